This is an optimization exercise on Yosys and OpenROAD, whose aim is small area, a short achievable clock period and few clock cycles, not a production implementation. Only simulation tests tie the RTL to the original design; equivalence was not proved. Order is by start time. A run may have started before the one above it ended, and the first run may already hold edits. Not every run is shown, and edits may drop behaviour that the tests do not exercise.

==> design.v <==
module pvp_codec (
    input  wire        clk,
    input  wire        rst,
    input  wire        cmd_valid,
    input  wire [7:0]  cmd_data,
    input  wire        cmd_last,
    output wire        cmd_ready,
    output reg         done,
    output wire        rx_ready,
    input  wire        rx_valid,
    input  wire        rx_empty,
    input  wire [7:0]  rx_data,
    output wire        tx_valid,
    output wire [7:0]  tx_data,
    input  wire        tx_ready,
    output wire        tx_end,
    input  wire        tx_ack,
    input  wire [7:0]  tx_count,
    output reg  [7:0]  acc,
    output reg  [19:0] val,
    output reg  [9:0]  r_addr,
    output reg  [3:0]  r_dir,
    output reg  [9:0]  r_param,
    output reg  [6:0]  r_dlen,
    output reg         valid,
    output reg  [7:0]  wcnt,
    output reg         filt,
    output reg  [7:0]  status,
    output reg  [7:0]  info,
    output reg         phase,
    output reg         efilt,
    output reg  [6:0]  rcnt,
    output reg  [6:0]  flen
);
    localparam [7:0] OP_CSCLR   = 8'h10, OP_CSADD = 8'h11, OP_CSRNG = 8'h12,
                     OP_CSRD    = 8'h13, OP_CSPUT = 8'h14,
                     OP_DENC    = 8'h20, OP_DDEC  = 8'h21,
                     OP_FBCLR   = 8'h30, OP_FBPUT = 8'h31, OP_FBRD  = 8'h32,
                     OP_ENCREQ  = 8'h40, OP_ENCCMD = 8'h41, OP_SEND = 8'h42,
                     OP_RDFRAME = 8'h50, OP_FILTEN = 8'h51, OP_FILTDIS = 8'h52,
                     OP_DECODE  = 8'h60;
    localparam [7:0] ST_OK = 8'h00, ST_TOOSHORT = 8'h01, ST_BADTERM = 8'h02,
                     ST_BADCSUM = 8'h03, ST_PARSE = 8'h04, ST_UNDEF = 8'h05,
                     ST_RANGE = 8'h06, ST_LOGIC = 8'h07, ST_INVCHAR = 8'h08,
                     ST_ILLCMD = 8'h20, ST_ILLOPND = 8'h21, ST_FIELDOVF = 8'h22,
                     ST_BUFOVF = 8'h23;
    localparam [7:0] CR = 8'h0D;
    localparam [6:0] BUFCAP = 7'd113;
    localparam [4:0] S_IDLE    = 5'd0,  S_EXEC   = 5'd1,  S_BCD    = 5'd2,
                     S_WDIG    = 5'd3,  S_CSRNG  = 5'd4,  S_DDEC   = 5'd5,
                     S_RX      = 5'd6,  S_TX     = 5'd7,  S_TXEND  = 5'd8,
                     S_E_ADDRW = 5'd9,  S_E_DIR  = 5'd10, S_E_Z    = 5'd11,
                     S_E_PARAM = 5'd12, S_E_PARAMW = 5'd13, S_E_LEN = 5'd14,
                     S_E_LENW  = 5'd15, S_E_PAY  = 5'd16, S_E_REQT = 5'd17,
                     S_E_CS    = 5'd18, S_E_CSW  = 5'd19, S_E_CR   = 5'd20,
                     S_D_SUM   = 5'd21, S_D_CMP  = 5'd22, S_D_PARSE = 5'd23,
                     S_D_SENT  = 5'd24, S_CSPUTW = 5'd25, S_DENCW  = 5'd26;
    reg [4:0] state;
    reg [4:0] ret_state;           
    reg [6:0] fb   [0:112];
    reg [6:0] pbuf [0:98];
    reg [8:0] pcnt;                
    reg [7:0] op, b1, b2, b3, b4, b5;
    reg       pay_bad;             
    reg [6:0]  idx;                
    reg [6:0]  lim;                
    reg [2:0]  nd;                 
    reg        wacc;               
    reg [19:0] bin;                
    reg [23:0] bcd;                
    reg [4:0]  bcnt;               
    reg [19:0] tmp;                
    reg [9:0]  ta, tp;             
    reg [3:0]  td;                 
    reg [2:0]  smatch;             
    assign cmd_ready = (state == S_IDLE);
    assign rx_ready  = (state == S_RX);
    assign tx_valid  = (state == S_TX) && (idx < flen);
    assign tx_end    = (state == S_TXEND);
    wire [15:0] f_addr  = {b1, b2};
    wire [15:0] f_param = {b3, b4};
    wire [23:0] f_v     = {b2, b3, b4};
    wire [8:0]  off_n   = {1'b0, b1} + {1'b0, b2};        
    wire [8:0]  flen_w  = {2'b0, flen} + {1'b0, b1};       
    reg  [23:0] pow10;                                     
    always @(*) begin
        case (b1)
            8'd1: pow10 = 24'd10;
            8'd2: pow10 = 24'd100;
            8'd3: pow10 = 24'd1000;
            8'd4: pow10 = 24'd10000;
            8'd5: pow10 = 24'd100000;
            default: pow10 = 24'd1000000;
        endcase
    end
    reg       op_known;
    reg [8:0] op_len;
    always @(*) begin
        op_known = 1'b1;
        case (op)
            OP_CSCLR, OP_CSRD, OP_CSPUT, OP_FBCLR, OP_SEND,
            OP_FILTEN, OP_FILTDIS, OP_DECODE:  op_len = 9'd1;
            OP_CSADD, OP_FBPUT, OP_FBRD, OP_RDFRAME: op_len = 9'd2;
            OP_CSRNG, OP_DDEC:                 op_len = 9'd3;
            OP_DENC, OP_ENCREQ:                op_len = 9'd5;
            OP_ENCCMD:                         op_len = 9'd6 + {1'b0, b5};
            default: begin op_len = 9'd0; op_known = 1'b0; end
        endcase
    end
    wire len_ok = (op == OP_ENCCMD) ? (pcnt >= 9'd6 && pcnt == op_len) : (pcnt == op_len);
    reg  [6:0] rd_idx;
    always @(*) begin
        case (state)
            S_TX:      rd_idx = idx;
            S_CSRNG:   rd_idx = idx;
            S_DDEC:    rd_idx = idx;
            S_D_SUM:   rd_idx = idx;
            S_D_CMP:   rd_idx = flen - 7'd4 + idx;
            S_D_PARSE: rd_idx = (idx < 7'd4) ? idx : idx + 7'd1;
            S_D_SENT:  rd_idx = 7'd10 + idx;
            default:   rd_idx = flen - 7'd1;    
        endcase
    end
    wire [6:0] rd_ch    = fb[rd_idx];
    wire       rd_digit = (rd_ch >= 7'h30) && (rd_ch <= 7'h39);
    wire [3:0] rd_dval  = rd_ch[3:0];
    assign tx_data = {1'b0, rd_ch};
    wire [3:0] wdig     = bcd[{nd - 3'd1, 2'b00} +: 4];
    wire [1:0] cmp_sel  = 2'd2 - idx[1:0];
    wire [3:0] cmp_dig  = bcd[{1'b0, cmp_sel, 2'b00} +: 4];
    reg [23:0] bcd_adj;
    integer k;
    always @(*) begin
        for (k = 0; k < 6; k = k + 1)
            bcd_adj[4*k +: 4] = (bcd[4*k +: 4] >= 4'd5) ? bcd[4*k +: 4] + 4'd3 : bcd[4*k +: 4];
    end
    reg [6:0] sent0, sent1, sent2;
    always @(*) begin
        case (idx[2:0])
            3'd0: begin sent0 = "N"; sent1 = "_"; sent2 = "_"; end
            3'd1: begin sent0 = "O"; sent1 = "R"; sent2 = "L"; end
            3'd2: begin sent0 = "_"; sent1 = "A"; sent2 = "O"; end
            3'd3: begin sent0 = "D"; sent1 = "N"; sent2 = "G"; end
            3'd4: begin sent0 = "E"; sent1 = "G"; sent2 = "I"; end
            default: begin sent0 = "F"; sent1 = "E"; sent2 = "C"; end
        endcase
    end
    reg [6:0] req_tail;
    always @(*) begin
        case (idx[1:0])
            2'd0: req_tail = "0";
            2'd1: req_tail = "2";
            2'd2: req_tail = "=";
            default: req_tail = "?";
        endcase
    end
    reg       fb_we;
    reg [6:0] fb_wdata;
    always @(*) begin
        fb_we    = 1'b0;
        fb_wdata = 7'd0;
        case (state)
            S_EXEC:    if (op == OP_FBPUT) begin fb_we = 1'b1; fb_wdata = b1[6:0]; end
            S_WDIG:    begin fb_we = 1'b1; fb_wdata = {3'b011, wdig}; end
            S_E_DIR:   begin fb_we = 1'b1; fb_wdata = (op == OP_ENCCMD) ? 7'h31 : 7'h30; end
            S_E_Z:     begin fb_we = 1'b1; fb_wdata = 7'h30; end
            S_E_PAY:   if (idx < lim) begin fb_we = 1'b1; fb_wdata = pbuf[idx]; end
            S_E_REQT:  begin fb_we = 1'b1; fb_wdata = req_tail; end
            S_E_CR:    begin fb_we = 1'b1; fb_wdata = CR[6:0]; end
            S_RX:      if (rx_valid && !rx_empty && !rx_data[7]) begin
                           fb_we = 1'b1; fb_wdata = rx_data[6:0];
                       end
            default: ;
        endcase
    end
    wire refuse_chk = !op_known || !len_ok;
    always @(posedge clk) begin
        if (fb_we && flen < BUFCAP)
            fb[flen] <= fb_wdata;
    end
    always @(posedge clk) begin
        if (rst) begin
            pcnt    <= 9'd0;
            pay_bad <= 1'b0;
        end else if (state == S_IDLE && cmd_valid) begin
            case (pcnt)
                9'd0: op <= cmd_data;
                9'd1: b1 <= cmd_data;
                9'd2: b2 <= cmd_data;
                9'd3: b3 <= cmd_data;
                9'd4: b4 <= cmd_data;
                9'd5: b5 <= cmd_data;
                default: begin
                    if (pcnt < 9'd105) pbuf[pcnt - 9'd6] <= cmd_data[6:0];
                    if (cmd_data[7]) pay_bad <= 1'b1;
                end
            endcase
            if (pcnt != 9'h1FF) pcnt <= pcnt + 9'd1;
        end else if (state == S_EXEC) begin
            pcnt    <= 9'd0;
            pay_bad <= 1'b0;
        end
    end
    task finish(input [7:0] st, input [7:0] inf);
        begin
            status <= st;
            info   <= inf;
            done   <= 1'b1;
            state  <= S_IDLE;
        end
    endtask
    task start_bcd(input [19:0] v, input [4:0] ret);
        begin
            bin       <= v;
            bcd       <= 24'd0;
            bcnt      <= 5'd20;
            ret_state <= ret;
            state     <= S_BCD;
        end
    endtask
    task decode_fail(input [7:0] st, input [7:0] inf);
        begin
            r_addr  <= 10'd0;
            r_dir   <= 4'd0;
            r_param <= 10'd0;
            r_dlen  <= 7'd0;
            valid   <= 1'b0;
            finish(st, inf);
        end
    endtask
    always @(posedge clk) begin
        if (rst) begin
            state   <= S_IDLE;
            done    <= 1'b0;
            acc     <= 8'd0;
            val     <= 20'd0;
            r_addr  <= 10'd0;
            r_dir   <= 4'd0;
            r_param <= 10'd0;
            r_dlen  <= 7'd0;
            valid   <= 1'b0;
            wcnt    <= 8'd0;
            filt    <= 1'b0;
            status  <= ST_OK;
            info    <= 8'd0;
            phase   <= 1'b0;
            efilt   <= 1'b0;
            rcnt    <= 7'd0;
            flen    <= 7'd0;
        end else begin
            done <= 1'b0;
            case (state)
            S_IDLE: begin
                if (cmd_valid && cmd_last)
                    state <= S_EXEC;
            end
            S_EXEC: begin
                if (refuse_chk) begin
                    finish(ST_ILLCMD, op);
                end else begin
                    case (op)
                    OP_CSCLR: begin
                        acc <= 8'd0;
                        finish(ST_OK, 8'd0);
                    end
                    OP_CSADD: begin
                        if (b1[7]) finish(ST_ILLOPND, 8'd0);
                        else begin
                            acc <= acc + {1'b0, b1[6:0]};
                            finish(ST_OK, 8'd0);
                        end
                    end
                    OP_CSRNG: begin
                        if (off_n > {2'b0, flen}) finish(ST_ILLOPND, 8'd0);
                        else begin
                            idx   <= b1[6:0];
                            lim   <= off_n[6:0];
                            state <= S_CSRNG;
                        end
                    end
                    OP_CSRD: begin
                        val <= {12'd0, acc};
                        finish(ST_OK, 8'd0);
                    end
                    OP_CSPUT: begin
                        if ({1'b0, flen} + 8'd3 > {1'b0, BUFCAP}) finish(ST_BUFOVF, 8'd0);
                        else start_bcd({12'd0, acc}, S_CSPUTW);
                    end
                    OP_DENC: begin
                        if (b1 == 8'd0 || b1 > 8'd6)         finish(ST_ILLOPND, 8'd0);
                        else if (f_v >= pow10)               finish(ST_FIELDOVF, 8'd0);
                        else if (flen_w > {2'b0, BUFCAP})    finish(ST_BUFOVF, 8'd0);
                        else start_bcd(f_v[19:0], S_DENCW);
                    end
                    OP_DDEC: begin
                        if (b2 == 8'd0 || b2 > 8'd6)         finish(ST_ILLOPND, 8'd0);
                        else if (off_n > {2'b0, flen})       finish(ST_ILLOPND, 8'd0);
                        else begin
                            idx   <= b1[6:0];
                            lim   <= off_n[6:0];
                            tmp   <= 20'd0;
                            state <= S_DDEC;
                        end
                    end
                    OP_FBCLR: begin
                        flen  <= 7'd0;
                        valid <= 1'b0;
                        finish(ST_OK, 8'd0);
                    end
                    OP_FBPUT: begin
                        if (b1[7])                finish(ST_ILLOPND, 8'd0);
                        else if (flen == BUFCAP)  finish(ST_BUFOVF, 8'd0);
                        else begin
                            flen  <= flen + 7'd1;
                            valid <= 1'b0;
                            finish(ST_OK, 8'd0);
                        end
                    end
                    OP_FBRD: begin
                        if (b1 >= {1'b0, flen}) finish(ST_ILLOPND, 8'd0);
                        else begin
                            val <= {13'd0, fb[b1[6:0]]};
                            finish(ST_OK, 8'd0);
                        end
                    end
                    OP_ENCREQ, OP_ENCCMD: begin
                        if (op == OP_ENCCMD && pay_bad)
                            finish(ST_ILLOPND, 8'd0);
                        else if (f_addr > 16'd999 || f_param > 16'd999 ||
                                 (op == OP_ENCCMD && b5 > 8'd99))
                            finish(ST_FIELDOVF, 8'd0);
                        else begin
                            flen  <= 7'd0;
                            acc   <= 8'd0;
                            valid <= 1'b0;
                            wacc  <= 1'b1;
                            start_bcd({10'd0, f_addr[9:0]}, S_E_ADDRW);
                        end
                    end
                    OP_SEND: begin
                        idx   <= 7'd0;
                        state <= S_TX;
                    end
                    OP_RDFRAME: begin
                        if (b1 != 8'h00 && b1 != 8'h02 && b1 != 8'h03)
                            finish(ST_ILLOPND, 8'd0);
                        else begin
                            efilt  <= (b1 == 8'h00) ? filt : b1[0];
                            flen   <= 7'd0;
                            rcnt   <= 7'd0;
                            valid  <= 1'b0;
                            status <= ST_OK;
                            info   <= 8'd0;
                            phase  <= 1'b1;
                            state  <= S_RX;
                        end
                    end
                    OP_FILTEN: begin
                        filt <= 1'b1;
                        finish(ST_OK, 8'd0);
                    end
                    OP_FILTDIS: begin
                        filt <= 1'b0;
                        finish(ST_OK, 8'd0);
                    end
                    default: begin  
                        if (flen < 7'd14)
                            decode_fail(ST_TOOSHORT, 8'd0);
                        else if (rd_ch != CR[6:0])
                            decode_fail(ST_BADTERM, 8'd0);
                        else begin
                            acc   <= 8'd0;
                            idx   <= 7'd0;
                            lim   <= flen - 7'd4;
                            state <= S_D_SUM;
                        end
                    end
                    endcase
                end
            end
            S_BCD: begin
                {bcd, bin} <= {bcd_adj[22:0], bin, 1'b0};
                bcnt <= bcnt - 5'd1;
                if (bcnt == 5'd1)
                    state <= ret_state;
            end
            S_WDIG: begin
                flen <= flen + 7'd1;
                if (wacc) acc <= acc + {4'h3, wdig};
                nd <= nd - 3'd1;
                if (nd == 3'd1)
                    state <= ret_state;
            end
            S_CSRNG: begin
                if (idx < lim) begin
                    acc <= acc + {1'b0, rd_ch};
                    idx <= idx + 7'd1;
                end else
                    finish(ST_OK, 8'd0);
            end
            S_CSPUTW: begin
                nd        <= 3'd3;
                wacc      <= 1'b0;
                valid     <= 1'b0;
                ret_state <= S_IDLE;
                state     <= S_WDIG;
                status    <= ST_OK;
                info      <= 8'd0;
            end
            S_DENCW: begin
                nd        <= b1[2:0];
                wacc      <= 1'b0;
                valid     <= 1'b0;
                ret_state <= S_IDLE;
                state     <= S_WDIG;
                status    <= ST_OK;
                info      <= 8'd0;
            end
            S_DDEC: begin
                if (idx < lim) begin
                    if (!rd_digit) begin
                        val <= 20'd0;
                        finish(ST_PARSE, {1'b0, idx});
                    end else begin
                        tmp <= tmp * 20'd10 + {16'd0, rd_dval};
                        idx <= idx + 7'd1;
                    end
                end else begin
                    val <= tmp;
                    finish(ST_OK, 8'd0);
                end
            end
            S_E_ADDRW: begin
                nd <= 3'd3; ret_state <= S_E_DIR; state <= S_WDIG;
            end
            S_E_DIR: begin
                flen  <= flen + 7'd1;
                acc   <= acc + ((op == OP_ENCCMD) ? 8'h31 : 8'h30);
                state <= S_E_Z;
            end
            S_E_Z: begin
                flen  <= flen + 7'd1;
                acc   <= acc + 8'h30;
                state <= S_E_PARAM;
            end
            S_E_PARAM: begin
                start_bcd({10'd0, f_param[9:0]}, S_E_PARAMW);
            end
            S_E_PARAMW: begin
                nd <= 3'd3; ret_state <= S_E_LEN; state <= S_WDIG;
            end
            S_E_LEN: begin
                idx <= 7'd0;
                if (op == OP_ENCCMD) start_bcd({13'd0, b5[6:0]}, S_E_LENW);
                else                 state <= S_E_REQT;
            end
            S_E_LENW: begin
                idx <= 7'd0;
                lim <= b5[6:0];
                nd <= 3'd2; ret_state <= S_E_PAY; state <= S_WDIG;
            end
            S_E_PAY: begin
                if (idx < lim) begin
                    flen <= flen + 7'd1;
                    acc  <= acc + {1'b0, pbuf[idx]};
                    idx  <= idx + 7'd1;
                end else
                    state <= S_E_CS;
            end
            S_E_REQT: begin
                flen <= flen + 7'd1;
                acc  <= acc + {1'b0, req_tail};
                idx  <= idx + 7'd1;
                if (idx == 7'd3) state <= S_E_CS;
            end
            S_E_CS: begin
                wacc <= 1'b0;
                start_bcd({12'd0, acc}, S_E_CSW);
            end
            S_E_CSW: begin
                nd <= 3'd3; ret_state <= S_E_CR; state <= S_WDIG;
            end
            S_E_CR: begin
                flen  <= flen + 7'd1;
                idx   <= 7'd0;
                state <= S_TX;
            end
            S_TX: begin
                if (idx < flen) begin
                    if (tx_ready) idx <= idx + 7'd1;
                end else
                    state <= S_TXEND;
            end
            S_TXEND: begin
                if (tx_ack) begin
                    wcnt <= tx_count;
                    finish(ST_OK, 8'd0);
                end
            end
            S_RX: begin
                if (rx_valid) begin
                    rcnt <= rcnt + 7'd1;
                    if (rx_empty) begin
                        phase <= 1'b0;
                        finish(ST_OK, 8'd0);
                    end else if (rx_data[7]) begin
                        if (!efilt) begin
                            flen  <= 7'd0;
                            phase <= 1'b0;
                            finish(ST_INVCHAR, rx_data);
                        end else if (rcnt == 7'd63) begin
                            phase <= 1'b0;
                            finish(ST_OK, 8'd0);
                        end
                    end else begin
                        flen <= flen + 7'd1;
                        if (rx_data == CR || rcnt == 7'd63) begin
                            phase <= 1'b0;
                            finish(ST_OK, 8'd0);
                        end
                    end
                end
            end
            S_D_SUM: begin
                if (idx < lim) begin
                    acc <= acc + {1'b0, rd_ch};
                    idx <= idx + 7'd1;
                end else begin
                    idx <= 7'd0;
                    start_bcd({12'd0, acc}, S_D_CMP);
                end
            end
            S_D_CMP: begin
                if (rd_ch != {3'b011, cmp_dig})
                    decode_fail(ST_BADCSUM, 8'd0);
                else if (idx == 7'd2) begin
                    idx <= 7'd0;
                    ta  <= 10'd0;
                    td  <= 4'd0;
                    tp  <= 10'd0;
                    state <= S_D_PARSE;
                end else
                    idx <= idx + 7'd1;
            end
            S_D_PARSE: begin
                if (!rd_digit)
                    decode_fail(ST_PARSE, (idx < 7'd3) ? 8'd0 : (idx == 7'd3) ? 8'd1 : 8'd2);
                else begin
                    if (idx < 7'd3)       ta <= ta * 10'd10 + {6'd0, rd_dval};
                    else if (idx == 7'd3) td <= rd_dval;
                    else                  tp <= tp * 10'd10 + {6'd0, rd_dval};
                    if (idx == 7'd6) begin
                        idx    <= 7'd0;
                        smatch <= (flen == 7'd20) ? 3'b111 : 3'b000;
                        state  <= S_D_SENT;
                    end else
                        idx <= idx + 7'd1;
                end
            end
            S_D_SENT: begin
                if (idx == 7'd6) begin
                    if (smatch[0])      decode_fail(ST_UNDEF, 8'd0);
                    else if (smatch[1]) decode_fail(ST_RANGE, 8'd0);
                    else if (smatch[2]) decode_fail(ST_LOGIC, 8'd0);
                    else begin
                        r_addr  <= ta;
                        r_dir   <= td;
                        r_param <= tp;
                        r_dlen  <= flen - 7'd14;
                        valid   <= 1'b1;
                        finish(ST_OK, 8'd0);
                    end
                end else begin
                    smatch <= smatch & {rd_ch == sent2, rd_ch == sent1, rd_ch == sent0};
                    idx    <= idx + 7'd1;
                end
            end
            default: state <= S_IDLE;
            endcase
            if (state == S_WDIG && nd == 3'd1 && ret_state == S_IDLE)
                done <= 1'b1;
        end
    end
endmodule
==> run.sh <==
#!/bin/bash
# synth_recipe.tcl (not shown) runs the flow's synth.tcl, then flattens the netlist and writes it again
# the make line also repeats each setting of config.mk as NAME=value (left out here)
make -C /OpenROAD-flow-scripts/flow DESIGN_CONFIG=/design/flow/config.mk WORK_HOME=/design/flow/orfs CLKGATE_MAP_FILE= SYNTH_SCRIPT=/design/flow/synth_recipe.tcl finish
==> config.mk <==
export PLATFORM = sky130hd
export DESIGN_NAME = pvp_codec
export DESIGN_NICKNAME = pvp_codec
export VERILOG_FILES = /design/flow/design.v
export SDC_FILE = /design/flow/constraint.sdc
export NUM_CORES = 4
export LEC_CHECK = 0
export CAP_MARGIN = 20
export CORE_MARGIN = 2
export CORE_UTILIZATION = 40
export SLEW_MARGIN = 20
==> constraint.sdc <==
create_clock -name core_clock -period 12.0 [get_ports {clk}]
set_input_delay 2.4000 -clock core_clock [delete_from_list [all_inputs] [get_ports {clk}]]
set_output_delay 2.4000 -clock core_clock [all_outputs]
set_load 0.01 [all_outputs]
==> impl_results.md, run 1 <==
* Vias per cell at 6.28
* Syn_nets at 6386
* Clk buf depth at 3
* Die Y at 471 µm
* Top-count cell post-synth: edfxtp_1
* Max Cap Viol at 0
* Filler cells at 18.9k
* Fin cells at 9246
* Syn Std Cell Area at 87100 µm²
* TritonCTS Sinks at 1782
* RSZ-0062 raised after global routing: false
* Skew-Pair Late Insertion Delay at 0.87 ns
* Tot GR Track Use at 25.1%
* Routed wire length at 284 mm
* Vias in the first global route at 56.3k
* Primary FF master, synth: edfxtp_1
* Initial DRC count at 8554
* Final GP Congestion at 0.994
* Clk root buf: clkbuf_16
* Setup TNS Final at 0 ns
* Wl on met1 at 114 mm
* Cells along the critical path: buf_4, nand2b_1, o21ai_1, a2111oi_4, buf_4, o21a_4, buf_12, mux2i_1, nor3_1, o32ai_1, a32oi_1, a21oi_1, nor2_1, buf_4, clkdlybuf4s50_1
* CP startpoint kind: register
* Hold_buf cts at 0
* Gr ovfl total at 0
* Crit path top cell by count: buf_4
* Critical path required time at 9.60 ns
* DR pass1 iterations at 6
* Outcome: finished clean
* Synth top cells by count: edfxtp_1, nor2_1, nand2_1
* FFs w/ async S/R, synth at 0%
* Dpl hpwl at 186 mm
* Setup bufs post-CTS at 0
* Row Count at 171
* CTS clk-pin slew, worst paths at 0.06 ns
* H-tree Lvls at 4
* Layout area overhead at 12.5%
* Drt wl/cell at 30.8 µm
* Worst-Margin Slew at 1.25 ns
* Antenna viol nets, final at 0
* CTS tree: built
* Post-synth cell types at 109
* Global-route wire length before repair at 408 mm
* DR DRC count at 0
* Mean post-synth cell area at 14.1 µm²
* Final Skew at 0.0714 ns
* Final Cycle Share at 85.8%
* Seq/Total Area, Yosys at 59.9%
* Setup Viol. Count Final at 0
* CTS resizes at 0
* I/O pin cnt at 146
* DIE AREA at 221000 µm²
* Top-area cell type share of the netlist area at 56.9%
* Largest net degree at the start of global routing at 117
* Placed insts at 8892
* Share of cells above drive strength 1 at 16.0%
* Crit path kind: reg -> out
* Syn Inst Count at 6158
* CTS buffer count at 189
* Nets at 6458
* Core area at 217000 µm²
* Slowest cell on the critical path: o32ai_1
* Post-synth top area cell: edfxtp_1
* Setup crit end kind: output port
* Die width at 471 µm
* Slew HR at 16.5%
* HP Class: reg -> reg
* Initial Util at 40.2%
* Area contributors post-synth: edfxtp_1, mux4_2, dfxtp_1
* Uppermost layer routed: met5
* Worst Path Max Fanout at 77
* Worst path arrival time at 7.89 ns
* Metal2 WL at 126 mm
* Met3 routed WL at 29.6 mm
* Vias post-DR at 58.1k
* FMAX at 97.2 MHz
* EDFF count, synth at 1651
* Seq cells post-synth at 1782
* Critical path's largest stage delay at 1.03 ns
* Final Hold Vio Count at 0
* Antenna violations before repair at 15
* Slew Limit Fails at 0
* Minimum clock period after layout at 10.29 ns
* Yosys warns at 1
* Port Buffers at 144
==> metal layers <==
| metal | vias up | track usage, % |
|---|---|---|
| li1 | 24400 | - |
| met1 | 29500 | 35.0 |
| met2 | 3469 | 37.5 |
| met3 | 765 | 5.37 |
| met4 | 16 | 11.7 |
| met5 | - | 0 |
==> critical path: cells and delay by family, from the launching register on <==
kind,cells,cell delay (ns)
DFF,1,0.85
muxes,1,0.26
buffers and inverters,5,1.77
and+or+nand+nor,3,0.37
AOI/OAI and AO/OA,6,3.53
==> logic make-up (layout without fill, tap and decap cells) <==
family	Yosys count	after routing	synth area share (%)
flops	1782	1782	59.9
simple gates	1728	1728	9.05
compound gates	1023	1023	8.32
mux	765	765	15.8
buf+inv	520	747	2.51
fa+ha+maj	197	197	2.92
xor+xnor	142	142	1.44
other cells	1	8	0.00431
==> flip-flops by register name, summed over array words and instances, names as in the netlist, 9 cells and up, named ones only <==
signal / flops
bcd: 24
bin: 20
fb: 791
pbuf: 693
pcnt: 9
r_addr: 10
r_param: 10
ta: 10
tmp: 20
tp: 10
val: 20
==> layout make-up <==
cell class | count | area (µm²) | share of cell area, %
well taps | 2854 | 3570 | 3.64
inverters | 111 | 418 | 0.426
clock buffers | 253 | 5110 | 5.22
diodes | 7 | 17.5 | 0.0179
repair buffers | 290 | 2650 | 2.71
clock inverters | 93 | 1050 | 1.07
multi-input cells | 3856 | 32900 | 33.6
flip-flops and latches | 1782 | 52200 | 53.3
==> placed cells by master, fill, tap and decap left out, drive strengths merged, types with 23 or more instances in the layout <==
master,instances
a211oi,71
a21o,36
a21oi,217
a221oi,43
a222oi,27
a22o,25
a22oi,50
a311oi,33
a31oi,55
and2,43
and3,39
buf,154
clkbuf,253
clkdlybuf4s50,136
clkinv,75
dfxtp,131
edfxtp,1651
ha,185
inv,113
mux2,36
mux2i,243
mux4,486
nand2,553
nand2b,74
nand3,177
nand4,36
nor2,560
nor2b,48
nor3,86
nor4,31
o211a,23
o211ai,26
o21ai,169
o22ai,38
xnor2,84
xor2,58
==> final timing paths <==
check | to | cells past startpoint | slack (ns) | startpoint
max | tx_data[1] | 15 | 1.71 | state[1]
min | val[19] | 2 | 0.48 | tmp[19]
max reg2reg | acc[7] | 28 | 2.67 | state[1]
min reg2reg | val[19] | 2 | 0.48 | tmp[19]
==> metrics by stage <==
| stage | utilization (%) | cell area (µm²) | setup slack [ns] | hold slack (ns) |
|---|---|---|---|---|
| after global routing | 45.2 | 98000 | 1.64 | 0.490 |
| after CTS | 45.2 | 97900 | 2.03 | 0.479 |
| after global placement | 42.3 | 91700 | 3.02 | 0.461 |
| final | 45.2 | 98000 | 1.71 | 0.476 |
| after detailed placement | 42.3 | 91800 | 2.97 | 0.462 |
| after floorplan | - | 87100 | 5.07 | 0.459 |
Testbench counts, summed over its fixed seeds: cycles 112,111.
Power of run 1 is not shown: the default activity estimate is doubtful for this run.
==> run 2: changes to the inputs <==
==> design.v (replaced) <==
module pvp_codec (
    input  wire        clk,
    input  wire        rst,
    input  wire        cmd_valid,
    input  wire [7:0]  cmd_data,
    input  wire        cmd_last,
    output wire        cmd_ready,
    output reg         done,
    output wire        rx_ready,
    input  wire        rx_valid,
    input  wire        rx_empty,
    input  wire [7:0]  rx_data,
    output wire        tx_valid,
    output wire [7:0]  tx_data,
    input  wire        tx_ready,
    output wire        tx_end,
    input  wire        tx_ack,
    input  wire [7:0]  tx_count,
    output reg  [7:0]  acc,
    output reg  [19:0] val,
    output reg  [9:0]  r_addr,
    output reg  [3:0]  r_dir,
    output reg  [9:0]  r_param,
    output reg  [6:0]  r_dlen,
    output reg         valid,
    output reg  [7:0]  wcnt,
    output reg         filt,
    output reg  [7:0]  status,
    output reg  [7:0]  info,
    output reg         phase,
    output reg         efilt,
    output reg  [6:0]  rcnt,
    output reg  [6:0]  flen
);
    localparam [7:0] OP_CSCLR   = 8'h10, OP_CSADD = 8'h11, OP_CSRNG = 8'h12,
                     OP_CSRD    = 8'h13, OP_CSPUT = 8'h14,
                     OP_DENC    = 8'h20, OP_DDEC  = 8'h21,
                     OP_FBCLR   = 8'h30, OP_FBPUT = 8'h31, OP_FBRD  = 8'h32,
                     OP_ENCREQ  = 8'h40, OP_ENCCMD = 8'h41, OP_SEND = 8'h42,
                     OP_RDFRAME = 8'h50, OP_FILTEN = 8'h51, OP_FILTDIS = 8'h52,
                     OP_DECODE  = 8'h60;
    localparam [7:0] ST_OK = 8'h00, ST_TOOSHORT = 8'h01, ST_BADTERM = 8'h02,
                     ST_BADCSUM = 8'h03, ST_PARSE = 8'h04, ST_UNDEF = 8'h05,
                     ST_RANGE = 8'h06, ST_LOGIC = 8'h07, ST_INVCHAR = 8'h08,
                     ST_ILLCMD = 8'h20, ST_ILLOPND = 8'h21, ST_FIELDOVF = 8'h22,
                     ST_BUFOVF = 8'h23;
    localparam [6:0] CR = 7'h0D;
    localparam [6:0] BUFCAP = 7'd113;
    localparam [3:0] S_RECV = 4'd0, S_EXEC = 4'd1, S_DDEC = 4'd2, S_CSRNG = 4'd3,
                     S_WDIG = 4'd4, S_TX = 4'd5, S_TXEND = 4'd6, S_RX = 4'd7,
                     S_REST = 4'd8;
    reg [3:0] state;
    reg       cmd_ready_r, rx_ready_r, tx_valid_r, tx_end_r;
    reg [6:0] tx_data_r;
    assign cmd_ready = cmd_ready_r;
    assign rx_ready  = rx_ready_r;
    assign tx_valid  = tx_valid_r;
    assign tx_end    = tx_end_r;
    assign tx_data   = {1'b0, tx_data_r};
    reg [6:0] fb [0:112];
    reg       fb_we, fb_app, fb_spec;
    reg [6:0] fb_wa, fb_wd;
    reg [6:0] rd_idx;
    always @(posedge clk) begin
        if (fb_we)
            fb[fb_wa] <= fb_wd;
    end
    wire [6:0] fbr = fb[rd_idx];
    function is_dig(input [6:0] c);
        is_dig = (c[6:4] == 3'b011) && (c[3:0] <= 4'd9);
    endfunction
    reg [6:0] w0, w1, w2, w3;
    reg [2:0] wfill;
    reg [7:0] s4;
    reg       csum_ok;
    wire [9:0] wval = {6'd0, w3[3:0]} * 10'd100 + {6'd0, w2[3:0]} * 10'd10 + {6'd0, w1[3:0]};
    reg [692:0] bk;
    wire [6:0]  bk_top = bk[692:686];
    reg [23:0] bcd;
    reg [19:0] bin;
    reg [2:0]  ccnt;          
    reg [1:0]  cdst;          
    reg [11:0] d_a, d_p;
    reg [7:0]  d_l;
    reg [23:0] sb;
    reg [19:0] sn;
    integer s, d;
    always @(*) begin
        sb = bcd;
        sn = bin;
        for (s = 0; s < 4; s = s + 1) begin
            for (d = 0; d < 6; d = d + 1)
                if (sb[4*d +: 4] >= 4'd5) sb[4*d +: 4] = sb[4*d +: 4] + 4'd3;
            {sb, sn} = {sb[22:0], sn, 1'b0};
        end
    end
    reg [8:0] pcnt;
    reg [7:0] op, b1, b2, b3, b4, b5;
    reg       pay_bad;
    reg       len_pend, cs_pend;
    reg [7:0] psum;
    reg [6:0] nspec;           
    wire take = cmd_valid && cmd_ready_r;
    wire [6:0] nspec_f = nspec + {6'd0, fb_we && fb_spec};
    wire op_enc = (op == OP_ENCREQ) || (op == OP_ENCCMD);
    reg [6:0]  rdch;           
    reg [19:0] tmp;
    reg [6:0]  cnt;
    reg [6:0]  tl;             
    reg        enc, encmd, tx_last;
    reg [7:0]  cs_r;
    reg [7:0]  rs_pos;         
    reg [7:0]  rs_st, rs_inf;
    reg       op_known;
    reg [8:0] op_len;
    always @(*) begin
        op_known = 1'b1;
        case (op)
            OP_CSCLR, OP_CSRD, OP_CSPUT, OP_FBCLR, OP_SEND,
            OP_FILTEN, OP_FILTDIS, OP_DECODE:  op_len = 9'd1;
            OP_CSADD, OP_FBPUT, OP_FBRD, OP_RDFRAME: op_len = 9'd2;
            OP_CSRNG, OP_DDEC:                 op_len = 9'd3;
            OP_DENC, OP_ENCREQ:                op_len = 9'd5;
            OP_ENCCMD:                         op_len = 9'd6 + {1'b0, b5};
            default: begin op_len = 9'd0; op_known = 1'b0; end
        endcase
    end
    wire len_ok = (pcnt == op_len);
    wire [8:0]  off_n  = {1'b0, b1} + {1'b0, b2};
    wire [8:0]  flen_w = {2'b0, flen} + {1'b0, b1};
    wire [23:0] f_v    = {b2, b3, b4};
    reg  [23:0] pow10;
    always @(*) begin
        case (b1)
            8'd1: pow10 = 24'd10;
            8'd2: pow10 = 24'd100;
            8'd3: pow10 = 24'd1000;
            8'd4: pow10 = 24'd10000;
            8'd5: pow10 = 24'd100000;
            default: pow10 = 24'd1000000;
        endcase
    end
    wire addr_ovf  = {b1, b2} > 16'd999;
    wire param_ovf = {b3, b4} > 16'd999;
    wire spec_ok   = (op == OP_ENCCMD) && !addr_ovf && !param_ovf && (b5 <= 8'd99);
    wire [7:0] dsum_a = {4'd0, d_a[11:8]} + {4'd0, d_a[7:4]} + {4'd0, d_a[3:0]};
    wire [7:0] dsum_p = {4'd0, d_p[11:8]} + {4'd0, d_p[7:4]} + {4'd0, d_p[3:0]};
    wire [7:0] dsum_l = {4'd0, d_l[7:4]} + {4'd0, d_l[3:0]};
    wire [7:0] cs_calc = encmd ? (8'd225 + dsum_a + dsum_p + dsum_l + psum)
                               : (8'd94 + dsum_a + dsum_p);
    reg [6:0] ench;
    always @(*) begin
        if (tl == 7'd0)      ench = CR;
        else if (tl == 7'd1) ench = {3'b011, bcd[3:0]};
        else if (tl == 7'd2) ench = {3'b011, bcd[7:4]};
        else if (tl == 7'd3) ench = {3'b011, bcd[11:8]};
        else if (rd_idx < 7'd10 || (!encmd && rd_idx < 7'd12)) begin
            case (rd_idx[3:0])
                4'd0: ench = {3'b011, d_a[11:8]};
                4'd1: ench = {3'b011, d_a[7:4]};
                4'd2: ench = {3'b011, d_a[3:0]};
                4'd3: ench = encmd ? 7'h31 : 7'h30;
                4'd4: ench = 7'h30;
                4'd5: ench = {3'b011, d_p[11:8]};
                4'd6: ench = {3'b011, d_p[7:4]};
                4'd7: ench = {3'b011, d_p[3:0]};
                4'd8: ench = encmd ? {3'b011, d_l[7:4]} : 7'h30;
                4'd9: ench = encmd ? {3'b011, d_l[3:0]} : 7'h32;
                4'd10: ench = 7'h3D;
                default: ench = 7'h3F;
            endcase
        end else
            ench = fbr;
    end
    wire [6:0] txch = enc ? ench : fbr;
    wire fa_ok = is_dig(fb[0]) && is_dig(fb[1]) && is_dig(fb[2]);
    wire fd_ok = is_dig(fb[3]);
    wire fp_ok = is_dig(fb[5]) && is_dig(fb[6]) && is_dig(fb[7]);
    wire [9:0] fa_v = {6'd0, fb[0][3:0]} * 10'd100 + {6'd0, fb[1][3:0]} * 10'd10 + {6'd0, fb[2][3:0]};
    wire [9:0] fp_v = {6'd0, fb[5][3:0]} * 10'd100 + {6'd0, fb[6][3:0]} * 10'd10 + {6'd0, fb[7][3:0]};
    wire [41:0] fsent = {fb[10], fb[11], fb[12], fb[13], fb[14], fb[15]};
    wire sent_u = (flen == 7'd20) && (fsent == {7'h4E, 7'h4F, 7'h5F, 7'h44, 7'h45, 7'h46});  
    wire sent_r = (flen == 7'd20) && (fsent == {7'h5F, 7'h52, 7'h41, 7'h4E, 7'h47, 7'h45});  
    wire sent_l = (flen == 7'd20) && (fsent == {7'h5F, 7'h4C, 7'h4F, 7'h47, 7'h49, 7'h43});  
    wire [19:0] tmp10 = {tmp[16:0], 3'b000} + {tmp[18:0], 1'b0} + {16'd0, rdch[3:0]};
    task finish(input [7:0] st, input [7:0] inf);
        begin
            status      <= st;
            info        <= inf;
            done        <= 1'b1;
            state       <= S_RECV;
            cmd_ready_r <= 1'b1;
        end
    endtask
    task decode_fail(input [7:0] st, input [7:0] inf);
        begin
            r_addr  <= 10'd0;
            r_dir   <= 4'd0;
            r_param <= 10'd0;
            r_dlen  <= 7'd0;
            valid   <= 1'b0;
            finish(st, inf);
        end
    endtask
    task preload_short(input [10:0] v, input [1:0] dst);
        begin
            bcd  <= {21'd0, v[10:8]};
            bin  <= {v[7:0], 12'd0};
            ccnt <= 3'd2;
            cdst <= dst;
        end
    endtask
    task wclear;
        begin
            wfill <= 3'd0;
            s4    <= 8'd0;
        end
    endtask
    task refuse_enccmd(input [7:0] st, input [7:0] inf);
        begin
            if (nspec_f == 7'd0)
                finish(st, inf);
            else begin
                rs_st  <= st;
                rs_inf <= inf;
                rs_pos <= {1'b0, nspec_f} - 8'd99;
                state  <= S_REST;
            end
        end
    endtask
    always @(posedge clk) begin
        csum_ok <= is_dig(w3) && is_dig(w2) && is_dig(w1) && (wval == {2'd0, s4});
    end
    always @(posedge clk) begin
        if ((fb_we && fb_spec) || state == S_REST)
            bk <= {bk[685:0], fbr};
    end
    always @(posedge clk) begin
        if (rst) begin
            state       <= S_RECV;
            cmd_ready_r <= 1'b1;
            rx_ready_r  <= 1'b0;
            tx_valid_r  <= 1'b0;
            tx_end_r    <= 1'b0;
            done        <= 1'b0;
            acc     <= 8'd0;
            val     <= 20'd0;
            r_addr  <= 10'd0;
            r_dir   <= 4'd0;
            r_param <= 10'd0;
            r_dlen  <= 7'd0;
            valid   <= 1'b0;
            wcnt    <= 8'd0;
            filt    <= 1'b0;
            status  <= ST_OK;
            info    <= 8'd0;
            phase   <= 1'b0;
            efilt   <= 1'b0;
            rcnt    <= 7'd0;
            flen    <= 7'd0;
            pcnt    <= 9'd0;
            pay_bad <= 1'b0;
            fb_we   <= 1'b0;
            fb_app  <= 1'b0;
            fb_spec <= 1'b0;
            wfill   <= 3'd0;
            s4      <= 8'd0;
            ccnt    <= 3'd0;
            len_pend <= 1'b0;
            cs_pend  <= 1'b0;
            nspec   <= 7'd0;
            psum    <= 8'd0;
        end else begin
            done  <= 1'b0;
            fb_we <= 1'b0;
            if (fb_we && fb_app) begin
                w0 <= fb_wd;
                w1 <= w0;
                w2 <= w1;
                w3 <= w2;
                if (wfill == 3'd4) s4 <= s4 + {1'b0, w3};
                else               wfill <= wfill + 3'd1;
            end
            if (fb_we && fb_spec) begin
                psum  <= psum + {1'b0, fb_wd};
                nspec <= nspec + 7'd1;
            end
            if (ccnt != 3'd0) begin
                bcd  <= sb;
                bin  <= sn;
                ccnt <= ccnt - 3'd1;
                if (ccnt == 3'd1) begin
                    case (cdst)
                        2'd1: d_a <= sb[11:0];
                        2'd2: d_p <= sb[11:0];
                        2'd3: d_l <= sb[7:0];
                        default: ;
                    endcase
                end
            end
            if (len_pend && ccnt <= 3'd1) begin
                preload_short({4'd0, b5[6:0]}, 2'd3);
                len_pend <= 1'b0;
            end else if (cs_pend && ccnt == 3'd0 && !len_pend) begin
                preload_short({3'd0, cs_calc}, 2'd0);
                cs_r    <= cs_calc;
                cs_pend <= 1'b0;
            end
            case (state)
            S_RECV: begin
                rdch <= fbr;
                if (take) begin
                    case (pcnt)
                        9'd0: begin
                            op      <= cmd_data;
                            rd_idx  <= 7'd0;
                            pay_bad <= 1'b0;
                            psum    <= 8'd0;
                            nspec   <= 7'd0;
                        end
                        9'd1: begin
                            b1     <= cmd_data;
                            rd_idx <= cmd_data[6:0];
                        end
                        9'd2: begin
                            b2 <= cmd_data;
                            if (op_enc) preload_short({b1[2:0], cmd_data}, 2'd1);
                        end
                        9'd3: b3 <= cmd_data;
                        9'd4: begin
                            b4 <= cmd_data;
                            if (op_enc)
                                preload_short({b3[2:0], cmd_data}, 2'd2);
                            else if (b2 == 8'd0 && b3[7:3] == 5'd0)
                                preload_short({b3[2:0], cmd_data}, 2'd0);
                            else begin
                                bcd  <= 24'd0;
                                bin  <= {b2[3:0], b3, cmd_data};
                                ccnt <= 3'd5;
                                cdst <= 2'd0;
                            end
                        end
                        9'd5: begin
                            b5 <= cmd_data;
                            if (op == OP_ENCCMD) len_pend <= 1'b1;
                        end
                        default: begin
                            if (cmd_data[7]) pay_bad <= 1'b1;
                            if (spec_ok && (pcnt - 9'd6) < {1'b0, b5}) begin
                                fb_we   <= 1'b1;
                                fb_app  <= 1'b0;
                                fb_spec <= 1'b1;
                                fb_wa   <= pcnt[6:0] + 7'd4;
                                fb_wd   <= cmd_data[6:0];
                                rd_idx  <= pcnt[6:0] + 7'd4;
                            end
                        end
                    endcase
                    if (pcnt != 9'h1FF) pcnt <= pcnt + 9'd1;
                    if (cmd_last) begin
                        state       <= S_EXEC;
                        cmd_ready_r <= 1'b0;
                        if ((op == OP_DDEC || op == OP_CSRNG) && pcnt == 9'd2)
                            rd_idx <= rd_idx + 7'd1;
                    end
                end
            end
            S_EXEC: begin
                pcnt     <= 9'd0;
                fb_spec  <= 1'b0;
                if (!op_known || !len_ok) begin
                    len_pend <= 1'b0;
                    if (op == OP_ENCCMD) refuse_enccmd(ST_ILLCMD, op);
                    else                 finish(ST_ILLCMD, op);
                end else begin
                    case (op)
                    OP_CSCLR: begin
                        acc <= 8'd0;
                        finish(ST_OK, 8'd0);
                    end
                    OP_CSADD: begin
                        if (b1[7]) finish(ST_ILLOPND, 8'd0);
                        else begin
                            acc <= acc + {1'b0, b1[6:0]};
                            finish(ST_OK, 8'd0);
                        end
                    end
                    OP_CSRNG: begin
                        if (off_n > {2'b0, flen}) finish(ST_ILLOPND, 8'd0);
                        else if (b2 == 8'd0) finish(ST_OK, 8'd0);
                        else begin
                            acc <= acc + {1'b0, rdch};
                            if (b2 == 8'd1) finish(ST_OK, 8'd0);
                            else begin
                                rdch   <= fbr;
                                rd_idx <= rd_idx + 7'd1;
                                cnt    <= b2[6:0] - 7'd1;
                                state  <= S_CSRNG;
                            end
                        end
                    end
                    OP_CSRD: begin
                        val <= {12'd0, acc};
                        finish(ST_OK, 8'd0);
                    end
                    OP_CSPUT: begin
                        if (flen > BUFCAP - 7'd3) finish(ST_BUFOVF, 8'd0);
                        else begin
                            preload_short({3'd0, acc}, 2'd0);
                            cnt   <= 7'd3;
                            state <= S_WDIG;
                        end
                    end
                    OP_DENC: begin
                        if (b1 == 8'd0 || b1 > 8'd6)         finish(ST_ILLOPND, 8'd0);
                        else if (f_v >= pow10)               finish(ST_FIELDOVF, 8'd0);
                        else if (flen_w > {2'b0, BUFCAP})    finish(ST_BUFOVF, 8'd0);
                        else begin
                            cnt   <= b1[6:0];
                            state <= S_WDIG;
                        end
                    end
                    OP_DDEC: begin
                        if (b2 == 8'd0 || b2 > 8'd6)         finish(ST_ILLOPND, 8'd0);
                        else if (off_n > {2'b0, flen})       finish(ST_ILLOPND, 8'd0);
                        else if (!is_dig(rdch)) begin
                            val <= 20'd0;
                            finish(ST_PARSE, {1'b0, b1[6:0]});
                        end else if (b2 == 8'd1) begin
                            val <= {16'd0, rdch[3:0]};
                            finish(ST_OK, 8'd0);
                        end else begin
                            tmp    <= {16'd0, rdch[3:0]};
                            rdch   <= fbr;
                            rd_idx <= rd_idx + 7'd1;
                            cnt    <= b2[6:0] - 7'd1;
                            state  <= S_DDEC;
                        end
                    end
                    OP_FBCLR: begin
                        flen  <= 7'd0;
                        valid <= 1'b0;
                        wclear;
                        finish(ST_OK, 8'd0);
                    end
                    OP_FBPUT: begin
                        if (b1[7])                finish(ST_ILLOPND, 8'd0);
                        else if (flen == BUFCAP)  finish(ST_BUFOVF, 8'd0);
                        else begin
                            fb_we  <= 1'b1;
                            fb_app <= 1'b1;
                            fb_wa  <= flen;
                            fb_wd  <= b1[6:0];
                            flen   <= flen + 7'd1;
                            valid  <= 1'b0;
                            finish(ST_OK, 8'd0);
                        end
                    end
                    OP_FBRD: begin
                        if (b1 >= {1'b0, flen}) finish(ST_ILLOPND, 8'd0);
                        else begin
                            val <= {13'd0, fbr};
                            finish(ST_OK, 8'd0);
                        end
                    end
                    OP_ENCREQ, OP_ENCCMD: begin
                        if (op == OP_ENCCMD && pay_bad)
                            refuse_enccmd(ST_ILLOPND, 8'd0);
                        else if (addr_ovf || param_ovf || (op == OP_ENCCMD && b5 > 8'd99)) begin
                            if (op == OP_ENCCMD) refuse_enccmd(ST_FIELDOVF, 8'd0);
                            else                 finish(ST_FIELDOVF, 8'd0);
                        end else begin
                            enc     <= 1'b1;
                            encmd   <= (op == OP_ENCCMD);
                            flen    <= (op == OP_ENCCMD) ? 7'd14 + b5[6:0] : 7'd16;
                            tl      <= (op == OP_ENCCMD) ? 7'd12 + b5[6:0] : 7'd14;
                            valid   <= 1'b0;
                            cs_pend <= 1'b1;
                            wclear;
                            tx_valid_r <= 1'b1;
                            tx_data_r  <= {3'b011, d_a[11:8]};
                            tx_last    <= 1'b0;
                            rd_idx     <= 7'd1;
                            fb_we      <= 1'b1;
                            fb_app     <= 1'b1;
                            fb_wa      <= 7'd0;
                            fb_wd      <= {3'b011, d_a[11:8]};
                            state      <= S_TX;
                        end
                    end
                    OP_SEND: begin
                        enc <= 1'b0;
                        if (flen == 7'd0) begin
                            tx_end_r <= 1'b1;
                            state    <= S_TXEND;
                        end else begin
                            tx_valid_r <= 1'b1;
                            tx_data_r  <= fbr;
                            tx_last    <= (flen == 7'd1);
                            tl         <= flen - 7'd2;
                            rd_idx     <= 7'd1;
                            state      <= S_TX;
                        end
                    end
                    OP_RDFRAME: begin
                        if (b1 != 8'h00 && b1 != 8'h02 && b1 != 8'h03)
                            finish(ST_ILLOPND, 8'd0);
                        else begin
                            efilt  <= (b1 == 8'h00) ? filt : b1[0];
                            flen   <= 7'd0;
                            rcnt   <= 7'd0;
                            valid  <= 1'b0;
                            status <= ST_OK;
                            info   <= 8'd0;
                            phase  <= 1'b1;
                            wclear;
                            rx_ready_r <= 1'b1;
                            state  <= S_RX;
                        end
                    end
                    OP_FILTEN: begin
                        filt <= 1'b1;
                        finish(ST_OK, 8'd0);
                    end
                    OP_FILTDIS: begin
                        filt <= 1'b0;
                        finish(ST_OK, 8'd0);
                    end
                    default: begin  
                        if (flen < 7'd14)
                            decode_fail(ST_TOOSHORT, 8'd0);
                        else if (w0 != CR)
                            decode_fail(ST_BADTERM, 8'd0);
                        else begin
                            acc <= s4;
                            if (!csum_ok)           decode_fail(ST_BADCSUM, 8'd0);
                            else if (!fa_ok)        decode_fail(ST_PARSE, 8'd0);
                            else if (!fd_ok)        decode_fail(ST_PARSE, 8'd1);
                            else if (!fp_ok)        decode_fail(ST_PARSE, 8'd2);
                            else if (sent_u)        decode_fail(ST_UNDEF, 8'd0);
                            else if (sent_r)        decode_fail(ST_RANGE, 8'd0);
                            else if (sent_l)        decode_fail(ST_LOGIC, 8'd0);
                            else begin
                                r_addr  <= fa_v;
                                r_dir   <= fb[3][3:0];
                                r_param <= fp_v;
                                r_dlen  <= flen - 7'd14;
                                valid   <= 1'b1;
                                finish(ST_OK, 8'd0);
                            end
                        end
                    end
                    endcase
                end
            end
            S_CSRNG: begin
                acc    <= acc + {1'b0, rdch};
                rdch   <= fbr;
                rd_idx <= rd_idx + 7'd1;
                cnt    <= cnt - 7'd1;
                if (cnt == 7'd1) finish(ST_OK, 8'd0);
            end
            S_DDEC: begin
                rdch   <= fbr;
                rd_idx <= rd_idx + 7'd1;
                cnt    <= cnt - 7'd1;
                if (!is_dig(rdch)) begin
                    val <= 20'd0;
                    finish(ST_PARSE, {1'b0, rd_idx - 7'd1});
                end else begin
                    tmp <= tmp10;
                    if (cnt == 7'd1) begin
                        val <= tmp10;
                        finish(ST_OK, 8'd0);
                    end
                end
            end
            S_WDIG: begin
                if (ccnt == 3'd0) begin
                    fb_we  <= 1'b1;
                    fb_app <= 1'b1;
                    fb_wa  <= flen;
                    fb_wd  <= {3'b011, bcd[{cnt[2:0] - 3'd1, 2'b00} +: 4]};
                    flen   <= flen + 7'd1;
                    cnt    <= cnt - 7'd1;
                    if (cnt == 7'd1) begin
                        valid <= 1'b0;
                        finish(ST_OK, 8'd0);
                    end
                end
            end
            S_TX: begin
                if (tx_ready) begin
                    if (tx_last) begin
                        tx_valid_r <= 1'b0;
                        tx_end_r   <= 1'b1;
                        state      <= S_TXEND;
                    end else begin
                        tx_data_r <= txch;
                        tx_last   <= (tl == 7'd0);
                        tl        <= tl - 7'd1;
                        rd_idx    <= rd_idx + 7'd1;
                        if (enc) begin
                            fb_we  <= 1'b1;
                            fb_app <= 1'b1;
                            fb_wa  <= rd_idx;
                            fb_wd  <= ench;
                        end
                    end
                end
            end
            S_TXEND: begin
                if (tx_ack) begin
                    tx_end_r <= 1'b0;
                    wcnt     <= tx_count;
                    if (enc) acc <= cs_r;
                    finish(ST_OK, 8'd0);
                end
            end
            S_RX: begin
                if (rx_valid) begin
                    rcnt <= rcnt + 7'd1;
                    if (rx_empty) begin
                        rx_ready_r <= 1'b0;
                        phase      <= 1'b0;
                        finish(ST_OK, 8'd0);
                    end else if (rx_data[7]) begin
                        if (!efilt) begin
                            flen       <= 7'd0;
                            wclear;
                            rx_ready_r <= 1'b0;
                            phase      <= 1'b0;
                            finish(ST_INVCHAR, rx_data);
                        end else if (rcnt == 7'd63) begin
                            rx_ready_r <= 1'b0;
                            phase      <= 1'b0;
                            finish(ST_OK, 8'd0);
                        end
                    end else begin
                        fb_we  <= 1'b1;
                        fb_app <= 1'b1;
                        fb_wa  <= flen;
                        fb_wd  <= rx_data[6:0];
                        flen   <= flen + 7'd1;
                        if (rx_data[6:0] == CR || rcnt == 7'd63) begin
                            rx_ready_r <= 1'b0;
                            phase      <= 1'b0;
                            finish(ST_OK, 8'd0);
                        end
                    end
                end
            end
            S_REST: begin
                if (!rs_pos[7]) begin
                    fb_we  <= 1'b1;
                    fb_app <= 1'b0;
                    fb_wa  <= rs_pos[6:0] + 7'd10;
                    fb_wd  <= bk_top;
                end
                rs_pos <= rs_pos + 8'd1;
                if (rs_pos == {1'b0, nspec} - 8'd1)
                    finish(rs_st, rs_inf);
            end
            default: finish(ST_OK, 8'd0);
            endcase
        end
    end
endmodule
==> run 2 against run 1 <==
Highest routed layer unchanged. Still clean. Cell area up 1.9%. Via count down 9.0%. Die area up 1.3%.
==> impl_results.md, run 2 <==
* Critical path's largest stage delay at 0.88 ns (-0.15 ns)
* Vias in the first global route at 51.2k (-9.1%)
* Share of cells above drive strength 1 at 12.8% (-3.2 points)
* Worst-Margin Slew at 1.14 ns (-0.107 ns)
* Met1 usage at 29.6% (-5.4 points)
* Row Count at 172 (+0.58%)
* Die width at 474 µm (+0.64%)
* CP startpoint kind: register
* Max reg flops at 896 (+13%)
* Final Hold Vio Count at 0 (unchanged)
* FFs w/ async S/R, synth at 0% (unchanged)
* HP Class: reg -> reg
* Initial Util at 40.2% (about the same)
* Dpl hpwl at 160 mm (-14%)
* Hold_buf cts at 0 (unchanged)
* Minimum clock period after layout at 5.80 ns (-4.49 ns)
* Top reg by flops: fb
* EDFF count, synth at 1840 (+11%)
* Worst path arrival time at 6.28 ns (-1.61 ns)
* Tot GR Track Use at 20.7% (-4.4 points)
* Setup Viol. Count Final at 0 (unchanged)
* Largest regs: fb (896), bk (693), bcd (24)
* Met3 usage at 4.45% (-0.92 points)
* Setup bufs post-CTS at 0 (unchanged)
* Slowest cell on the critical path: a2111oi_2
* Core area at 220000 µm² (+1.3%)
* Outcome: finished clean
* Clk root buf: clkbuf_16
* Filler cells at 19.0k (+0.69%)
* Clk buf depth at 3 (unchanged)
* Drt wl/cell at 25.8 µm (-16%)
* FMAX at 172 MHz (+77%)
* TritonCTS Sinks at 2001 (+12%)
* Multi-input gate area at 27900 µm² (-15%)
* Primary FF master, synth: edfxtp_1
* Slew Limit Fails at 0 (unchanged)
* FF+latch area at 58500 µm² (+12%)
* Seq/Total Area, Yosys at 66.3% (+6.4 points)
* Critical path required time at 12.47 ns (+2.87 ns)
* Most common cell after layout, fill and taps aside: edfxtp_1
* Post-synth top area cell: edfxtp_1
* DR pass1 iterations at 7 (+1)
* Yosys warns at 1 (unchanged)
* Nets at 6496 (+0.59%)
* Most Crowded Layer GR: met2
* I/O pin cnt at 146 (unchanged)
* Top-area cell type share of the netlist area at 62.6% (+5.7 points)
* Area contributors post-synth: edfxtp_1, mux4_2, ha_1
* Skew-Pair Late Insertion Delay at 0.86 ns (about the same)
* Initial DRC count at 6495 (-24%)
* DR DRC count at 0 (unchanged)
* Layout area overhead at 13.2%
* CTS tree: built
* CTS buffer count at 198 (+4.8%)
* Max Cap Viol at 0 (unchanged)
* Worst Path Max Fanout at 14 (-82%)
* Setup crit end kind: register
* Top-count cell post-synth: edfxtp_1
* Port Buffers at 144 (unchanged)
* Syn_nets at 6287 (-1.6%)
* Mean post-synth cell area at 15.0 µm² (+6.0%)
* Cells along the critical path: ha_1, fa_1, a211oi_1, nor2_1, o21a_1, nor2_1, xnor2_1, ha_1, a2111oi_0, o21ai_0, o22a_1, a311oi_1, buf_4, a21oi_1, a21oi_1, o211ai_1, a2111oi_2
* Final Cycle Share at 48.3% (-37 points)
* Antenna viol nets, final at 0 (unchanged)
* Antenna violations before repair at 7 (-8)
* Vias post-DR at 52.9k (-9.0%)
* Vias per cell at 5.78 (-8.0%)
* DIE AREA at 224000 µm² (+1.3%)
* Largest net degree at the start of global routing at 185 (+58%)
* Slew HR at 23.1% (+6.7 points)
* GR Util met2 at 30.6% (-6.9 points)
* Final GP Congestion at 0.984 (-1.0%)
* RSZ-0062 raised after global routing: false
* Synth top cells by count: edfxtp_1, nor2_1, nand2_1
* H-tree Lvls at 4 (unchanged)
* CTS resizes at 0 (unchanged)
* Die Y at 474 µm (+0.64%)
* Seq cells post-synth at 2001 (+12%)
* Syn Inst Count at 5886 (-4.4%)
* Global-route wire length before repair at 345 mm (-15%)
* Gr ovfl total at 0 (unchanged)
* Setup TNS Final at 0 ns (unchanged)
* Routed wire length at 236 mm (-17%)
* CTS clk-pin slew, worst paths at 0.06 ns (about the same)
* Crit path kind: reg -> reg
* Final Skew at 0.0656 ns (-0.00588 ns)
* Commonest cells after routing, fill and taps aside: edfxtp_1, nor2_1, nand2_1, a21oi_1, ha_1
* Post-synth cell types at 110 (+0.92%)
* Syn Std Cell Area at 88200 µm² (+1.3%)
-- run 2: cell type report --
class,instances,share of cell area [%]
clock buffers,246,5.27
clock inverters,122,1.32
repair buffers,268,2.42
well taps,2871,3.60
inverters,226,0.850
multi-input cells,3400,28.0
diodes,3,0.00752
flip-flops and latches,2001,58.6
-- run 2: stage by stage --
stage | cells | utilization, % | hold slack, ns | worst slack [ns] | instance area [µm²]
finish | 9137 | 45.5 | 0.385 | 6.20 | 99900
floorplan | 5886 | - | 0.400 | 1.88 | 88200
global placement | 8762 | 42.5 | 0.400 | 6.03 | 93200
CTS | 9134 | 45.5 | 0.383 | 6.24 | 99800
detailed placement | 8766 | 42.5 | 0.405 | 6.13 | 93300
global route | 9135 | 45.5 | 0.394 | 5.83 | 99800
-- run 2: path summary, 6_finish.rpt --
| check | start | end | slack, ns | cells after the start |
|---|---|---|---|---|
| setup reg to reg | b1[0] | cnt[5] | 6.20 | 17 |
| setup / recovery | b1[0] | cnt[5] | 6.20 | 17 |
| hold / removal | bk[321] | bk[328] | 0.38 | 0 |
| hold reg to reg | bk[321] | bk[328] | 0.38 | 0 |
-- run 2: logic make-up (layout without fill, tap and decap cells) --
| logic type | count (synthesis) | after routing | synth area share, % |
|---|---|---|---|
| adder cells (fa/ha/maj) | 369 | 369 | 5.64 |
| AO/OA/AOI/OAI | 1048 | 1048 | 7.90 |
| AND/OR/NAND/NOR | 1404 | 1404 | 7.81 |
| other | 1 | 4 | 0.00425 |
| buffers and inverters | 485 | 862 | 2.19 |
| XOR/XNOR | 214 | 214 | 2.12 |
| flip-flops | 2001 | 2001 | 66.3 |
| multiplexers | 364 | 364 | 8.04 |
-- run 2: worst max-delay path, delay by kind of cell, from the launching register on --
| family | cells | cell delay [ns] |
|---|---|---|
| and+or+nand+nor | 2 | 0.23 |
| xor gates and xnor gates | 1 | 0.13 |
| adders and majority gates | 3 | 1.04 |
| AOI/OAI and AO/OA | 10 | 3.08 |
| buffers and inverters | 1 | 0.30 |
| DFF | 1 | 0.63 |
-- run 2: per-layer routing --
metal | routed length, µm | part of all wire [%]
met1 | 101000 | 43
met2 | 103000 | 44
met3 | 21700 | 9.2
met4 | 10300 | 4.4
met5 | 22 | 0.0093
Testbench counts for the RTL of run 2, summed over its fixed seeds: cycles 49,319.
Power of run 2 is not shown: the default activity estimate is doubtful for this run.
==> run 3: changes to the inputs <==
==> design.v (replaced) <==
module pvp_codec (
    input  wire        clk,
    input  wire        rst,
    input  wire        cmd_valid,
    input  wire [7:0]  cmd_data,
    input  wire        cmd_last,
    output wire        cmd_ready,
    output reg         done,
    output wire        rx_ready,
    input  wire        rx_valid,
    input  wire        rx_empty,
    input  wire [7:0]  rx_data,
    output wire        tx_valid,
    output wire [7:0]  tx_data,
    input  wire        tx_ready,
    output wire        tx_end,
    input  wire        tx_ack,
    input  wire [7:0]  tx_count,
    output reg  [7:0]  acc,
    output reg  [19:0] val,
    output reg  [9:0]  r_addr,
    output reg  [3:0]  r_dir,
    output reg  [9:0]  r_param,
    output reg  [6:0]  r_dlen,
    output reg         valid,
    output reg  [7:0]  wcnt,
    output reg         filt,
    output reg  [7:0]  status,
    output reg  [7:0]  info,
    output reg         phase,
    output reg         efilt,
    output reg  [6:0]  rcnt,
    output reg  [6:0]  flen
);
    localparam [7:0] OP_CSCLR   = 8'h10, OP_CSADD = 8'h11, OP_CSRNG = 8'h12,
                     OP_CSRD    = 8'h13, OP_CSPUT = 8'h14,
                     OP_DENC    = 8'h20, OP_DDEC  = 8'h21,
                     OP_FBCLR   = 8'h30, OP_FBPUT = 8'h31, OP_FBRD  = 8'h32,
                     OP_ENCREQ  = 8'h40, OP_ENCCMD = 8'h41, OP_SEND = 8'h42,
                     OP_RDFRAME = 8'h50, OP_FILTEN = 8'h51, OP_FILTDIS = 8'h52,
                     OP_DECODE  = 8'h60;
    localparam [7:0] ST_OK = 8'h00, ST_TOOSHORT = 8'h01, ST_BADTERM = 8'h02,
                     ST_BADCSUM = 8'h03, ST_PARSE = 8'h04, ST_UNDEF = 8'h05,
                     ST_RANGE = 8'h06, ST_LOGIC = 8'h07, ST_INVCHAR = 8'h08,
                     ST_ILLCMD = 8'h20, ST_ILLOPND = 8'h21, ST_FIELDOVF = 8'h22,
                     ST_BUFOVF = 8'h23;
    localparam [6:0] CR = 7'h0D;
    localparam [6:0] BUFCAP = 7'd113;
    localparam RECV = 0, EXEC = 1, DDEC = 2, CSRNG = 3, WDIG = 4, TX = 5,
               TXEND = 6, RX = 7, REST = 8;
    reg [8:0] st;
    reg [6:0] tx_data_r;
    assign cmd_ready = st[RECV];
    assign rx_ready  = st[RX];
    assign tx_valid  = st[TX];
    assign tx_end    = st[TXEND];
    assign tx_data   = {1'b0, tx_data_r};
    function is_dig(input [6:0] c);
        is_dig = (c[6:4] == 3'b011) && (c[3:0] <= 4'd9);
    endfunction
    function [6:0] mux4(input [6:0] a, input [6:0] b, input [6:0] c, input [6:0] d,
                        input [1:0] s);
        case (s)
            2'd0: mux4 = a;
            2'd1: mux4 = b;
            2'd2: mux4 = c;
            default: mux4 = d;
        endcase
    endfunction
    reg       fb_we, fb_app, bk_sh;
    reg [6:0] fb_wa, fb_wd;
    reg [6:0] rd_idx;
    wire [895:0] fbv;
    genvar gi;
    generate
        for (gi = 0; gi < 113; gi = gi + 1) begin : g_fb
            reg [6:0] c;
            always @(posedge clk)
                if (fb_we && fb_wa == gi) c <= fb_wd;
            assign fbv[7*gi +: 7] = c;
        end
        for (gi = 113; gi < 128; gi = gi + 1) begin : g_fbz
            assign fbv[7*gi +: 7] = 7'd0;
        end
    endgenerate
    wire [223:0] rm1;
    wire [55:0]  rm2;
    wire [13:0]  rm3;
    generate
        for (gi = 0; gi < 32; gi = gi + 1) begin : g_rm1
            assign rm1[7*gi +: 7] = mux4(fbv[28*gi +: 7], fbv[28*gi+7 +: 7],
                                         fbv[28*gi+14 +: 7], fbv[28*gi+21 +: 7], rd_idx[1:0]);
        end
        for (gi = 0; gi < 8; gi = gi + 1) begin : g_rm2
            assign rm2[7*gi +: 7] = mux4(rm1[28*gi +: 7], rm1[28*gi+7 +: 7],
                                         rm1[28*gi+14 +: 7], rm1[28*gi+21 +: 7], rd_idx[3:2]);
        end
        for (gi = 0; gi < 2; gi = gi + 1) begin : g_rm3
            assign rm3[7*gi +: 7] = mux4(rm2[28*gi +: 7], rm2[28*gi+7 +: 7],
                                         rm2[28*gi+14 +: 7], rm2[28*gi+21 +: 7], rd_idx[5:4]);
        end
    endgenerate
    wire [6:0] fbr = rd_idx[6] ? rm3[13:7] : rm3[6:0];
    reg [6:0] w0, w1, w2, w3;
    reg [2:0] wfill;
    reg [7:0] s4;
    reg       csum_ok;
    wire [9:0] wval = {6'd0, w3[3:0]} * 10'd100 + {6'd0, w2[3:0]} * 10'd10 + {6'd0, w1[3:0]};
    reg [692:0] bk;
    wire [6:0]  bk_top = bk[692:686];
    wire [6:0] fb0 = fbv[0 +: 7],  fb1 = fbv[7 +: 7],  fb2 = fbv[14 +: 7], fb3 = fbv[21 +: 7];
    wire [6:0] fb5 = fbv[35 +: 7], fb6 = fbv[42 +: 7], fb7 = fbv[49 +: 7];
    wire [41:0] fsent = fbv[70 +: 42];     
    wire [9:0] fa_v = {6'd0, fb0[3:0]} * 10'd100 + {6'd0, fb1[3:0]} * 10'd10 + {6'd0, fb2[3:0]};
    wire [9:0] fp_v = {6'd0, fb5[3:0]} * 10'd100 + {6'd0, fb6[3:0]} * 10'd10 + {6'd0, fb7[3:0]};
    reg [3:0] dq_st;       
    reg [1:0] dq_inf;
    reg       dq_acc;      
    always @(posedge clk) begin
        csum_ok <= is_dig(w3) && is_dig(w2) && is_dig(w1) && (wval == {2'd0, s4});
        dq_acc  <= (flen >= 7'd14) && (w0 == CR);
        dq_inf  <= 2'd0;
        if (flen < 7'd14)                                      dq_st <= ST_TOOSHORT[3:0];
        else if (w0 != CR)                                     dq_st <= ST_BADTERM[3:0];
        else if (!csum_ok)                                     dq_st <= ST_BADCSUM[3:0];
        else if (!(is_dig(fb0) && is_dig(fb1) && is_dig(fb2))) dq_st <= ST_PARSE[3:0];
        else if (!is_dig(fb3)) begin                           dq_st <= ST_PARSE[3:0]; dq_inf <= 2'd1; end
        else if (!(is_dig(fb5) && is_dig(fb6) && is_dig(fb7))) begin
                                                               dq_st <= ST_PARSE[3:0]; dq_inf <= 2'd2; end
        else if (flen == 7'd20 && fsent == {7'h46, 7'h45, 7'h44, 7'h5F, 7'h4F, 7'h4E}) dq_st <= ST_UNDEF[3:0];
        else if (flen == 7'd20 && fsent == {7'h45, 7'h47, 7'h4E, 7'h41, 7'h52, 7'h5F}) dq_st <= ST_RANGE[3:0];
        else if (flen == 7'd20 && fsent == {7'h43, 7'h49, 7'h47, 7'h4F, 7'h4C, 7'h5F}) dq_st <= ST_LOGIC[3:0];
        else                                                   dq_st <= ST_OK[3:0];
    end
    reg [23:0] bcd;
    reg [19:0] bin;
    reg [2:0]  ccnt;          
    reg [1:0]  cdst;          
    reg [11:0] d_a, d_p;
    reg [7:0]  d_l;
    function [3:0] add3(input [3:0] x);
        add3 = (x >= 4'd5) ? x + 4'd3 : x;
    endfunction
    reg [23:0] sb;
    reg [19:0] sn;
    integer s, d;
    always @(*) begin
        sb = bcd;
        sn = bin;
        for (s = 0; s < 3; s = s + 1) begin
            for (d = 0; d < 6; d = d + 1)
                sb[4*d +: 4] = add3(sb[4*d +: 4]);
            {sb, sn} = {sb[22:0], sn, 1'b0};
        end
    end
    reg [8:0] pcnt;
    reg [7:0] op, b1, b2, b3, b4, b5;
    reg       pay_bad;
    reg       par_pend, len_pend;
    reg [1:0] dadd;            
    reg       cs_go;           
    reg [3:0] h_a;             
    reg [6:0] nspec;           
    reg       vd_ok;           
    reg       vd_ill, vd_opnd, vd_fovf;
    reg       spec_ok;         
    wire take = cmd_valid && st[RECV];
    wire [6:0] nspec_f = nspec + {6'd0, bk_sh};
    wire op_enc = (op == OP_ENCREQ) || (op == OP_ENCCMD);
    reg [6:0]  rdch;           
    reg [6:0]  cnt;
    reg [6:0]  tl;             
    reg        encmd, tx_last;
    reg [7:0]  rs_pos;         
    wire [7:0] c = cmd_data;
    reg  [8:0] lastidx;        
    reg        o_csadd, o_csrng, o_ddec, o_denc, o_fbput, o_fbrd, o_encreq,
               o_enccmd, o_rdframe;
    reg        lim_neg;        
    reg  [7:0] lim;            
    reg        w_bad, b_ovf;   
    reg        v_gt, v_eq;     
    reg        a_ovf, p_ovf;   
    reg        e_fovf;         
    reg        b3_gt3, b3_eq3;
    reg  [7:0] p10_lo_r;
    reg [7:0]  p10_lo;
    reg [15:0] p10_hi;
    always @(*) begin
        case (b1)
            8'd1: begin p10_hi = 16'h0000; p10_lo = 8'h0A; end
            8'd2: begin p10_hi = 16'h0000; p10_lo = 8'h64; end
            8'd3: begin p10_hi = 16'h0003; p10_lo = 8'hE8; end
            8'd4: begin p10_hi = 16'h0027; p10_lo = 8'h10; end
            8'd5: begin p10_hi = 16'h0186; p10_lo = 8'hA0; end
            default: begin p10_hi = 16'h0F42; p10_lo = 8'h40; end
        endcase
    end
    reg k1;                    
    always @(*) begin
        case (c)
            OP_CSCLR, OP_CSRD, OP_CSPUT, OP_FBCLR, OP_SEND, OP_FILTEN, OP_FILTDIS,
            OP_DECODE: k1 = 1'b1;
            default:   k1 = 1'b0;
        endcase
    end
    wire l0   = (pcnt == 9'd0);
    wire p5   = (pcnt == 9'd5);
    wire lk   = (pcnt == lastidx);
    wire f_ill  = l0 ? !k1 : !(lk || (o_enccmd && p5 && c == 8'd0));
    wire f_opnd = !l0 && (((o_csadd || o_fbput) && c[7]) ||
                          ((o_csrng || o_ddec) && (lim_neg || c > lim)) ||
                          (o_ddec && (c == 8'd0 || c > 8'd6)) ||
                          (o_denc && w_bad) ||
                          (o_fbrd && c >= {1'b0, flen}) ||
                          (o_enccmd && (pay_bad || (!p5 && c[7]))) ||
                          (o_rdframe && c != 8'h00 && c != 8'h02 && c != 8'h03));
    wire f_fovf = !l0 && ((o_denc && (v_gt || (v_eq && c >= p10_lo_r))) ||
                          (o_encreq && (a_ovf || b3_gt3 || (b3_eq3 && c > 8'd231))) ||
                          (o_enccmd && (p5 ? (a_ovf || p_ovf) : e_fovf)));
    wire f_bovf = l0 ? (c == OP_CSPUT && flen > BUFCAP - 7'd3)
                     : ((o_denc && b_ovf) || (o_fbput && flen == BUFCAP));
    reg [8:0] x_last;          
    always @(*) begin
        case (c)
            OP_CSADD, OP_FBPUT, OP_FBRD, OP_RDFRAME: x_last = 9'd1;
            OP_CSRNG, OP_DDEC:                       x_last = 9'd2;
            OP_DENC, OP_ENCREQ:                      x_last = 9'd4;
            default:                                 x_last = 9'd0;
        endcase
    end
    wire [7:0] dsum_a = {4'd0, d_a[11:8]} + {4'd0, d_a[7:4]} + {4'd0, d_a[3:0]};
    wire [7:0] dsum_p = {4'd0, d_p[11:8]} + {4'd0, d_p[7:4]} + {4'd0, d_p[3:0]};
    wire [7:0] dsum_l = {4'd0, d_l[7:4]} + {4'd0, d_l[3:0]};
    reg  [7:0] cs_r;           
    wire [7:0] cs_dig = (dadd == 2'd1) ? dsum_a :
                        (dadd == 2'd2) ? dsum_p :
                        (dadd == 2'd3) ? dsum_l : 8'd0;
    wire [7:0] cs_pay = bk_sh ? {1'b0, fb_wd} : 8'd0;
    reg  [7:0] ds_r;           
    reg        dadd2;
    wire [9:0] av = {b1[1:0], b2};
    wire [3:0] hund = (av >= 10'd900) ? 4'd9 : (av >= 10'd800) ? 4'd8 :
                      (av >= 10'd700) ? 4'd7 : (av >= 10'd600) ? 4'd6 :
                      (av >= 10'd500) ? 4'd5 : (av >= 10'd400) ? 4'd4 :
                      (av >= 10'd300) ? 4'd3 : (av >= 10'd200) ? 4'd2 :
                      (av >= 10'd100) ? 4'd1 : 4'd0;
    reg [3:0] hx;
    reg [6:0] ench;
    always @(*) begin
        if (tl == 7'd0)      ench = CR;
        else if (tl == 7'd1) ench = {3'b011, bcd[3:0]};
        else if (tl == 7'd2) ench = {3'b011, bcd[7:4]};
        else if (tl == 7'd3) ench = {3'b011, bcd[11:8]};
        else if (hx < 4'd10 || (!encmd && hx < 4'd12)) begin
            case (hx)
                4'd0: ench = {3'b011, d_a[11:8]};
                4'd1: ench = {3'b011, d_a[7:4]};
                4'd2: ench = {3'b011, d_a[3:0]};
                4'd3: ench = encmd ? 7'h31 : 7'h30;
                4'd4: ench = 7'h30;
                4'd5: ench = {3'b011, d_p[11:8]};
                4'd6: ench = {3'b011, d_p[7:4]};
                4'd7: ench = {3'b011, d_p[3:0]};
                4'd8: ench = encmd ? {3'b011, d_l[7:4]} : 7'h30;
                4'd9: ench = encmd ? {3'b011, d_l[3:0]} : 7'h32;
                4'd10: ench = 7'h3D;
                default: ench = 7'h3F;
            endcase
        end else
            ench = rdch;
    end
    reg enc;
    wire [6:0] txch = enc ? ench : rdch;
    wire [19:0] val10 = {val[16:0], 3'b000} + {val[18:0], 1'b0} + {16'd0, rdch[3:0]};
    task go(input integer s_next);
        st <= 9'd1 << s_next;
    endtask
    task finish(input [7:0] stv, input [7:0] inf);
        begin
            status <= stv;
            info   <= inf;
            done   <= 1'b1;
            st     <= 9'd1;
            rd_idx <= 7'd0;
        end
    endtask
    task preload3(input [11:0] v, input [1:0] dst);
        begin
            bcd  <= {21'd0, v[11:9]};
            bin  <= {v[8:0], 11'd0};
            ccnt <= 3'd3;
            cdst <= dst;
        end
    endtask
    task preload2(input [8:0] v, input [1:0] dst);
        begin
            bcd  <= {21'd0, v[8:6]};
            bin  <= {v[5:0], 14'd0};
            ccnt <= 3'd2;
            cdst <= dst;
        end
    endtask
    task wclear;
        begin
            wfill <= 3'd0;
            s4    <= 8'd0;
        end
    endtask
    always @(posedge clk) begin
        if (bk_sh)
            bk <= {bk[685:0], fbr};
    end
    always @(posedge clk) begin
        if (rst) begin
            st      <= 9'd1;
            done    <= 1'b0;
            acc     <= 8'd0;
            val     <= 20'd0;
            r_addr  <= 10'd0;
            r_dir   <= 4'd0;
            r_param <= 10'd0;
            r_dlen  <= 7'd0;
            valid   <= 1'b0;
            wcnt    <= 8'd0;
            filt    <= 1'b0;
            status  <= ST_OK;
            info    <= 8'd0;
            phase   <= 1'b0;
            efilt   <= 1'b0;
            rcnt    <= 7'd0;
            flen    <= 7'd0;
            pcnt    <= 9'd0;
            fb_we   <= 1'b0;
            bk_sh   <= 1'b0;
            wfill   <= 3'd0;
            s4      <= 8'd0;
            ccnt    <= 3'd0;
            par_pend <= 1'b0;
            len_pend <= 1'b0;
            cs_go   <= 1'b0;
            dadd    <= 2'd0;
            dadd2   <= 1'b0;
            rd_idx  <= 7'd0;
        end else begin
            done  <= 1'b0;
            fb_we <= 1'b0;
            bk_sh <= 1'b0;
            if (fb_we && fb_app) begin
                w0 <= fb_wd;
                w1 <= w0;
                w2 <= w1;
                w3 <= w2;
                if (wfill == 3'd4) s4 <= s4 + {1'b0, w3};
                else               wfill <= wfill + 3'd1;
            end
            if (bk_sh && !st[REST])
                nspec <= nspec + 7'd1;
            cs_r  <= cs_r + (dadd2 ? ds_r : 8'd0) + cs_pay;
            ds_r  <= cs_dig;
            dadd2 <= (dadd != 2'd0);
            dadd  <= 2'd0;
            if (ccnt != 3'd0) begin
                bcd  <= sb;
                bin  <= sn;
                ccnt <= ccnt - 3'd1;
                if (ccnt == 3'd1) begin
                    dadd <= cdst;
                    case (cdst)
                        2'd1: d_a <= sb[11:0];
                        2'd2: d_p <= sb[11:0];
                        2'd3: d_l <= sb[7:0];
                        default: ;
                    endcase
                end
            end
            if (par_pend && ccnt <= 3'd1) begin
                preload3({2'd0, b3[1:0], b4}, 2'd2);
                par_pend <= 1'b0;
            end else if (len_pend && ccnt <= 3'd1) begin
                preload2({2'd0, b5[6:0]}, 2'd3);
                len_pend <= 1'b0;
            end else if (cs_go && ccnt == 3'd0 && !par_pend && !len_pend &&
                         dadd == 2'd0 && !dadd2 && !bk_sh) begin
                preload2({1'd0, cs_r}, 2'd0);
                acc   <= cs_r;
                cs_go <= 1'b0;
            end
            if (st[RECV]) begin
                rdch <= fbr;
                if (take) begin
                    vd_ok   <= !(f_ill || f_opnd || f_fovf || f_bovf);
                    vd_ill  <= f_ill;
                    vd_opnd <= f_opnd;
                    vd_fovf <= f_fovf;
                    case (pcnt)
                        9'd0: begin
                            op        <= c;
                            rd_idx    <= 7'd1;
                            pay_bad   <= 1'b0;
                            nspec     <= 7'd0;
                            lastidx   <= x_last;
                            o_csadd   <= (c == OP_CSADD);
                            o_csrng   <= (c == OP_CSRNG);
                            o_ddec    <= (c == OP_DDEC);
                            o_denc    <= (c == OP_DENC);
                            o_fbput   <= (c == OP_FBPUT);
                            o_fbrd    <= (c == OP_FBRD);
                            o_encreq  <= (c == OP_ENCREQ);
                            o_enccmd  <= (c == OP_ENCCMD);
                            o_rdframe <= (c == OP_RDFRAME);
                        end
                        9'd1: begin
                            b1      <= c;
                            rd_idx  <= c[6:0];
                            lim_neg <= (c > {1'b0, flen});
                            lim     <= {1'b0, flen} - c;
                            w_bad   <= (c == 8'd0 || c > 8'd6);
                            b_ovf   <= (c > {1'b0, BUFCAP - flen});
                            cs_r    <= o_enccmd ? 8'd225 : 8'd94;
                        end
                        9'd2: begin
                            b2    <= c;
                            a_ovf <= (b1 > 8'd3 || (b1 == 8'd3 && c > 8'd231));
                            if (op_enc) preload3({2'd0, b1[1:0], c}, 2'd1);
                        end
                        9'd3: begin
                            b3   <= c;
                            h_a  <= hund;
                            v_gt <= ({b2, c} > p10_hi);
                            v_eq <= ({b2, c} == p10_hi);
                            p10_lo_r <= p10_lo;
                            b3_gt3 <= (c > 8'd3);
                            b3_eq3 <= (c == 8'd3);
                        end
                        9'd4: begin
                            b4 <= c;
                            if (op_enc)
                                par_pend <= 1'b1;
                            else if (b2 == 8'd0 && b3[7:4] == 4'd0)
                                preload3({b3[3:0], c}, 2'd0);
                            else begin
                                bcd  <= {22'd0, b2[3:2]};
                                bin  <= {b2[1:0], b3, c, 2'd0};
                                ccnt <= 3'd6;
                                cdst <= 2'd0;
                            end
                            p_ovf   <= (b3 > 8'd3 || (b3 == 8'd3 && c > 8'd231));
                            spec_ok <= o_enccmd && !a_ovf && !(b3 > 8'd3 || (b3 == 8'd3 && c > 8'd231));
                        end
                        9'd5: begin
                            b5 <= c;
                            if (o_enccmd) lastidx <= 9'd5 + {1'b0, c};
                            e_fovf <= a_ovf || p_ovf || (c > 8'd99);
                            if (op == OP_ENCCMD) len_pend <= 1'b1;
                            if (c > 8'd99) spec_ok <= 1'b0;
                        end
                        default: begin
                            if (c[7]) pay_bad <= 1'b1;
                            if (spec_ok && (pcnt - 9'd6) < {1'b0, b5}) begin
                                fb_we  <= 1'b1;
                                fb_app <= 1'b0;
                                bk_sh  <= 1'b1;
                                fb_wa  <= pcnt[6:0] + 7'd4;
                                fb_wd  <= c[6:0];
                                rd_idx <= pcnt[6:0] + 7'd4;
                            end
                        end
                    endcase
                    if (pcnt != 9'h1FF) pcnt <= pcnt + 9'd1;
                    if (cmd_last) begin
                        go(EXEC);
                        if (pcnt == 9'd2)
                            rd_idx <= rd_idx + 7'd1;
                    end
                end
            end
            if (st[EXEC]) begin
                pcnt     <= 9'd0;
                rdch   <= fbr;
                rd_idx <= rd_idx + 7'd1;
                cnt    <= b2[6:0] - 7'd1;
                if (!vd_ok) begin
                    status <= vd_ill ? ST_ILLCMD : vd_opnd ? ST_ILLOPND :
                              vd_fovf ? ST_FIELDOVF : ST_BUFOVF;
                    info   <= vd_ill ? op : 8'd0;
                    if (op == OP_ENCCMD && nspec_f != 7'd0) begin
                        rs_pos <= {1'b0, nspec_f} - 8'd99;
                        bk_sh  <= 1'b1;
                        go(REST);
                    end else begin
                        done   <= 1'b1;
                        rd_idx <= 7'd0;
                        go(RECV);
                    end
                end else begin
                    case (op)
                    OP_CSCLR: begin
                        acc <= 8'd0;
                        finish(ST_OK, 8'd0);
                    end
                    OP_CSADD: begin
                        acc <= acc + {1'b0, b1[6:0]};
                        finish(ST_OK, 8'd0);
                    end
                    OP_CSRNG: begin
                        if (b2 != 8'd0) acc <= acc + {1'b0, rdch};
                        if (b2 == 8'd0 || b2 == 8'd1) finish(ST_OK, 8'd0);
                        else go(CSRNG);
                    end
                    OP_CSRD: begin
                        val <= {12'd0, acc};
                        finish(ST_OK, 8'd0);
                    end
                    OP_CSPUT: begin
                        preload2({1'd0, acc}, 2'd0);
                        cnt <= 7'd3;
                        go(WDIG);
                    end
                    OP_DENC: begin
                        cnt <= b1[6:0];
                        go(WDIG);
                    end
                    OP_DDEC: begin
                        val <= is_dig(rdch) ? {16'd0, rdch[3:0]} : 20'd0;
                        if (!is_dig(rdch))   finish(ST_PARSE, {1'b0, b1[6:0]});
                        else if (b2 == 8'd1) finish(ST_OK, 8'd0);
                        else                 go(DDEC);
                    end
                    OP_FBCLR: begin
                        flen  <= 7'd0;
                        valid <= 1'b0;
                        wclear;
                        finish(ST_OK, 8'd0);
                    end
                    OP_FBPUT: begin
                        fb_we  <= 1'b1;
                        fb_app <= 1'b1;
                        fb_wa  <= flen;
                        fb_wd  <= b1[6:0];
                        flen   <= flen + 7'd1;
                        valid  <= 1'b0;
                        finish(ST_OK, 8'd0);
                    end
                    OP_FBRD: begin
                        val <= {13'd0, fbr};
                        finish(ST_OK, 8'd0);
                    end
                    OP_ENCREQ, OP_ENCCMD: begin
                        enc     <= 1'b1;
                        encmd   <= (op == OP_ENCCMD);
                        flen    <= (op == OP_ENCCMD) ? 7'd14 + b5[6:0] : 7'd16;
                        tl      <= (op == OP_ENCCMD) ? 7'd12 + b5[6:0] : 7'd14;
                        valid   <= 1'b0;
                        cs_go   <= 1'b1;
                        hx      <= 4'd1;
                        wclear;
                        tx_data_r <= {3'b011, h_a};
                        tx_last   <= 1'b0;
                        rd_idx    <= 7'd2;
                        fb_we     <= 1'b1;
                        fb_app    <= 1'b1;
                        fb_wa     <= 7'd0;
                        fb_wd     <= {3'b011, h_a};
                        go(TX);
                    end
                    OP_SEND: begin
                        enc       <= 1'b0;
                        tx_data_r <= rdch;
                        tx_last   <= (flen == 7'd1);
                        tl        <= flen - 7'd2;
                        rd_idx    <= 7'd2;
                        if (flen == 7'd0) go(TXEND);
                        else              go(TX);
                    end
                    OP_RDFRAME: begin
                        efilt  <= (b1 == 8'h00) ? filt : b1[0];
                        flen   <= 7'd0;
                        rcnt   <= 7'd0;
                        valid  <= 1'b0;
                        status <= ST_OK;
                        info   <= 8'd0;
                        phase  <= 1'b1;
                        wclear;
                        go(RX);
                    end
                    OP_FILTEN: begin
                        filt <= 1'b1;
                        finish(ST_OK, 8'd0);
                    end
                    OP_FILTDIS: begin
                        filt <= 1'b0;
                        finish(ST_OK, 8'd0);
                    end
                    default: begin  
                        if (dq_acc) acc <= s4;
                        if (dq_st == ST_OK[3:0]) begin
                            r_addr  <= fa_v;
                            r_dir   <= fb3[3:0];
                            r_param <= fp_v;
                            r_dlen  <= flen - 7'd14;
                            valid   <= 1'b1;
                        end else begin
                            r_addr  <= 10'd0;
                            r_dir   <= 4'd0;
                            r_param <= 10'd0;
                            r_dlen  <= 7'd0;
                            valid   <= 1'b0;
                        end
                        finish({4'd0, dq_st}, {6'd0, dq_inf});
                    end
                    endcase
                end
            end
            if (st[CSRNG]) begin
                acc    <= acc + {1'b0, rdch};
                rdch   <= fbr;
                rd_idx <= rd_idx + 7'd1;
                cnt    <= cnt - 7'd1;
                if (cnt == 7'd1) finish(ST_OK, 8'd0);
            end
            if (st[DDEC]) begin
                rdch   <= fbr;
                rd_idx <= rd_idx + 7'd1;
                cnt    <= cnt - 7'd1;
                val    <= is_dig(rdch) ? val10 : 20'd0;
                if (!is_dig(rdch))    finish(ST_PARSE, {1'b0, rd_idx - 7'd1});
                else if (cnt == 7'd1) finish(ST_OK, 8'd0);
            end
            if (st[WDIG]) begin
                if (ccnt == 3'd0) begin
                    fb_we  <= 1'b1;
                    fb_app <= 1'b1;
                    fb_wa  <= flen;
                    fb_wd  <= {3'b011, bcd[{cnt[2:0] - 3'd1, 2'b00} +: 4]};
                    flen   <= flen + 7'd1;
                    cnt    <= cnt - 7'd1;
                    if (cnt == 7'd1) begin
                        valid <= 1'b0;
                        finish(ST_OK, 8'd0);
                    end
                end
            end
            if (st[TX]) begin
                if (tx_ready) begin
                    tx_data_r <= txch;
                    tx_last   <= (tl == 7'd0);
                    tl        <= tl - 7'd1;
                    rd_idx    <= rd_idx + 7'd1;
                    rdch      <= fbr;
                    if (hx != 4'd15) hx <= hx + 4'd1;
                    fb_app    <= 1'b1;
                    fb_wa     <= fb_wa + 7'd1;
                    fb_wd     <= ench;
                    if (enc && !tx_last) fb_we <= 1'b1;
                    if (tx_last) go(TXEND);
                end
            end
            if (st[TXEND]) begin
                if (tx_ack) begin
                    wcnt <= tx_count;
                    finish(ST_OK, 8'd0);
                end
            end
            if (st[RX]) begin
                fb_app <= 1'b1;
                fb_wa  <= flen;
                fb_wd  <= rx_data[6:0];
                if (rx_valid) begin
                    rcnt <= rcnt + 7'd1;
                    if (rx_empty) begin
                        phase <= 1'b0;
                        finish(ST_OK, 8'd0);
                    end else if (rx_data[7]) begin
                        if (!efilt) begin
                            flen  <= 7'd0;
                            wclear;
                            phase <= 1'b0;
                            finish(ST_INVCHAR, rx_data);
                        end else if (rcnt == 7'd63) begin
                            phase <= 1'b0;
                            finish(ST_OK, 8'd0);
                        end
                    end else begin
                        fb_we <= 1'b1;
                        flen  <= flen + 7'd1;
                        if (rx_data[6:0] == CR || rcnt == 7'd63) begin
                            phase <= 1'b0;
                            finish(ST_OK, 8'd0);
                        end
                    end
                end
            end
            if (st[REST]) begin
                bk_sh  <= 1'b1;
                fb_app <= 1'b0;
                fb_wa  <= rs_pos[6:0] + 7'd10;
                fb_wd  <= bk_top;
                if (!rs_pos[7]) fb_we <= 1'b1;
                rs_pos <= rs_pos + 8'd1;
                if (rs_pos == {1'b0, nspec} - 8'd1) begin
                    done   <= 1'b1;
                    bk_sh  <= 1'b0;
                    rd_idx <= 7'd0;
                    go(RECV);
                end
            end
        end
    end
endmodule
==> flow/run.sh (new file) <==
#!/bin/bash
# The standard layout (standard.sh, synthesis unchanged), with ORFS's
# repair_timing steps (floorplan, CTS, global route) aiming for setup slack of
# 9 ns against the design's 12 ns clock instead of 0, so that the repairs
# shorten the critical paths. The make output goes to flow_standard.log; ORFS
# keeps each step's log under orfs/logs/.
set -uo pipefail
export SETUP_SLACK_MARGIN=9
bash standard.sh > flow_standard.log 2>&1
==> standard.sh (new file) <==
#!/bin/bash
# synth_recipe.tcl (not shown) runs the flow's synth.tcl, then flattens the netlist and writes it again
# the make line also repeats each setting of config.mk as NAME=value (left out here)
make -C /OpenROAD-flow-scripts/flow DESIGN_CONFIG=/design/flow/config.mk WORK_HOME=/design/flow/orfs CLKGATE_MAP_FILE= SYNTH_SCRIPT=/design/flow/synth_recipe.tcl "${@:-finish}"
removed: run.sh
==> run 3 against run 2 <==
Clock skew decreased by 0.0047 ns. Cell count increased by 7.4%. Routed wire length increased by 15%. Area after synthesis decreased by 5.0%. Sequential share of layout area decreased by 5.0 points. Maximum frequency increased by 50%. Count of clock-buffer cells in the layout increased by 4.
==> impl_results.md, run 3 <==
* CTS buffer count at 200 (+1.0%)
* Setup crit end kind: output port
* Largest regs: g_fb.c (791), bk (693), bcd (24)
* Slowest cell on the critical path: edfxtp_1
* Tot GR Track Use at 24.4% (+3.7 points)
* Syn Std Cell Area at 83800 µm² (-5.0%)
* EDFF count, synth at 1770 (-3.8%)
* Die width at 462 µm (-2.5%)
* Clk buf depth at 3 (unchanged)
* DR DRC count at 0 (unchanged)
* I/O pin cnt at 146 (unchanged)
* Worst path arrival time at 1.48 ns (-4.80 ns)
* Worst Hold Endpoint: bk[153]
* Syn_nets at 6542 (+4.1%)
* Worst reg2reg path startpoint: pcnt[2]
* Placed insts at 8904 (+1.6%)
* Final GP Congestion at 0.985 (about the same)
* Core area at 208000 µm² (-5.4%)
* Vias post-DR at 58.1k (+10%)
* DIE AREA at 213000 µm² (-5.0%)
* Setup Viol. Count Final at 0 (unchanged)
* Max reg flops at 791 (-12%)
* Hold Path Origin: bk[146]
* Antenna violations before repair at 8 (+1)
* Vias per cell at 5.92 (+2.4%)
* CP startpoint kind: register
* Post-synth cell types at 106 (-3.6%)
* Seq/Total Area, Yosys at 67.2% (+0.89 points)
* Post-synth top area cell: edfxtp_1
* Share of cells above drive strength 1 at 27.6% (+15 points)
* Setup WS pre-CTS at 6.17 ns (+0.0334 ns)
* Initial Util at 40.3% (+0.14 points)
* Final Cycle Share at 32.3% (-16 points)
* Worst-Margin Slew at 1.26 ns (+0.120 ns)
* Gr ovfl total at 0 (unchanged)
* FFs w/ async S/R, synth at 0% (unchanged)
* Top reg by flops: g_fb.c
* Crit path kind: reg -> out
* Yosys warns at 1 (unchanged)
* Final Hold Vio Count at 0 (unchanged)
* Mux contribution to synthesized area at 1.74% (-6.3 points)
* Most common cell after layout, fill and taps aside: edfxtp_1
* CTS tree: built
* Largest net degree at the start of global routing at 112 (-39%)
* Row Count at 167 (-2.9%)
* Drt wl/cell at 27.7 µm (+7.1%)
* Commonest cells after routing, fill and taps aside: edfxtp_1, nand2_1, buf_4, nor2_1, a21oi_1
* Buf+Inv Stages, Crit Path at 1 (unchanged)
* Worst flop-to-flop path endpoint: fb_wd[2]
* Top-count cell post-synth: edfxtp_1
* CTS clk-pin slew, worst paths at 0.06 ns (about the same)
* Primary FF master, synth: edfxtp_1
* Antenna viol nets, final at 0 (unchanged)
* Cells along the critical path: buf_2
* Simple-Gate Fraction of Synth Area at 9.06% (+1.2 points)
* Dpl hpwl at 164 mm (+2.3%)
* H-tree Lvls at 4 (unchanged)
* Hold Crit Depth at 0 (unchanged)
* Die Y at 462 µm (-2.5%)
* Post-synthesis adder-cell area fraction at 5.28% (-0.36 points)
* Outcome: finished clean
* Largest family of logic cells by synthesized area: compound AO/OA/AOI/OAI gates
* Port Buffers at 144 (unchanged)
* Critical path required time at 9.60 ns (-2.87 ns)
* Global-route wire length before repair at 382 mm (+11%)
* Mean post-synth cell area at 13.6 µm² (-9.6%)
* Routed wire length at 272 mm (+15%)
* Minimum clock period after layout at 3.88 ns (-1.92 ns)
* Layout area overhead at 26.0%
* Post-synthesis xor/xnor area fraction at 2.26% (+0.13 points)
* FMAX at 258 MHz (+50%)
* R2r worst-path depth at 12 (-5)
* Area contributors post-synth: edfxtp_1, ha_1, dfxtp_1
* RSZ-0062 raised after global routing: true
* Vias in the first global route at 55.1k (+7.7%)
* Final WS setup at 8.12 ns (+1.92 ns)
* Initial DRC count at 7682 (+18%)
* Fin cells at 9814 (+7.4%)
* Max Cap Viol at 0 (unchanged)
* Top-area cell type share of the netlist area at 63.5% (+0.82 points)
* Clk root buf: clkbuf_16
* Slew Limit Fails at 0 (unchanged)
* Worst Setup SP: tx_data_r[0]
* Skew-Pair Late Insertion Delay at 0.88 ns (+0.02 ns)
* Cell family contributing the most delay on the critical path: flip-flops
* Worst Path Max Fanout at 2 (-12)
* Post-synthesis compound-gate area fraction at 12.0% (+4.1 points)
* TritonCTS Sinks at 1926 (-3.7%)
* Synth top cells by count: edfxtp_1, nor2_1, nand2_1
* Nets at 7201 (+11%)
* Syn Inst Count at 6180 (+5.0%)
* HP Class: reg -> reg
* Final Skew at 0.0609 ns (-0.00471 ns)
* Setup slack, reg-to-reg at 8.41 ns (+2.21 ns)
* Setup TNS Final at 0 ns (unchanged)
* DR pass1 iterations at 9 (+2)
* Critical path's largest stage delay at 0.45 ns (-0.43 ns)
* Slew HR at 15.6% (-7.6 points)
* Seq cells post-synth at 1926 (-3.7%)
[run 3: cell count changes after synthesis, sizes merged, moves of 35 or more]
cell	change
nor2	+108
nand2	+116
o21ai	+95
a222oi	+140
a22oi	+76
edfxtp	-70
a21oi	+35
mux2i	+41
mux4	-265
buf	+58
[run 3: through the flow]
stage	utilization, %	cell area [µm²]	hold WS (ns)
floorplan	-	84100	0.400
global placement	42.7	88600	0.400
detailed placement	42.7	88600	0.405
CTS	49.4	103000	0.392
global route	50.8	106000	0.398
finish	50.8	106000	0.393
[run 3: kinds of logic (layout without fill, tap and decap cells)]
| logic type | count (synthesis) | count (layout) |
|---|---|---|
| XOR/XNOR | 216 | 216 |
| other | 1 | 12 |
| AND/OR/NAND/NOR | 1609 | 1615 |
| adder cells (fa/ha/maj) | 330 | 330 |
| flip-flops | 1926 | 1926 |
| buffers and inverters | 529 | 1358 |
| multiplexers | 132 | 132 |
| AO/OA/AOI/OAI | 1437 | 1437 |
[run 3: metal layers]
metal	vias up	share of wire, %	GRT usage [%]
li1	25200	-	-
met1	29100	39	32.1
met2	3104	45	37.9
met3	717	9.6	5.35
met4	12	6.1	12.6
met5	-	0.066	0.385
[run 3: repair_timing]
| action | 4_1_cts | 5_1_grt |
|---|---|---|
| gates resized for setup | 1640 | 411 |
| gates cloned | 24 | 13 |
| pin swaps | 281 | 276 |
| hold buffers | 0 | 0 |
| setup buffers | 349 | 135 |
| setup endpoints to repair | 1198 | 878 |
[run 3: cell type report]
class                           count  area [µm²]
Fill cell                       17400      102000
Clock buffer                      250        5300
Tap cell                         2788        3490
Timing Repair inverter              2        32.5
Multi-Input combinational cell   3731       29600
Inverter                          206         885
Sequential cell                  1926       56600
Antenna cell                       11        27.5
Timing Repair Buffer              772        8110
Clock inverter                    128        1550
[run 3: worst max-delay path by stage]
stage	end	slack, ns	cells after the start
after floorplan	rs_pos[0]	4.70	9
final	tx_data[0]	8.12	1
after global routing	tx_data[0]	8.11	1
after CTS	tx_data[0]	8.09	1
after detailed placement	vd_ok	6.17	12
after global placement	vd_ok	6.16	12
Testbench counts for the RTL of run 3, summed over its fixed seeds: cycles 49,415.
Power of run 3 is not shown: the default activity estimate is doubtful for this run.

-- separate check: timing with driven ports --
In the flow no input, the clock included, has a driving cell. The finished layouts below were timed again as built, in two steps.
Step 1 (the two cells are an assumption about what drives the block):
set clk [get_ports {clk}]
set_driving_cell -lib_cell sky130_fd_sc_hd__clkbuf_16 $clk
set_driving_cell -lib_cell sky130_fd_sc_hd__buf_2 [delete_from_list [all_inputs] $clk]
Step 2, shift: input delay + t, output delay - t, t = (earliest + latest rising clock arrival at the registers) / 2. This alone moves slack from input paths to output paths.
a / b / c = ideal ports / drivers / drivers and shift; a / b = the first two.
run | t (ns) | setup WS [ns] | worst setup path after step 2 | pins driven straight from the clock port
run 1 | 0.920 | 1.707 / 1.624 / 2.544 | register to output | 1
run 2 | 0.919 | 6.199 / 6.199 / 6.041 | input to register | 1
run 3 | 0.934 | 8.123 / 8.041 / 7.351 | input to register | 1
After both steps setup and hold are still met in every run listed. The setup slack of run 3, which loses most, moves by -0.082 ns with the drivers and by -0.772 ns with both steps.
